Source: an optimization exercise on an open RTL-to-GDS flow (aim: small area). Production flows keep margins and buffers that such runs may drop. Only simulation tests tie the RTL to the original design; equivalence was not proved. Runs are listed by start time; runs that overlapped did not see each other's results, and the first one shown may already differ from the original design. The series may have gaps, and a smaller design here may also do less where the tests do not look. No driver is modelled on the clock port, so clocking that relies on it looks cheaper here than on a real chip. Power figures rest on the tool's default switching activity, not on a simulated workload.

==> design/flow/design.v <==
module lacap_fifo #(
    parameter DEPTH = 8,
    parameter AW    = 3
) (
    input  wire        clk,
    input  wire        rst,
    input  wire        push,
    input  wire [31:0] push_data,
    input  wire        pop,
    input  wire        clear,
    output wire [31:0] head,
    output reg  [AW:0] level
);
    reg [31:0]   mem [0:DEPTH-1];
    reg [AW-1:0] rd_ptr;
    reg [AW-1:0] wr_ptr;
    assign head = mem[rd_ptr];
    always @(posedge clk) begin
        if (push)
            mem[wr_ptr] <= push_data;
    end
    always @(posedge clk) begin
        if (rst || clear) begin
            rd_ptr <= {AW{1'b0}};
            wr_ptr <= {AW{1'b0}};
            level  <= {(AW+1){1'b0}};
        end else begin
            if (push)
                wr_ptr <= (wr_ptr == DEPTH[AW-1:0]-1'b1) ? {AW{1'b0}} : wr_ptr + 1'b1;
            if (pop)
                rd_ptr <= (rd_ptr == DEPTH[AW-1:0]-1'b1) ? {AW{1'b0}} : rd_ptr + 1'b1;
            if (push && !pop)
                level <= level + 1'b1;
            else if (pop && !push)
                level <= level - 1'b1;
        end
    end
endmodule
module lacap_in_unit (
    input  wire [28:0] lines,
    input  wire [4:0]  in_base,
    input  wire [4:0]  count_field,    
    input  wire [31:0] isr,
    input  wire [5:0]  isr_count,      
    output wire        will_push,
    output wire [31:0] push_word,
    output wire [31:0] isr_next,
    output wire [5:0]  isr_count_next
);
    wire [5:0]  n = (count_field == 5'd0) ? 6'd32 : {1'b0, count_field};
    wire [31:0] lines_ext = {3'b000, lines};
    wire [31:0] shifted   = lines_ext >> in_base;
    wire [31:0] n_mask    = (n == 6'd32) ? 32'hFFFF_FFFF : ((32'd1 << n) - 32'd1);
    wire [31:0] v         = shifted & n_mask;
    wire [6:0]  total     = {1'b0, isr_count} + {1'b0, n};
    assign will_push      = (total >= 7'd32);
    wire [63:0] joined    = {v, isr};
    wire [63:0] after_n   = joined >> n;
    wire [5:0]  to_fill   = 6'd32 - isr_count;
    wire [63:0] at_push   = joined >> to_fill;
    wire [5:0]  rest      = {1'b0, total[4:0]};   
    wire [31:0] rest_mask = (rest == 6'd0) ? 32'd0 : ~(32'hFFFF_FFFF >> rest);
    assign push_word      = at_push[31:0];
    assign isr_next       = will_push ? (after_n[31:0] & rest_mask) : after_n[31:0];
    assign isr_count_next = will_push ? rest : total[5:0];
endmodule
module lacap_bau (
    input  wire [5:0]  pin_count,      
    input  wire [18:0] sample_count,   
    input  wire [4:0]  pin,
    input  wire [18:0] sample,
    output wire [31:0] req_words,
    output wire [31:0] word,
    output wire [4:0]  offset
);
    wire [24:0] bits_total = pin_count * sample_count;
    wire [24:0] bits_round = bits_total + 25'd31;
    assign req_words = {12'd0, bits_round[24:5]};
    wire [24:0] index = sample * pin_count + {20'd0, pin};
    assign word   = {12'd0, index[24:5]};
    assign offset = index[4:0];
endmodule
module lacap #(
    parameter [31:0] BASE = 32'h5020_0000
) (
    input  wire        clk,
    input  wire        rst,           
    input  wire        bus_valid,
    input  wire        bus_write,
    input  wire [8:0]  bus_addr,      
    input  wire [31:0] bus_wdata,
    output reg         bus_rvalid,
    output reg  [31:0] bus_rdata,
    input  wire [28:0] lines,
    output wire        mem_we,
    output wire [31:0] mem_addr,
    output wire [31:0] mem_wdata
);
    localparam FIFO_DEPTH = 8;
    localparam [31:0] RXQ_ADDR = BASE + 32'h20;
    localparam E_CAPACITY    = 1;
    localparam E_BAD_RELEASE = 3;
    localparam E_SU_ILLEGAL  = 4;
    localparam E_RESERVED    = 5;
    localparam E_QUEUE_EMPTY = 6;
    localparam E_SEQUENCE    = 9;
    localparam R_SU_CTRL      = 7'd0;
    localparam R_SU_STAT      = 7'd1;
    localparam R_SU_CLKDIV    = 7'd2;
    localparam R_SU_PINCTRL   = 7'd3;
    localparam R_SU_SHIFTCTRL = 7'd4;
    localparam R_SU_WRAP      = 7'd5;
    localparam R_SU_PC        = 7'd6;
    localparam R_SU_INSTR     = 7'd7;
    localparam R_SU_RXQ       = 7'd8;
    localparam R_SLOT_CLAIM   = 7'd9;
    localparam R_SLOT_RELEASE = 7'd10;
    localparam R_SLOT_STAT    = 7'd11;
    localparam R_LA_ERR       = 7'd12;
    localparam R_TE_READ      = 7'd64;
    localparam R_TE_WRITE     = 7'd65;
    localparam R_TE_COUNT     = 7'd66;
    localparam R_TE_CTRL      = 7'd67;
    localparam R_TE_DONE      = 7'd68;
    localparam R_GEO_PC       = 7'd80;
    localparam R_GEO_SC       = 7'd81;
    localparam R_BAU_PIN      = 7'd82;
    localparam R_BAU_SAMPLE   = 7'd83;
    localparam R_BAU_REQ      = 7'd84;
    localparam R_BAU_WORD     = 7'd85;
    localparam R_BAU_OFFSET   = 7'd86;
    reg  [15:0] imem [0:31];
    reg         slot_out;
    reg  [4:0]  slot_handle;
    reg  [4:0]  su_pc;
    reg  [4:0]  wrap_bottom;
    reg  [4:0]  wrap_top;
    reg         su_en;
    reg  [4:0]  in_base;
    reg  [15:0] clkdiv_int;
    reg  [7:0]  clkdiv_frac;
    reg  [23:0] phase;
    reg  [31:0] isr;
    reg  [5:0]  isr_count;
    reg         inj_valid;
    reg  [15:0] inj_instr;
    reg         stalled;
    reg         su_fault;
    reg  [15:0] la_err;
    reg  [31:0] te_read_addr;
    reg  [31:0] te_write_addr;
    reg  [31:0] te_count;
    reg  [31:0] te_done;
    reg         te_busy;
    reg  [5:0]  geo_pin_count;
    reg  [18:0] geo_sample_count;
    reg  [4:0]  bau_pin;
    reg  [18:0] bau_sample;
    wire [31:0] rxq_head;
    wire [3:0]  rxq_level;
    wire        rxq_empty = (rxq_level == 4'd0);
    wire        rxq_full  = (rxq_level == FIFO_DEPTH);
    wire [6:0]  widx    = bus_addr[8:2];
    wire        aligned = (bus_addr[1:0] == 2'b00);
    wire        is_imem = (widx >= 7'd32) && (widx <= 7'd63);
    wire        mapped  = aligned &&
                          ((widx <= R_LA_ERR) || is_imem ||
                           (widx >= R_TE_READ && widx <= R_TE_DONE) ||
                           (widx >= R_GEO_PC && widx <= R_BAU_OFFSET));
    wire        hw = bus_valid &&  bus_write;
    wire        hr = bus_valid && !bus_write;
    wire [31:0] v  = bus_wdata;
    wire        hwa = hw && aligned;
    reg         w_seq;
    reg         w_bad;
    always @(*) begin
        w_seq = 1'b0;
        w_bad = 1'b0;
        if (hw && mapped) begin
            case (widx)
                R_SU_CTRL:      w_bad = (v[31:3] != 29'd0);
                R_SU_CLKDIV:    begin w_seq = su_en; w_bad = (v[7:0] != 8'd0) || (v[31:16] == 16'd0); end
                R_SU_PINCTRL:   begin w_seq = su_en; w_bad = (v > 32'd28); end
                R_SU_SHIFTCTRL: begin w_seq = su_en; w_bad = (v != 32'd3); end
                R_SU_WRAP:      begin w_seq = su_en;
                                      w_bad = (v[31:13] != 19'd0) || (v[7:5] != 3'd0) || (v[4:0] > v[12:8]); end
                R_SU_PC:        begin w_seq = su_en; w_bad = (v > 32'd31); end
                R_SU_INSTR:     begin w_seq = su_en; w_bad = (v[31:16] != 16'd0); end
                R_LA_ERR:       w_bad = (v[31:16] != 16'd0);
                R_TE_READ:      begin w_seq = te_busy; w_bad = (v != RXQ_ADDR); end
                R_TE_WRITE:     begin w_seq = te_busy; w_bad = (v[1:0] != 2'b00); end
                R_TE_COUNT:     w_seq = te_busy;
                R_TE_CTRL:      begin
                                    w_seq = te_busy;
                                    w_bad = (v != 32'h34) && (v != 32'h35);
                                    if (!te_busy && !w_bad && v[0] && (te_read_addr != RXQ_ADDR))
                                        w_seq = 1'b1;
                                end
                R_GEO_PC:       w_bad = (v == 32'd0) || (v > 32'd32);
                R_GEO_SC:       w_bad = (v > 32'd500000);
                R_BAU_PIN:      w_bad = (v > 32'd31);
                R_BAU_SAMPLE:   w_bad = (v > 32'd524287);
                default:        if (is_imem) begin w_seq = su_en; w_bad = (v[31:16] != 16'd0); end
            endcase
        end
    end
    wire w_ok = !w_seq && !w_bad;
    wire rd_rxq   = hr && aligned && (widx == R_SU_RXQ);
    wire host_pop = rd_rxq && !rxq_empty;
    wire rd_claim = hr && aligned && (widx == R_SLOT_CLAIM);
    wire wr_rel   = (hwa && widx == R_SLOT_RELEASE);
    wire rel_ok   = slot_out && (v == {27'd0, slot_handle});
    wire [23:0] div256   = {clkdiv_int, clkdiv_frac};
    wire [24:0] phase_up = {1'b0, phase} + 25'd256;
    wire        su_run   = su_en && !su_fault;
    wire        tick     = su_run && (phase_up >= {1'b0, div256});
    wire [24:0] phase_dn = phase_up - {1'b0, div256};
    wire [15:0] fetched  = imem[su_pc];
    wire [15:0] instr    = inj_valid ? inj_instr : fetched;
    wire        is_in    = (instr[15:13] == 3'b010) && (instr[12:8] == 5'd0) && (instr[7:5] == 3'd0);
    wire        is_wait  = (instr[15:13] == 3'b001) && (instr[12:8] == 5'd0) && (instr[6:5] == 2'd0) &&
                           (instr[4:0] <= 5'd28);
    wire [31:0] lines_ext = {3'b000, lines};
    wire        wait_ok  = (lines_ext[instr[4:0]] == instr[7]);
    wire        in_push;
    wire [31:0] in_word;
    wire [31:0] in_isr;
    wire [5:0]  in_count;
    lacap_in_unit u_in (
        .lines          (lines),
        .in_base        (in_base),
        .count_field    (instr[4:0]),
        .isr            (isr),
        .isr_count      (isr_count),
        .will_push      (in_push),
        .push_word      (in_word),
        .isr_next       (in_isr),
        .isr_count_next (in_count)
    );
    wire in_stall   = in_push && rxq_full;
    wire t_complete = tick && ((is_in && !in_stall) || (is_wait && wait_ok));
    wire t_stall    = tick && ((is_in && in_stall) || (is_wait && !wait_ok));
    wire t_illegal  = tick && !is_in && !is_wait;
    wire su_push    = t_complete && is_in && in_push;
    wire te_step = te_busy && !rxq_empty && !rd_rxq;
    assign mem_we    = te_step;
    assign mem_addr  = te_write_addr;
    assign mem_wdata = rxq_head;
    wire ctrl_ok = (hwa && widx == R_SU_CTRL) && w_ok;
    lacap_fifo #(.DEPTH(FIFO_DEPTH), .AW(3)) u_rxq (
        .clk       (clk),
        .rst       (rst),
        .push      (su_push),
        .push_data (in_word),
        .pop       (te_step || host_pop),
        .clear     (ctrl_ok && v[1]),
        .head      (rxq_head),
        .level     (rxq_level)
    );
    wire [31:0] bau_req;
    wire [31:0] bau_word;
    wire [4:0]  bau_offset;
    lacap_bau u_bau (
        .pin_count    (geo_pin_count),
        .sample_count (geo_sample_count),
        .pin          (bau_pin),
        .sample       (bau_sample),
        .req_words    (bau_req),
        .word         (bau_word),
        .offset       (bau_offset)
    );
    wire [15:0] err_set;
    assign err_set[0]             = 1'b0;
    assign err_set[E_CAPACITY]    = rd_claim && slot_out;
    assign err_set[2]             = 1'b0;
    assign err_set[E_BAD_RELEASE] = wr_rel && !rel_ok;
    assign err_set[E_SU_ILLEGAL]  = t_illegal;
    assign err_set[E_RESERVED]    = (bus_valid && !mapped) || (hw && mapped && !w_seq && w_bad);
    assign err_set[E_QUEUE_EMPTY] = rd_rxq && rxq_empty;
    assign err_set[8:7]           = 2'b00;
    assign err_set[E_SEQUENCE]    = hw && mapped && w_seq;
    assign err_set[15:10]         = 6'd0;
    wire [15:0] err_clr = ((hwa && widx == R_LA_ERR) && w_ok) ? v[15:0] : 16'd0;
    reg [31:0] rdata;
    always @(*) begin
        rdata = 32'd0;
        if (mapped) begin
            case (widx)
                R_SU_CTRL:      rdata = {31'd0, su_en};
                R_SU_STAT:      rdata = {10'd0, isr_count, 5'd0, su_fault, inj_valid, stalled,
                                         rxq_level, 2'b00, rxq_full, rxq_empty};
                R_SU_CLKDIV:    rdata = {clkdiv_int, clkdiv_frac, 8'd0};
                R_SU_PINCTRL:   rdata = {27'd0, in_base};
                R_SU_SHIFTCTRL: rdata = 32'd3;
                R_SU_WRAP:      rdata = {19'd0, wrap_top, 3'd0, wrap_bottom};
                R_SU_PC:        rdata = {27'd0, su_pc};
                R_SU_INSTR:     rdata = {16'd0, instr};
                R_SU_RXQ:       rdata = rxq_empty ? 32'd0 : rxq_head;
                R_SLOT_CLAIM:   rdata = slot_out ? 32'hFFFF_FFFF : 32'd0;
                R_SLOT_STAT:    rdata = {19'd0, slot_handle, 7'd0, slot_out};
                R_LA_ERR:       rdata = {16'd0, la_err};
                R_TE_READ:      rdata = te_read_addr;
                R_TE_WRITE:     rdata = te_write_addr;
                R_TE_COUNT:     rdata = te_count;
                R_TE_CTRL:      rdata = {te_busy, 31'h34};
                R_TE_DONE:      rdata = te_done;
                R_GEO_PC:       rdata = {26'd0, geo_pin_count};
                R_GEO_SC:       rdata = {13'd0, geo_sample_count};
                R_BAU_PIN:      rdata = {27'd0, bau_pin};
                R_BAU_SAMPLE:   rdata = {13'd0, bau_sample};
                R_BAU_REQ:      rdata = bau_req;
                R_BAU_WORD:     rdata = bau_word;
                R_BAU_OFFSET:   rdata = {27'd0, bau_offset};
                default:        if (is_imem) rdata = {16'd0, imem[widx[4:0]]};
            endcase
        end
    end
    always @(posedge clk) begin
        if (rst) begin
            bus_rvalid <= 1'b0;
            bus_rdata  <= 32'd0;
        end else begin
            bus_rvalid <= hr;
            if (hr)
                bus_rdata <= rdata;
        end
    end
    integer k;
    always @(posedge clk) begin
        if (rst) begin
            for (k = 0; k < 32; k = k + 1)
                imem[k] <= 16'h0000;
        end else if (hw && is_imem && aligned && w_ok) begin
            imem[widx[4:0]] <= v[15:0];
        end
    end
    always @(posedge clk) begin
        if (rst) begin
            slot_out    <= 1'b0;
            slot_handle <= 5'd0;
            su_pc       <= 5'd0;
            wrap_bottom <= 5'd0;
            wrap_top    <= 5'd31;
            su_en       <= 1'b0;
            in_base     <= 5'd0;
            clkdiv_int  <= 16'd1;
            clkdiv_frac <= 8'd0;
            phase       <= 24'd0;
            isr         <= 32'd0;
            isr_count   <= 6'd0;
            inj_valid   <= 1'b0;
            inj_instr   <= 16'd0;
            stalled     <= 1'b0;
            su_fault    <= 1'b0;
            la_err      <= 16'd0;
        end else begin
            if (su_run)
                phase <= tick ? phase_dn[23:0] : phase_up[23:0];
            if (t_complete) begin
                stalled <= 1'b0;
                if (inj_valid)
                    inj_valid <= 1'b0;
                else if (su_pc == wrap_top)
                    su_pc <= wrap_bottom;
                else
                    su_pc <= su_pc + 5'd1;
                if (is_in) begin
                    isr       <= in_isr;
                    isr_count <= in_count;
                end
            end
            if (t_stall)
                stalled <= 1'b1;
            if (t_illegal)
                su_fault <= 1'b1;
            if (rd_claim && !slot_out) begin
                slot_out    <= 1'b1;
                slot_handle <= 5'd0;
            end
            if (wr_rel && rel_ok)
                slot_out <= 1'b0;
            if (ctrl_ok) begin
                if (v[2]) begin
                    isr       <= 32'd0;
                    isr_count <= 6'd0;
                    inj_valid <= 1'b0;
                    stalled   <= 1'b0;
                    su_fault  <= 1'b0;
                    phase     <= 24'd0;
                end
                su_en <= v[0];
            end
            if ((hwa && widx == R_SU_CLKDIV) && w_ok) begin
                clkdiv_int  <= v[31:16];
                clkdiv_frac <= v[15:8];
            end
            if ((hwa && widx == R_SU_PINCTRL) && w_ok)
                in_base <= v[4:0];
            if ((hwa && widx == R_SU_WRAP) && w_ok) begin
                wrap_bottom <= v[4:0];
                wrap_top    <= v[12:8];
            end
            if ((hwa && widx == R_SU_PC) && w_ok)
                su_pc <= v[4:0];
            if ((hwa && widx == R_SU_INSTR) && w_ok) begin
                inj_instr <= v[15:0];
                inj_valid <= 1'b1;
            end
            la_err <= (la_err & ~err_clr) | err_set;
        end
    end
    always @(posedge clk) begin
        if (rst) begin
            te_read_addr     <= 32'd0;
            te_write_addr    <= 32'd0;
            te_count         <= 32'd0;
            te_done          <= 32'd0;
            te_busy          <= 1'b0;
            geo_pin_count    <= 6'd1;
            geo_sample_count <= 19'd0;
            bau_pin          <= 5'd0;
            bau_sample       <= 19'd0;
        end else begin
            if (te_step) begin
                te_write_addr <= te_write_addr + 32'd4;
                te_count      <= te_count - 32'd1;
                te_done       <= te_done + 32'd1;
                if (te_count == 32'd1)
                    te_busy <= 1'b0;
            end
            if ((hwa && widx == R_TE_READ) && w_ok)
                te_read_addr <= v;
            if ((hwa && widx == R_TE_WRITE) && w_ok)
                te_write_addr <= v;
            if ((hwa && widx == R_TE_COUNT) && w_ok)
                te_count <= v;
            if ((hwa && widx == R_TE_CTRL) && w_ok && v[0]) begin
                te_done <= 32'd0;
                te_busy <= (te_count != 32'd0);
            end
            if ((hwa && widx == R_GEO_PC) && w_ok)
                geo_pin_count <= v[5:0];
            if ((hwa && widx == R_GEO_SC) && w_ok)
                geo_sample_count <= v[18:0];
            if ((hwa && widx == R_BAU_PIN) && w_ok)
                bau_pin <= v[4:0];
            if ((hwa && widx == R_BAU_SAMPLE) && w_ok)
                bau_sample <= v[18:0];
        end
    end
endmodule
==> design/flow/run.sh <==
#!/bin/bash
# synth_recipe.tcl (not shown) runs the flow's synth.tcl, then flattens the netlist and writes it again
# the make line also repeats each setting of config.mk as NAME=value (left out here)
make -C /OpenROAD-flow-scripts/flow DESIGN_CONFIG=/design/flow/config.mk WORK_HOME=/design/flow/orfs CLKGATE_MAP_FILE= SYNTH_SCRIPT=/design/flow/synth_recipe.tcl finish
==> design/flow/config.mk <==
export PLATFORM = sky130hd
export DESIGN_NAME = lacap
export DESIGN_NICKNAME = lacap
export VERILOG_FILES = /design/flow/design.v
export SDC_FILE = /design/flow/constraint.sdc
export NUM_CORES = 4
export LEC_CHECK = 0
export CAP_MARGIN = 20
export CORE_MARGIN = 2
export CORE_UTILIZATION = 40
export SLEW_MARGIN = 20
==> design/flow/constraint.sdc <==
create_clock -name core_clock -period 12.0 [get_ports {clk}]
set_input_delay 2.4000 -clock core_clock [delete_from_list [all_inputs] [get_ports {clk}]]
set_output_delay 2.4000 -clock core_clock [all_outputs]
set_load 0.01 [all_outputs]
==> results.toml, run 1 <==
[run_status]
status = "no timing/DRC/antenna violations"

[clock_tree]
postCtsSetupBuffers = 0
cts_resized = 0
cts_max_path_buffers = 3
cts_buffers = 131
clk_latency_ps = 800
cts_sinks = 1140
root_buffer = "clkbuf_16"
cts_tree = "built"
hold_buffers = 0
clk_pin_slew_ps = 60
cts_htree_levels = 4

[synth]
synth_edf_count = 768
synth_top_cell_area_share_pct = 30.9
netlist_area_um2 = 74500
ys_ff_latch = 1140
synth-seq-area-share_pct = 40.9
synthCells = 7204
yosys_most_used_dff = "edfxtp_1"
netlist-cell-type-count = 107
synth.avg_cell_area_um2 = 10.3
ys_warn_count = 2
async_flop_share_pct = 0
yosysTopAreaCell = "edfxtp_1"
synth_area_leaders = "edfxtp_1 31%, dfxtp_1 10%, mux4_2 9.8%, mux2i_1 5.0%, fa_1 3.9%"

[drt]
wl_per_cell_um = 30.0
routed-via-count = 62780
via_per_inst = 6.49
first_pass_iters = 10
ant_nets = 0
drc_errors = 0
first_iter_violations = 8686
totalWireLength_um = 290000

[worst_setup_path]
cp-start-kind = "flop"
arrival_ps = 9990
cp_max_fo = 51
cpMostUsedCell = "buf_4"
crit_path_top_delay_cell = "nand2_1"
cpPeakStageDelay_ps = 720
crit_path_end_kind = "flop"
crit_type = "reg2reg"
required_ps = 12640

[hold_path]
hp-class = "reg2reg"

[power_and_ir_drop]
pwr-share-comb_pct = 9.5
vdd_drop_max_uv = 146
p_sw_share_pct = 25.9
switching_power_mw = 2.41
clkPwrFrac_pct = 44.2
cellLeakagePower_nw = 28.6
p_int_mw = 6.92
power_density_nw_per_um2 = 112
seqPwrFrac_pct = 46.4

[placed_design]
hpwl_um = 204000
gp_congestion = 0.991
io_buffers = 171

[timing]
min_period_ps = 9350
rsz0062_at_grt = "false"
slew_violations = 0
skew_ps = 47.7
relSlewSlack_pct = 18.9
worst_hold_slack_ps = 451
finalSetupViolations = 0
min_period_over_period_pct = 77.9
tns_ps = 0
worst_pin_slew_ps = 1210
finalHoldViolations = 0
fmax_mhz = 107

[global_routing]
grt_overflow_total = 0
grt_pass1_wl_um = 423000
grt_max_degree = 99
grt_pass1_vias = 60064
antenna_found_initial = 24
track_usage_pct = 29.8

[finish]
final_cell_mix = "768 x edfxtp_1, 724 x nand2_1, 428 x nor2_1, 398 x and2_1, 375 x mux2i_1"
final_core_util_pct = 44.8
nets = 7448
syn_to_final_growth_pct = 11.3
drive_gt1_share_pct = 13.2
mostFrequentLayoutCell = "edfxtp_1"

[job]
cap_violations = 0

[floorplanning]
fp.dieH_um = 436
dieArea_um2 = 190000
ios = 172
row_count = 158
start_util_pct = 40.2
core_area_um2 = 185000
die_w_um = 436
[cells in the mapped netlist (105+ instances only)]
library cell	n
nand3_1	220
and2_1	398
inv_1	219
ha_1	158
nand2_1	728
nor2_1	435
edfxtp_1	768
a221oi_1	105
o21ai_0	263
a22oi_1	117
clkbuf_1	467
mux2i_1	375
nor3_1	261
fa_1	144
dfxtp_1	372
a21oi_1	348
mux4_2	325
[flip-flops by register name, indices dropped and copies added, names as in the netlist, 24 cells and up, named ones only]
| signal | flops |
|---|---|
| bus_rdata | 32 |
| imem | 512 |
| isr | 32 |
| phase | 24 |
| te_count | 32 |
| te_done | 32 |
| te_read_addr | 32 |
| te_write_addr | 32 |
| u_rxq.mem | 256 |
[critical path, delay by kind of cell, from the launching register on]
kind | cells | cell delay [ps]
fa+ha+maj | 3 | 890
flops | 1 | 430
buf+inv | 8 | 3380
simple gates | 10 | 2980
xor+xnor | 2 | 280
compound gates | 7 | 1180
[routing by layer]
layer	up-vias	routed length, um	track usage [%]
met5	-	48	0
met4	6	15900	13.9
met3	730	29500	6.95
met2	3702	132000	46.6
met1	31475	113000	39.0
li1	26867	-	-
[final cells by class]
type                    instances  area [um2]
fillers                     17261      102000
multi-input cells            5195       40900
well taps                    2480        3100
repair buffers                370        3240
flip-flops and latches       1140       30500
diodes                          9        22.5
inverters                     234         883
clock buffers                 166        3550
clock inverters                72         810
[through the flow]
stage	power [mW]	setup WS, ps	area (um2)	cells
after floorplan	4.89	4350	74500	7204
after global placement	5.25	2810	78400	9411
after detailed placement	5.26	2780	78500	9413
after CTS	9.33	2780	82800	9651
after global routing	9.54	2310	83000	9664
final	9.33	2650	83000	9666
[path summary, 6_finish.rpt]
| path | slack, ps | startpoint | cells after the start | endpoint |
|---|---|---|---|---|
| max | 2650 | flop | 30 | u_rxq.level[3] |
| min | 450 | bus_rdata[10] | 2 | bus_rdata[10] |
| min reg2reg | 450 | bus_rdata[10] | 2 | bus_rdata[10] |
| max reg2reg | 2650 | flop | 30 | u_rxq.level[3] |
[power groups by stage]
stage                     combinational [mW]  sequential, mW  clock, mW
after global routing                   0.906            4.33       4.30
after CTS                              0.855            4.33       4.15
after detailed placement               0.852            4.41          0
after floorplan                        0.499            4.39          0
final                                  0.884            4.33       4.12
after global placement                 0.849            4.40          0
[kinds of logic after synthesis]
group | after synthesis | synth area share (%)
buffers and inverters | 869 | 4.72
other | 1 | 0.00503
xor gates and xnor gates | 138 | 1.62
and+or+nand+nor | 2445 | 16.0
muxes | 770 | 15.9
DFF | 1140 | 40.9
adders and majority gates | 303 | 6.53
AOI/OAI and AO/OA | 1538 | 14.2
==> run 2, diff against run 1 <==
==> design/flow/design.v (replaced) <==
module lacap_fifo #(
    parameter DEPTH = 8,
    parameter AW    = 3
) (
    input  wire        clk,
    input  wire        rst,
    input  wire        push,
    input  wire [31:0] push_data,
    input  wire        pop,
    input  wire        clear,
    output wire [31:0] head,
    output reg  [AW:0] level
);
    reg [31:0]   mem [0:DEPTH-1];
    reg [AW-1:0] rd_ptr;
    reg [AW-1:0] wr_ptr;
    assign head = mem[rd_ptr];
    always @(posedge clk) begin
        if (push)
            mem[wr_ptr] <= push_data;
    end
    always @(posedge clk) begin
        if (rst || clear) begin
            rd_ptr <= {AW{1'b0}};
            wr_ptr <= {AW{1'b0}};
            level  <= {(AW+1){1'b0}};
        end else begin
            if (push)
                wr_ptr <= wr_ptr + 1'b1;
            if (pop)
                rd_ptr <= rd_ptr + 1'b1;
            if (push && !pop)
                level <= level + 1'b1;
            else if (pop && !push)
                level <= level - 1'b1;
        end
    end
endmodule
module lacap_in_unit (
    input  wire [28:0] lines,
    input  wire [4:0]  in_base,        
    input  wire [4:0]  count_field,    
    input  wire [30:0] isr,            
    input  wire [4:0]  isr_count,      
    output wire        will_push,
    output wire [31:0] push_word,
    output wire [31:0] isr_next,
    output wire [4:0]  isr_count_next
);
    wire [5:0] total = {1'b0, isr_count} + {(count_field == 5'd0), count_field};
    assign will_push      = total[5];
    assign isr_count_next = total[4:0];
    wire [5:0]  ediff = {1'b0, isr_count} - {1'b0, in_base};
    wire [4:0]  e     = ediff[4:0];
    wire        nowrap = ediff[5];            
    wire [31:0] r0 = {3'b000, lines};
    wire [31:0] r1 = e[0] ? {r0[30:0], r0[31]}    : r0;
    wire [31:0] r2 = e[1] ? {r1[29:0], r1[31:30]} : r1;
    wire [31:0] r3 = e[2] ? {r2[27:0], r2[31:28]} : r2;
    wire [31:0] r4 = e[3] ? {r3[23:0], r3[31:24]} : r3;
    wire [31:0] r5 = e[4] ? {r4[15:0], r4[31:16]} : r4;
    wire [31:0] ge_c = ~32'd0 << isr_count;    
    wire [31:0] ge_e = ~32'd0 << e;            
    wire [31:0] real_line = nowrap ? (ge_c & ~ge_e) : (ge_c | ~ge_e);
    wire [31:0] vz = r5 & real_line;
    assign push_word = ({1'b0, isr} & ~ge_c) | (vz & ge_c);
    assign isr_next  = will_push ? vz : push_word;
endmodule
module lacap_bau (
    input  wire        sel_req,        
    input  wire [5:0]  pin_count,      
    input  wire [18:0] sample_count,   
    input  wire [4:0]  pin,
    input  wire [18:0] sample,
    output wire [19:0] word,           
    output wire [4:0]  offset
);
    wire [18:0] s   = sel_req ? sample_count : sample;
    wire [4:0]  add = sel_req ? 5'd31 : pin;
    wire [23:0] prod = pin_count[5] ? {s, 5'd0} : (pin_count[4:0] * s);
    wire [24:0] index = {1'b0, prod} + {20'd0, add};
    assign word   = index[24:5];
    assign offset = index[4:0];
endmodule
module lacap #(
    parameter [31:0] BASE = 32'h5020_0000
) (
    input  wire        clk,
    input  wire        rst,           
    input  wire        bus_valid,
    input  wire        bus_write,
    input  wire [8:0]  bus_addr,      
    input  wire [31:0] bus_wdata,
    output reg         bus_rvalid,
    output reg  [31:0] bus_rdata,
    input  wire [28:0] lines,
    output wire        mem_we,
    output wire [31:0] mem_addr,
    output wire [31:0] mem_wdata
);
    localparam FIFO_DEPTH = 8;
    localparam [31:0] RXQ_ADDR = BASE + 32'h20;
    localparam R_SU_CTRL      = 7'd0;
    localparam R_SU_STAT      = 7'd1;
    localparam R_SU_CLKDIV    = 7'd2;
    localparam R_SU_PINCTRL   = 7'd3;
    localparam R_SU_SHIFTCTRL = 7'd4;
    localparam R_SU_WRAP      = 7'd5;
    localparam R_SU_PC        = 7'd6;
    localparam R_SU_INSTR     = 7'd7;
    localparam R_SU_RXQ       = 7'd8;
    localparam R_SLOT_CLAIM   = 7'd9;
    localparam R_SLOT_RELEASE = 7'd10;
    localparam R_SLOT_STAT    = 7'd11;
    localparam R_LA_ERR       = 7'd12;
    localparam R_TE_READ      = 7'd64;
    localparam R_TE_WRITE     = 7'd65;
    localparam R_TE_COUNT     = 7'd66;
    localparam R_TE_CTRL      = 7'd67;
    localparam R_TE_DONE      = 7'd68;
    localparam R_GEO_PC       = 7'd80;
    localparam R_GEO_SC       = 7'd81;
    localparam R_BAU_PIN      = 7'd82;
    localparam R_BAU_SAMPLE   = 7'd83;
    localparam R_BAU_REQ      = 7'd84;
    localparam R_BAU_WORD     = 7'd85;
    localparam R_BAU_OFFSET   = 7'd86;
    reg  [15:0] imem [0:31];
    reg  [31:0] imem_ok;           
    reg         slot_out;          
    reg  [4:0]  su_pc;
    reg  [4:0]  wrap_bottom;
    reg  [4:0]  wrap_top;
    reg         su_en;
    reg  [4:0]  in_base;
    reg  [15:0] clkdiv_int;
    reg  [7:0]  clkdiv_frac;
    reg  [23:0] phase;
    reg  [30:0] isr;               
    reg  [4:0]  isr_count;
    reg         inj_valid;
    reg  [15:0] inj_instr;
    reg         inj_ok;
    reg         stalled;
    reg         su_fault;
    reg         err_cap, err_rel, err_ill, err_res, err_emp, err_seq;
    reg         te_rd_ok;          
    reg  [29:0] te_waddr;          
    reg  [31:0] te_count;
    reg  [31:0] te_done;
    reg         te_busy;
    reg  [5:0]  geo_pin_count;
    reg  [18:0] geo_sample_count;
    reg  [4:0]  bau_pin;
    reg  [18:0] bau_sample;
    wire [31:0] rxq_head;
    wire [3:0]  rxq_level;
    wire        rxq_empty = (rxq_level == 4'd0);
    wire        rxq_full  = rxq_level[3];
    wire [6:0]  widx    = bus_addr[8:2];
    wire        aligned = (bus_addr[1:0] == 2'b00);
    wire        is_imem = (widx[6:5] == 2'b01);
    wire        mapped  = aligned &&
                          ((widx <= R_LA_ERR) || is_imem ||
                           (widx >= R_TE_READ && widx <= R_TE_DONE) ||
                           (widx >= R_GEO_PC && widx <= R_BAU_OFFSET));
    wire        hw = bus_valid &&  bus_write;
    wire        hr = bus_valid && !bus_write;
    wire [31:0] v  = bus_wdata;
    wire        hwa = hw && aligned;
    wire        hi0 = (v[31:16] == 16'd0);
    wire        v_in   = (v[15:5] == 11'b010_00000_000);
    wire        v_wait = (v[15:8] == 8'b001_00000) && (v[6:5] == 2'd0) && (v[4:0] <= 5'd28);
    wire        v_ok   = v_in || v_wait;
    reg         w_seq;
    reg         w_bad;
    always @(*) begin
        w_seq = 1'b0;
        w_bad = 1'b0;
        case (widx)
            R_SU_CTRL:      w_bad = (v[31:3] != 29'd0);
            R_SU_CLKDIV:    begin w_seq = su_en; w_bad = (v[7:0] != 8'd0) || (v[31:16] == 16'd0); end
            R_SU_PINCTRL:   begin w_seq = su_en; w_bad = (v > 32'd28); end
            R_SU_SHIFTCTRL: begin w_seq = su_en; w_bad = (v != 32'd3); end
            R_SU_WRAP:      begin w_seq = su_en;
                                  w_bad = (v[31:13] != 19'd0) || (v[7:5] != 3'd0) || (v[4:0] > v[12:8]); end
            R_SU_PC:        begin w_seq = su_en; w_bad = (v > 32'd31); end
            R_SU_INSTR:     begin w_seq = su_en; w_bad = !hi0; end
            R_LA_ERR:       w_bad = !hi0;
            R_TE_READ:      begin w_seq = te_busy; w_bad = (v != RXQ_ADDR); end
            R_TE_WRITE:     begin w_seq = te_busy; w_bad = (v[1:0] != 2'b00); end
            R_TE_COUNT:     w_seq = te_busy;
            R_TE_CTRL:      begin
                                w_bad = (v[31:1] != 31'h1A);
                                w_seq = te_busy || (!w_bad && v[0] && !te_rd_ok);
                            end
            R_GEO_PC:       w_bad = (v == 32'd0) || (v > 32'd32);
            R_GEO_SC:       w_bad = (v > 32'd500000);
            R_BAU_PIN:      w_bad = (v > 32'd31);
            R_BAU_SAMPLE:   w_bad = (v > 32'd524287);
            default:        if (is_imem) begin w_seq = su_en; w_bad = !hi0; end
        endcase
    end
    wire w_ok = hwa && !w_seq && !w_bad;    
    wire rd_rxq   = hr && aligned && (widx == R_SU_RXQ);
    wire host_pop = rd_rxq && !rxq_empty;
    wire rd_claim = hr && aligned && (widx == R_SLOT_CLAIM);
    wire wr_rel   = hwa && (widx == R_SLOT_RELEASE);
    wire rel_ok   = slot_out && (v == 32'd0);
    wire [23:0] div256   = {clkdiv_int, clkdiv_frac};
    wire [24:0] phase_up = {1'b0, phase[23:8] + 17'd1, phase[7:0]};
    wire [25:0] phase_dn = {1'b0, phase_up} - {2'b00, div256};
    wire        su_run   = su_en && !su_fault;
    wire        tick     = su_run && !phase_dn[25];
    reg  [15:0] fetched;
    reg         fetched_ok;
    always @(*) begin
        fetched    = imem[su_pc];
        fetched_ok = imem_ok[su_pc];
    end
    wire [4:0]  i_low   = inj_valid ? inj_instr[4:0] : fetched[4:0];
    wire        i_pol   = inj_valid ? inj_instr[7]   : fetched[7];
    wire        i_wait  = inj_valid ? inj_instr[13]  : fetched[13];
    wire        i_ok    = inj_valid ? inj_ok         : fetched_ok;
    wire        is_in   = i_ok && !i_wait;
    wire        is_wait = i_ok &&  i_wait;
    wire [31:0] lines_ext = {3'b000, lines};
    wire        wait_ok = (lines_ext[i_low] == i_pol);
    wire        in_push;
    wire [31:0] in_word;
    wire [31:0] in_isr;
    wire [4:0]  in_count;
    lacap_in_unit u_in (
        .lines          (lines),
        .in_base        (in_base),
        .count_field    (i_low),
        .isr            (isr),
        .isr_count      (isr_count),
        .will_push      (in_push),
        .push_word      (in_word),
        .isr_next       (in_isr),
        .isr_count_next (in_count)
    );
    wire in_stall   = in_push && rxq_full;
    wire t_complete = tick && ((is_in && !in_stall) || (is_wait && wait_ok));
    wire t_stall    = tick && ((is_in && in_stall) || (is_wait && !wait_ok));
    wire t_illegal  = tick && !i_ok;
    wire su_push    = t_complete && is_in && in_push;
    wire te_step = te_busy && !rxq_empty && !rd_rxq;
    assign mem_we    = te_step;
    assign mem_addr  = {te_waddr, 2'b00};
    assign mem_wdata = rxq_head;
    wire ctrl_ok = w_ok && (widx == R_SU_CTRL);
    lacap_fifo #(.DEPTH(FIFO_DEPTH), .AW(3)) u_rxq (
        .clk       (clk),
        .rst       (rst),
        .push      (su_push),
        .push_data (in_word),
        .pop       (te_step || host_pop),
        .clear     (ctrl_ok && v[1]),
        .head      (rxq_head),
        .level     (rxq_level)
    );
    wire [19:0] bau_word;
    wire [4:0]  bau_offset;
    lacap_bau u_bau (
        .sel_req      (widx[1:0] == 2'b00),    
        .pin_count    (geo_pin_count),
        .sample_count (geo_sample_count),
        .pin          (bau_pin),
        .sample       (bau_sample),
        .word         (bau_word),
        .offset       (bau_offset)
    );
    wire [15:0] la_err = {6'd0, err_seq, 2'b00, err_emp, err_res, err_ill, err_rel, 1'b0, err_cap, 1'b0};
    wire        rd_instr = (widx == R_SU_INSTR);
    wire [4:0]  hr_addr  = rd_instr ? su_pc : widx[4:0];
    wire [15:0] hr_imem  = imem[hr_addr];
    reg [31:0] rdata;
    always @(*) begin
        rdata = 32'd0;
        if (aligned) begin
            case (widx)
                R_SU_CTRL:      rdata = {31'd0, su_en};
                R_SU_STAT:      rdata = {11'd0, isr_count, 5'd0, su_fault, inj_valid, stalled,
                                         rxq_level, 2'b00, rxq_full, rxq_empty};
                R_SU_CLKDIV:    rdata = {clkdiv_int, clkdiv_frac, 8'd0};
                R_SU_PINCTRL:   rdata = {27'd0, in_base};
                R_SU_SHIFTCTRL: rdata = 32'd3;
                R_SU_WRAP:      rdata = {19'd0, wrap_top, 3'd0, wrap_bottom};
                R_SU_PC:        rdata = {27'd0, su_pc};
                R_SU_INSTR:     rdata = {16'd0, inj_valid ? inj_instr : hr_imem};
                R_SU_RXQ:       rdata = rxq_empty ? 32'd0 : rxq_head;
                R_SLOT_CLAIM:   rdata = {32{slot_out}};
                R_SLOT_STAT:    rdata = {31'd0, slot_out};
                R_LA_ERR:       rdata = {16'd0, la_err};
                R_TE_READ:      rdata = te_rd_ok ? RXQ_ADDR : 32'd0;
                R_TE_WRITE:     rdata = {te_waddr, 2'b00};
                R_TE_COUNT:     rdata = te_count;
                R_TE_CTRL:      rdata = {te_busy, 31'h34};
                R_TE_DONE:      rdata = te_done;
                R_GEO_PC:       rdata = {26'd0, geo_pin_count};
                R_GEO_SC:       rdata = {13'd0, geo_sample_count};
                R_BAU_PIN:      rdata = {27'd0, bau_pin};
                R_BAU_SAMPLE:   rdata = {13'd0, bau_sample};
                R_BAU_REQ:      rdata = {12'd0, bau_word};
                R_BAU_WORD:     rdata = {12'd0, bau_word};
                R_BAU_OFFSET:   rdata = {27'd0, bau_offset};
                default:        if (is_imem) rdata = {16'd0, hr_imem};
            endcase
        end
    end
    always @(posedge clk) begin
        bus_rdata <= rdata;
        if (rst)
            bus_rvalid <= 1'b0;
        else
            bus_rvalid <= hr;
    end
    wire imem_we = w_ok && is_imem;
    integer k;
    always @(posedge clk) begin
        for (k = 0; k < 32; k = k + 1) begin
            if (rst) begin
                imem[k]    <= 16'h0000;
                imem_ok[k] <= 1'b0;
            end else if (imem_we && widx[4:0] == k) begin
                imem[k]    <= v[15:0];
                imem_ok[k] <= v_ok;
            end
        end
    end
    always @(posedge clk) begin
        if (t_complete && is_in)
            isr <= in_isr[30:0];
    end
    always @(posedge clk) begin
        if (rst) begin
            slot_out    <= 1'b0;
            su_pc       <= 5'd0;
            wrap_bottom <= 5'd0;
            wrap_top    <= 5'd31;
            su_en       <= 1'b0;
            in_base     <= 5'd0;
            clkdiv_int  <= 16'd1;
            clkdiv_frac <= 8'd0;
            phase       <= 24'd0;
            isr_count   <= 5'd0;
            inj_valid   <= 1'b0;
            inj_instr   <= 16'd0;
            inj_ok      <= 1'b0;
            stalled     <= 1'b0;
            su_fault    <= 1'b0;
            err_cap     <= 1'b0;
            err_rel     <= 1'b0;
            err_ill     <= 1'b0;
            err_res     <= 1'b0;
            err_emp     <= 1'b0;
            err_seq     <= 1'b0;
        end else begin
            if (su_run)
                phase <= tick ? phase_dn[23:0] : phase_up[23:0];
            if (t_complete) begin
                stalled <= 1'b0;
                if (inj_valid)
                    inj_valid <= 1'b0;
                else if (su_pc == wrap_top)
                    su_pc <= wrap_bottom;
                else
                    su_pc <= su_pc + 5'd1;
                if (is_in)
                    isr_count <= in_count;
            end
            if (t_stall)
                stalled <= 1'b1;
            if (t_illegal)
                su_fault <= 1'b1;
            if (rd_claim)
                slot_out <= 1'b1;
            if (wr_rel && rel_ok)
                slot_out <= 1'b0;
            if (ctrl_ok) begin
                if (v[2]) begin
                    isr_count <= 5'd0;
                    inj_valid <= 1'b0;
                    stalled   <= 1'b0;
                    su_fault  <= 1'b0;
                    phase     <= 24'd0;
                end
                su_en <= v[0];
            end
            if (w_ok && widx == R_SU_CLKDIV) begin
                clkdiv_int  <= v[31:16];
                clkdiv_frac <= v[15:8];
            end
            if (w_ok && widx == R_SU_PINCTRL)
                in_base <= v[4:0];
            if (w_ok && widx == R_SU_WRAP) begin
                wrap_bottom <= v[4:0];
                wrap_top    <= v[12:8];
            end
            if (w_ok && widx == R_SU_PC)
                su_pc <= v[4:0];
            if (w_ok && widx == R_SU_INSTR) begin
                inj_instr <= v[15:0];
                inj_ok    <= v_ok;
                inj_valid <= 1'b1;
            end
            if (w_ok && widx == R_LA_ERR) begin
                if (v[1]) err_cap <= 1'b0;
                if (v[3]) err_rel <= 1'b0;
                if (v[4]) err_ill <= 1'b0;
                if (v[5]) err_res <= 1'b0;
                if (v[6]) err_emp <= 1'b0;
                if (v[9]) err_seq <= 1'b0;
            end
            if (rd_claim && slot_out)             err_cap <= 1'b1;
            if (wr_rel && !rel_ok)                err_rel <= 1'b1;
            if (t_illegal)                        err_ill <= 1'b1;
            if ((bus_valid && !mapped) || (hw && mapped && !w_seq && w_bad))
                                                  err_res <= 1'b1;
            if (rd_rxq && rxq_empty)              err_emp <= 1'b1;
            if (hw && mapped && w_seq)            err_seq <= 1'b1;
        end
    end
    always @(posedge clk) begin
        if (rst) begin
            te_rd_ok         <= 1'b0;
            te_waddr         <= 30'd0;
            te_count         <= 32'd0;
            te_done          <= 32'd0;
            te_busy          <= 1'b0;
            geo_pin_count    <= 6'd1;
            geo_sample_count <= 19'd0;
            bau_pin          <= 5'd0;
            bau_sample       <= 19'd0;
        end else begin
            if (te_step) begin
                te_waddr <= te_waddr + 30'd1;
                te_count <= te_count - 32'd1;
                te_done  <= te_done + 32'd1;
                if (te_count == 32'd1)
                    te_busy <= 1'b0;
            end
            if (w_ok && widx == R_TE_READ)
                te_rd_ok <= 1'b1;
            if (w_ok && widx == R_TE_WRITE)
                te_waddr <= v[31:2];
            if (w_ok && widx == R_TE_COUNT)
                te_count <= v;
            if (w_ok && widx == R_TE_CTRL && v[0]) begin
                te_done <= 32'd0;
                te_busy <= (te_count != 32'd0);
            end
            if (w_ok && widx == R_GEO_PC)
                geo_pin_count <= v[5:0];
            if (w_ok && widx == R_GEO_SC)
                geo_sample_count <= v[18:0];
            if (w_ok && widx == R_BAU_PIN)
                bau_pin <= v[4:0];
            if (w_ok && widx == R_BAU_SAMPLE)
                bau_sample <= v[18:0];
        end
    end
endmodule
==> results.toml, run 2 <==
[placed_design]
dpl_worst_slack_ps = 1670
io_buffers = 169
placed_area_um2 = 63700
dp.cells = 8582
hpwl_um = 173000
gp_congestion = 0.978

[global_routing]
antenna_found_initial = 9
grt_pass1_vias = 51633
track_usage_pct = 32.6
grt_overflow_total = 0
grt_pass1_wl_um = 368000
grt_max_degree = 110

[timing]
worst_hold_slack_ps = 455
skew_ps = 43.0
rsz0062_at_grt = "false"
min_period_ps = 9680
fmax_mhz = 103
setup_ws_ps = 2320
slew_violations = 0
tns_ps = 0
worst_pin_slew_ps = 1250
min_period_over_period_pct = 80.7
finalSetupViolations = 0
finalHoldViolations = 0
relSlewSlack_pct = 16.4

[finish]
nets = 6921
final_cell_mix = "829 x dfxtp_1, 803 x nand2_1, 720 x nor2_1, 614 x a21oi_1, 340 x mux2i_1"
reg_top3 = "imem x512, u_rxq.mem x256"
fill_cells = 14352
layout.area.seq_um2 = 25400
drive_gt1_share_pct = 10.4
mostFrequentLayoutCell = "dfxtp_1"
final_area_um2 = 68000
final_core_util_pct = 45.5
multi_input_area_um2 = 32100
largest_reg_flops = 512
syn_to_final_growth_pct = 13.4
fin_cells = 8816
largest-register = "imem"

[run_status]
status = "no timing/DRC/antenna violations"

[drt]
wl_per_cell_um = 29.1
routed-via-count = 55702
first_pass_iters = 7
drc_errors = 0
ant_nets = 0
first_iter_violations = 7799
via_per_inst = 6.32
totalWireLength_um = 256000

[floorplanning]
core_area_um2 = 149000
dieArea_um2 = 153000
start_util_pct = 40.1
fp.dieH_um = 391
die_w_um = 391
ios = 172
row_count = 142

[power_and_ir_drop]
cellLeakagePower_nw = 23.7
p_total_mw = 8.27
power_density_nw_per_um2 = 122
vdd_drop_max_uv = 117

[synth]
yosysTopAreaCell = "dfxtp_1"
synth_area_leaders = "dfxtp_1 28%, edfxtp_1 14%, mux2i_1 5.7%, a21oi_1 5.1%, nand2_1 5.0%"
yosys.cell_count.top_type = "dfxtp_1"
synth_edf_count = 287
yosys_most_used_dff = "dfxtp_1"
synth_top_cell_area_share_pct = 27.9
synth-seq-area-share_pct = 42.3
synthCells = 6758
async_flop_share_pct = 0
netlist-cell-type-count = 104
ys_ff_latch = 1123
ys_warn_count = 3
netlist_area_um2 = 60000
netlist_top_cells_count = "836 x dfxtp_1, 803 x nand2_1, 738 x nor2_1"
synth.avg_cell_area_um2 = 8.87

[worst_setup_path]
cp_num_cells = 22
regToRegStartpoint = "su_pc[1]"
cpMostUsedCell = "fa_1"
arrival_ps = 10330
r2r_setup_slack_ps = 3400
cp-startpoint = "bus_addr[2]"
crit_path_end_kind = "flop"
crit_family = "simple AND/OR/NAND/NOR gates"
r2r_cells = 24
crit_path_top_delay_cell = "nor2_2"
path_cells = "clkdlybuf4s50_1 -> buf_4 -> nor2_2 -> mux2i_1 -> nand2b_1 -> fa_1 -> fa_1 -> fa_1 -> inv_1 -> ha_1 -> nor2b_1 -> o21ai_0 -> a21oi_1 -> o21ai_0 -> a21oi_1 -> o311ai_0 -> nand4_1 -> nor3_1 -> and3_1 -> nor3b_1 -> xor2_1 -> o22ai_1"
cp_max_fo = 26
cpPeakStageDelay_ps = 850
cp-start-kind = "primary input"
crit_type = "in2reg"
worst-path-buf-inv = 3
required_ps = 12640

[clock_tree]
cts_tree = "built"
cts_resized = 0
hold_buffers = 0
cts_buffers = 131
clk_latency_ps = 800
cts_htree_levels = 4
cts_max_path_buffers = 3
postCtsSetupBuffers = 0
cts_sinks = 1123
clk_pin_slew_ps = 60
root_buffer = "clkbuf_16"

[job]
cap_violations = 0

[hold_path]
hp-class = "reg2reg"
holdCritStartpoint = "imem[3][11]"
whs_path_depth = 2
## run 2: changes by cell type after synthesis, moves of 66 or more
cell,before,now
a21oi_1,348,614
mux4_2,325,81
nand2_1,728,803
ha_1,158,92
nand3_1,220,286
nor2_1,435,738
dfxtp_1,372,836
and2_1,398,50
fa_1,144,56
nor3_1,261,105
edfxtp_1,768,287
## run 2: area by class of cell
cell class,instances,share of cell area (%)
Clock buffer,186,5.47
Tap cell,2016,3.71
Timing Repair Buffer,366,4.59
Multi-Input combinational cell,4905,47.2
Inverter,172,0.957
Antenna cell,3,0.0110
Sequential cell,1123,37.3
Clock inverter,45,0.763
## run 2: worst min-delay path, stage by stage, from the launching register on
cell and delay [ps]:
dfxtp_1 310, nand2_1 50, a21oi_1 50
## run 2: kinds of logic (layout without fill, tap and decap cells)
| logic type | count (synthesis) | in the layout | share of synthesized area [%] |
|---|---|---|---|
| other | 1 | 5 | 0.00625 |
| AND/OR/NAND/NOR | 2412 | 2412 | 18.4 |
| flip-flops | 1123 | 1123 | 42.3 |
| multiplexers | 506 | 506 | 10.3 |
| adder cells (fa/ha/maj) | 160 | 160 | 3.99 |
| XOR/XNOR | 146 | 146 | 2.14 |
| buffers and inverters | 731 | 769 | 4.81 |
| AO/OA/AOI/OAI | 1679 | 1679 | 18.1 |
## run 2: path summary, 6_finish.rpt
check | to
setup / recovery | bus_rdata[18]
hold / removal | imem[3][11]
setup reg to reg | u_rxq.mem[4][31]
hold reg to reg | imem[3][11]
## run 2: where the power goes
part	internal (mW)	total (mW)	switching, mW	leakage, nW
sequential	3.88	3.88	0.00127	9.32
combinational	0.0784	0.369	0.290	12.3
clock	2.32	4.02	1.70	2.05
## run 2: routing by layer
layer / up-vias / GRT usage (%) / wire length, um
li1: 24290 / - / -
met1: 27047 / 43.5 / 102000
met2: 3605 / 48.5 / 109000
met3: 750 / 8.62 / 30600
met4: 10 / 16.4 / 14500
met5: - / 0 / 71
==> run 3, diff against run 2 <==
--- a/design/flow/design.v
+++ b/design/flow/design.v
@@ -11,24 +11,36 @@
     output wire [31:0] head,
     output reg  [AW:0] level
 );
-    reg [31:0]   mem [0:DEPTH-1];
-    reg [AW-1:0] rd_ptr;
-    reg [AW-1:0] wr_ptr;
-    assign head = mem[rd_ptr];
-    always @(posedge clk) begin
-        if (push)
-            mem[wr_ptr] <= push_data;
+    reg [31:0]      mem [0:DEPTH-1];
+    reg [DEPTH-1:0] rd_oh;
+    reg [DEPTH-1:0] wr_oh;
+    reg [31:0] h;
+    integer i;
+    always @(*) begin
+        h = 32'd0;
+        for (i = 0; i < DEPTH; i = i + 1)
+            h = h | (mem[i] & {32{rd_oh[i]}});
     end
+    assign head = h;
+    genvar g;
+    generate
+        for (g = 0; g < DEPTH; g = g + 1) begin : w
+            always @(posedge clk) begin
+                if (push && wr_oh[g])
+                    mem[g] <= push_data;
+            end
+        end
+    endgenerate
     always @(posedge clk) begin
         if (rst || clear) begin
-            rd_ptr <= {AW{1'b0}};
-            wr_ptr <= {AW{1'b0}};
-            level  <= {(AW+1){1'b0}};
+            rd_oh <= {{(DEPTH-1){1'b0}}, 1'b1};
+            wr_oh <= {{(DEPTH-1){1'b0}}, 1'b1};
+            level <= {(AW+1){1'b0}};
         end else begin
             if (push)
-                wr_ptr <= wr_ptr + 1'b1;
+                wr_oh <= {wr_oh[DEPTH-2:0], wr_oh[DEPTH-1]};
             if (pop)
-                rd_ptr <= rd_ptr + 1'b1;
+                rd_oh <= {rd_oh[DEPTH-2:0], rd_oh[DEPTH-1]};
             if (push && !pop)
                 level <= level + 1'b1;
             else if (pop && !push)
@@ -44,27 +56,24 @@
     input  wire [4:0]  isr_count,      
     output wire        will_push,
     output wire [31:0] push_word,
-    output wire [31:0] isr_next,
+    output wire [31:0] new_bits,       
+    output wire [30:0] isr_load,       
     output wire [4:0]  isr_count_next
 );
     wire [5:0] total = {1'b0, isr_count} + {(count_field == 5'd0), count_field};
     assign will_push      = total[5];
     assign isr_count_next = total[4:0];
-    wire [5:0]  ediff = {1'b0, isr_count} - {1'b0, in_base};
-    wire [4:0]  e     = ediff[4:0];
-    wire        nowrap = ediff[5];            
-    wire [31:0] r0 = {3'b000, lines};
+    wire [4:0]  e  = isr_count - in_base;
+    wire [31:0] r0 = {3'b000, lines & (~29'd0 << in_base)};
     wire [31:0] r1 = e[0] ? {r0[30:0], r0[31]}    : r0;
     wire [31:0] r2 = e[1] ? {r1[29:0], r1[31:30]} : r1;
     wire [31:0] r3 = e[2] ? {r2[27:0], r2[31:28]} : r2;
     wire [31:0] r4 = e[3] ? {r3[23:0], r3[31:24]} : r3;
     wire [31:0] r5 = e[4] ? {r4[15:0], r4[31:16]} : r4;
+    assign new_bits = r5;
     wire [31:0] ge_c = ~32'd0 << isr_count;    
-    wire [31:0] ge_e = ~32'd0 << e;            
-    wire [31:0] real_line = nowrap ? (ge_c & ~ge_e) : (ge_c | ~ge_e);
-    wire [31:0] vz = r5 & real_line;
-    assign push_word = ({1'b0, isr} & ~ge_c) | (vz & ge_c);
-    assign isr_next  = will_push ? vz : push_word;
+    assign push_word = ({1'b0, isr} & ~ge_c) | (r5 & ge_c);
+    assign isr_load  = ge_c[30:0] | {31{will_push}};
 endmodule
 module lacap_bau (
     input  wire        sel_req,        
@@ -77,8 +86,7 @@
 );
     wire [18:0] s   = sel_req ? sample_count : sample;
     wire [4:0]  add = sel_req ? 5'd31 : pin;
-    wire [23:0] prod = pin_count[5] ? {s, 5'd0} : (pin_count[4:0] * s);
-    wire [24:0] index = {1'b0, prod} + {20'd0, add};
+    wire [24:0] index = pin_count * s + add;
     assign word   = index[24:5];
     assign offset = index[4:0];
 endmodule
@@ -125,8 +133,6 @@
     localparam R_BAU_REQ      = 7'd84;
     localparam R_BAU_WORD     = 7'd85;
     localparam R_BAU_OFFSET   = 7'd86;
-    reg  [15:0] imem [0:31];
-    reg  [31:0] imem_ok;           
     reg         slot_out;          
     reg  [4:0]  su_pc;
     reg  [4:0]  wrap_bottom;
@@ -212,12 +218,23 @@
     wire [25:0] phase_dn = {1'b0, phase_up} - {2'b00, div256};
     wire        su_run   = su_en && !su_fault;
     wire        tick     = su_run && !phase_dn[25];
-    reg  [15:0] fetched;
-    reg         fetched_ok;
-    always @(*) begin
-        fetched    = imem[su_pc];
-        fetched_ok = imem_ok[su_pc];
-    end
+    wire        rd_instr = (widx == R_SU_INSTR);
+    wire [15:0] fetched;
+    wire        fetched_ok;
+    wire [15:0] hr_imem;
+    lacap_imem u_imem (
+        .clk      (clk),
+        .rst      (rst),
+        .we       (w_ok && is_imem),
+        .waddr    (widx[4:0]),
+        .wdata    (v[15:0]),
+        .wok      (v_ok),
+        .raddr    (rd_instr ? su_pc : widx[4:0]),
+        .rdata    (hr_imem),
+        .faddr    (su_pc),
+        .fdata    (fetched),
+        .fok      (fetched_ok)
+    );
     wire [4:0]  i_low   = inj_valid ? inj_instr[4:0] : fetched[4:0];
     wire        i_pol   = inj_valid ? inj_instr[7]   : fetched[7];
     wire        i_wait  = inj_valid ? inj_instr[13]  : fetched[13];
@@ -228,7 +245,8 @@
     wire        wait_ok = (lines_ext[i_low] == i_pol);
     wire        in_push;
     wire [31:0] in_word;
-    wire [31:0] in_isr;
+    wire [31:0] in_bits;
+    wire [30:0] in_load;
     wire [4:0]  in_count;
     lacap_in_unit u_in (
         .lines          (lines),
@@ -238,7 +256,8 @@
         .isr_count      (isr_count),
         .will_push      (in_push),
         .push_word      (in_word),
-        .isr_next       (in_isr),
+        .new_bits       (in_bits),
+        .isr_load       (in_load),
         .isr_count_next (in_count)
     );
     wire in_stall   = in_push && rxq_full;
@@ -273,9 +292,6 @@
         .offset       (bau_offset)
     );
     wire [15:0] la_err = {6'd0, err_seq, 2'b00, err_emp, err_res, err_ill, err_rel, 1'b0, err_cap, 1'b0};
-    wire        rd_instr = (widx == R_SU_INSTR);
-    wire [4:0]  hr_addr  = rd_instr ? su_pc : widx[4:0];
-    wire [15:0] hr_imem  = imem[hr_addr];
     reg [31:0] rdata;
     always @(*) begin
         rdata = 32'd0;
@@ -317,22 +333,11 @@
         else
             bus_rvalid <= hr;
     end
-    wire imem_we = w_ok && is_imem;
-    integer k;
+    integer b;
     always @(posedge clk) begin
-        for (k = 0; k < 32; k = k + 1) begin
-            if (rst) begin
-                imem[k]    <= 16'h0000;
-                imem_ok[k] <= 1'b0;
-            end else if (imem_we && widx[4:0] == k) begin
-                imem[k]    <= v[15:0];
-                imem_ok[k] <= v_ok;
-            end
-        end
-    end
-    always @(posedge clk) begin
-        if (t_complete && is_in)
-            isr <= in_isr[30:0];
+        for (b = 0; b < 31; b = b + 1)
+            if (t_complete && is_in && in_load[b])
+                isr[b] <= in_bits[b];
     end
     always @(posedge clk) begin
         if (rst) begin
@@ -463,3 +468,36 @@
         end
     end
 endmodule
+module lacap_imem (
+    input  wire        clk,
+    input  wire        rst,
+    input  wire        we,
+    input  wire [4:0]  waddr,
+    input  wire [15:0] wdata,
+    input  wire        wok,
+    input  wire [4:0]  raddr,
+    output wire [15:0] rdata,
+    input  wire [4:0]  faddr,
+    output wire [15:0] fdata,       
+    output wire        fok
+);
+    reg  [15:0] mem [0:31];
+    reg  [31:0] ok;
+    wire [15:0] d  = wdata & {16{~rst}};
+    wire        dk = wok & ~rst;
+    genvar g;
+    generate
+        for (g = 0; g < 32; g = g + 1) begin : w
+            wire en = rst | (we && waddr == g);
+            always @(posedge clk) begin
+                if (en) begin
+                    mem[g] <= d;
+                    ok[g]  <= dk;
+                end
+            end
+        end
+    endgenerate
+    assign rdata = mem[raddr];
+    assign fdata = mem[faddr];
+    assign fok   = ok[faddr];
+endmodule
--- a/design/flow/config.mk
+++ b/design/flow/config.mk
@@ -7,5 +7,8 @@
 export LEC_CHECK = 0
 export CAP_MARGIN = 20
 export CORE_MARGIN = 2
-export CORE_UTILIZATION = 40
+export CORE_UTILIZATION = 65
+export CTS_BUF_LIST = sky130_fd_sc_hd__clkbuf_8
+export CTS_CLUSTER_DIAMETER = 80
+export CTS_CLUSTER_SIZE = 12
 export SLEW_MARGIN = 20
==> results.toml, run 3 <==
[run_status]
status = "no timing/DRC/antenna violations"

[worst_setup_path]
crit_type = "in2reg"
worst-path-buf-inv = 3
cpMostUsedCell = "fa_1"
crit_path_end_kind = "flop"
cpPeakStageDelay_ps = 810
cp-start-kind = "primary input"
arrival_ps = 9770
crit_family = "compound AO/OA/AOI/OAI gates"
cp_max_fo = 30
crit_path_top_delay_cell = "nor2_4"
required_ps = 12680

[global_routing]
grt_pass1_wl_um = 281000
grt_pass1_vias = 42528
antenna_found_initial = 9
track_usage_pct = 43.7
grt_max_degree = 99
grt_overflow_total = 0

[timing]
relSlewSlack_pct = 11.5
worst_pin_slew_ps = 1320
finalSetupViolations = 0
skew_ps = 66.8
min_period_over_period_pct = 75.8
finalHoldViolations = 0
slew_violations = 0
rsz0062_at_grt = "false"
fmax_mhz = 110
tns_ps = 0
min_period_ps = 9090

[synth]
synth-seq-area-share_pct = 55.6
synthMuxAreaShare_pct = 3.67
synth.avg_cell_area_um2 = 11.2
yosysTopAreaCell = "edfxtp_1"
netlist_area_um2 = 55600
synth-simple-area-share_pct = 13.2
netlist-cell-type-count = 100
yosys.cell_count.top_type = "edfxtp_1"
ys_warn_count = 5
netlist_top_cells_count = "831 x edfxtp_1, 427 x nand2_1, 404 x nor2_1"
synthCells = 4958
ys_ff_latch = 1130
async_flop_share_pct = 0
synth_top_cell_area_share_pct = 44.9
synth-compound-area-share_pct = 17.3
synth_comb_area_leader = "compound AO/OA/AOI/OAI gates"
synthXorXnorAreaFrac_pct = 1.86
synth_area_leaders = "edfxtp_1 45%, dfxtp_1 11%, a22oi_1 4.0%, nand2_1 2.9%, nor2_1 2.7%"
yosys_most_used_dff = "edfxtp_1"
synth_fa_ha_area_share_pct = 5.18
synth_edf_count = 831

[hold_path]
hp-class = "reg2reg"

[drt]
wl_per_cell_um = 31.0
via_per_inst = 7.25
routed-via-count = 45456
ant_nets = 0
first_iter_violations = 7741
first_pass_iters = 12
drc_errors = 0
totalWireLength_um = 194000

[floorplanning]
fp.dieH_um = 296
ios = 172
die_w_um = 296
start_util_pct = 65.4
core_area_um2 = 85000
dieArea_um2 = 87900
row_count = 107

[clock_tree]
cts_tree = "built"
clk_pin_slew_ps = 90
root_buffer = "clkbuf_8"
cts_max_path_buffers = 3
hold_buffers = 0
postCtsSetupBuffers = 0
cts_resized = 0
cts_buffers = 105
cts_sinks = 1130
cts_htree_levels = 3
clk_latency_ps = 840

[finish]
largest_reg_flops = 512
mostFrequentLayoutCell = "edfxtp_1"
final_cell_mix = "831 x edfxtp_1, 427 x nand2_1, 391 x nor2_1, 296 x a21oi_1, 295 x dfxtp_1"
drive_gt1_share_pct = 8.54
reg_top3 = "u_imem.mem x512, u_rxq.mem x256"
nets = 5309
fill_cells = 6146
syn_to_final_growth_pct = 9.16
largest-register = "u_imem.mem"
fin_cells = 6270

[power_and_ir_drop]
power_density_nw_per_um2 = 116
cellLeakagePower_nw = 21.2
vdd_drop_max_uv = 115

[placed_design]
gp_congestion = 1.02
dp.cells = 6086
hpwl_um = 129000
io_buffers = 169

[job]
cap_violations = 0
## run 3: cells by family after synthesis
logic type	Yosys count
other	1
buffers and inverters	451
and+or+nand+nor	1531
muxes	185
xor gates and xnor gates	117
AOI/OAI and AO/OA	1358
adders and majority gates	185
DFF	1130
## run 3: final timing paths
| path | cells past startpoint | slack, ps | startpoint | end |
|---|---|---|---|---|
| setup / recovery | 25 | 2910 | bus_addr[3] | bus_rdata[19] |
| setup reg to reg | 31 | 3390 | su_pc[0] | u_rxq.level[3] |
| hold reg to reg | 2 | 460 | inj_instr[11] | inj_instr[11] |
| hold / removal | 2 | 460 | inj_instr[11] | inj_instr[11] |
## run 3: through the flow
| stage | instance area [um2] | utilization (%) | setup slack, ps | hold slack [ps] | power, mW |
|---|---|---|---|---|---|
| after floorplan | 55600 | - | 3070 | 428 | 4.71 |
| after CTS | 60600 | 71.3 | 2920 | 459 | 7.02 |
| after detailed placement | 58800 | 69.2 | 2080 | 447 | 4.96 |
| final | 60700 | 71.4 | 2910 | 460 | 7.06 |
| after global routing | 60700 | 71.4 | 2430 | 482 | 7.20 |
| after global placement | 58800 | 69.2 | 2180 | 436 | 4.95 |
## run 3: worst min-delay path, stage by stage, from the launching register on
cell and delay, ps:
dfxtp_1 320, nand2_1 50, a21oi_1 50
## run 3: where the power goes
part / leakage [nW] / switching [mW] / internal, mW
logic: 9.89 / 0.345 / 0.134
registers: 10.2 / 0.0709 / 4.35
clock network: 1.12 / 1.33 / 0.830
total: 21.2 / 1.74 / 5.31
## run 3: area by class of cell
cell class / instances / area (um2) / share of cell area, %
multi-input combinational: 3378 / 23200 / 38.3
sequential: 1130 / 30900 / 51.0
antenna: 9 / 22.5 / 0.0371
timing repair buffer: 318 / 2820 / 4.65
clock inverter: 67 / 319 / 0.526
tap: 1144 / 1430 / 2.36
clock buffer: 107 / 1470 / 2.43
inverter: 117 / 442 / 0.728
## run 3: layer usage
layer	vias to the layer above	global-route usage, %	share of wire [%]
li1	19092	-	-
met1	21913	60.8	37
met2	3746	62.4	42
met3	699	15.0	16
met4	6	19.0	5.0
met5	-	0	0.015
==> run 4, diff against run 3 <==
==> design/flow/flow/run.sh (new file) <==
#!/bin/bash
# Layout flow: the standard ORFS flow (standard synthesis, floorplan,
# tap cells and power grid unchanged), with two changes:
#  - ports are buffered with sky130_fd_sc_hd__buf_1 instead of the larger
#    cell buffer_ports picks by default (every port still gets a buffer);
#  - clock tree synthesis uses clkbuf_8 with sink clusters of at most 12
#    flip-flops, and inserts no dummy loads;
# Each tool's full output goes to ORFS's own logs (orfs/logs) and the make
# output to flow_make.log in the work folder.
set -euo pipefail
cd "$(dirname "${BASH_SOURCE[0]}")/.."
export BUFFER_PORTS_ARGS="-buffer_cell sky130_fd_sc_hd__buf_1"
export CTS_ARGS="-sink_clustering_enable -repair_clock_nets -dont_use_dummy_load -buf_list sky130_fd_sc_hd__clkbuf_8 -sink_clustering_size 12 -sink_clustering_max_diameter 80"
bash standard.sh > flow_make.log 2>&1
==> design/flow/standard.sh (new file) <==
#!/bin/bash
# synth_recipe.tcl (not shown) runs the flow's synth.tcl, then flattens the netlist and writes it again
# the make line also repeats each setting of config.mk as NAME=value (left out here)
make -C /OpenROAD-flow-scripts/flow DESIGN_CONFIG=/design/flow/config.mk WORK_HOME=/design/flow/orfs CLKGATE_MAP_FILE= SYNTH_SCRIPT=/design/flow/synth_recipe.tcl "${@:-finish}"
--- a/design/flow/config.mk
+++ b/design/flow/config.mk
@@ -8,7 +8,4 @@
 export CAP_MARGIN = 20
 export CORE_MARGIN = 2
 export CORE_UTILIZATION = 65
-export CTS_BUF_LIST = sky130_fd_sc_hd__clkbuf_8
-export CTS_CLUSTER_DIAMETER = 80
-export CTS_CLUSTER_SIZE = 12
 export SLEW_MARGIN = 20
removed: design/flow/run.sh
==> results.toml, run 4 <==
[clock_tree]
cts_resized = 0
postCtsSetupBuffers = 0
cts_sinks = 1130
clk_pin_slew_ps = 80
cts_htree_levels = 3
cts_tree = "built"
cts_max_path_buffers = 3
cts_buffers = 105
clk_latency_ps = 780
root_buffer = "clkbuf_8"
hold_buffers = 0

[finish]
fill_cells = 6221
final_cell_mix = "831 x edfxtp_1, 427 x nand2_1, 390 x nor2_1, 296 x a21oi_1, 295 x dfxtp_1"
reg_top3 = "u_imem.mem x512, u_rxq.mem x256"
nets = 5309
mostFrequentLayoutCell = "edfxtp_1"
largest-register = "u_imem.mem"
drive_gt1_share_pct = 8.44
final_area_um2 = 59300
largest_reg_flops = 512
syn_to_final_growth_pct = 6.67

[power_and_ir_drop]
p_total_mw = 6.91
cellLeakagePower_nw = 20.5
power_density_nw_per_um2 = 116
vdd_drop_max_uv = 142

[hold_path]
whs_endpoint = "inj_instr[11]"
holdCritStartpoint = "inj_instr[11]"
whs_path_depth = 2
hp-class = "reg2reg"

[worst_setup_path]
timing.rr.end = "u_rxq.level[3]"
cpPeakStageDelay_ps = 630
required_ps = 12620
crit_path_end_kind = "flop"
r2r_cells = 30
arrival_ps = 9670
r2r_setup_slack_ps = 3280
crit_path_top_delay_cell = "mux2i_1"
crit_family = "compound AO/OA/AOI/OAI gates"
cp-start-kind = "primary input"
cp_max_fo = 21
regToRegStartpoint = "su_pc[0]"
cp-startpoint = "bus_addr[2]"
crit_type = "in2reg"
worst-path-buf-inv = 4
cpMostUsedCell = "fa_1"

[floorplanning]
start_util_pct = 65.4
row_count = 107
dieArea_um2 = 87900
core_area_um2 = 85000
die_w_um = 296
ios = 172
fp.dieH_um = 296

[placed_design]
placed_area_um2 = 57800
hpwl_um = 130000
gp_congestion = 1.03
io_buffers = 169

[synth]
synth.avg_cell_area_um2 = 11.2
synth_top_cell_area_share_pct = 44.9
ys_ff_latch = 1130
yosysTopAreaCell = "edfxtp_1"
ys_warn_count = 5
async_flop_share_pct = 0
netlist-cell-type-count = 100
synthCells = 4958
synth_edf_count = 831
yosys.cell_count.top_type = "edfxtp_1"
synth-seq-area-share_pct = 55.6
netlist_area_um2 = 55600
synth_area_leaders = "edfxtp_1 45%, dfxtp_1 11%, a22oi_1 4.0%, nand2_1 2.9%, nor2_1 2.7%"
yosys_most_used_dff = "edfxtp_1"
netlist_top_cells_count = "831 x edfxtp_1, 427 x nand2_1, 404 x nor2_1"

[global_routing]
grt_pass1_vias = 41700
grt_max_degree = 99
antenna_found_initial = 8
grt_overflow_total = 0
grt_pass1_wl_um = 278000
track_usage_pct = 43.3

[timing]
worst_pin_slew_ps = 1270
slew_violations = 0
relSlewSlack_pct = 14.9
tns_ps = 0
min_period_over_period_pct = 75.4
rsz0062_at_grt = "false"
finalSetupViolations = 0
finalHoldViolations = 0
min_period_ps = 9050
skew_ps = 59.3
fmax_mhz = 111

[drt]
totalWireLength_um = 194000
met3WireLength_um = 31000
routed-via-count = 45216
via_per_inst = 7.29
wl_met2_um = 80400
met1_length_um = 72700
highest_layer = "met5"
wl_per_cell_um = 31.3
first_pass_iters = 13
first_iter_violations = 7789
drc_errors = 0
ant_nets = 0

[run_status]
status = "no timing/DRC/antenna violations"

[job]
cap_violations = 0
==> run 4: cell count changes in the layout (fill, tap and decap cells not counted), sizes merged <==
| cell | change |
|---|---|
| clkinvlp | -2 |
| clkdlybuf4s50 | -168 |
| diode | -1 |
| inv | -60 |
| buf | +168 |
| clkinv | -5 |
| clkbuf | -2 |
==> run 4: logic make-up (layout without fill, tap and decap cells) <==
family | after synthesis | count (layout) | share of synthesized area, %
simple gates | 1531 | 1531 | 13.2
compound gates | 1358 | 1358 | 17.3
flops | 1130 | 1130 | 55.6
buf+inv | 451 | 540 | 3.14
fa+ha+maj | 185 | 185 | 5.18
mux | 185 | 185 | 3.67
xor+xnor | 117 | 117 | 1.86
other cells | 1 | 10 | 0.00674
==> run 4: worst min-delay path: cells and delay by family, from the launching register on <==
kind            cells  cell delay [ps]
compound gates      1               50
flops               1              320
simple gates        1               50
==> run 4: metrics by stage <==
stage | std cells | worst slack (ps) | util [%] | hold slack, ps
finish | 6200 | 2950 | 69.8 | 460
global route | 6195 | 2530 | 69.8 | 477
CTS | 6192 | 3050 | 69.7 | 459
detailed placement | 6087 | 2260 | 68.0 | 447
global placement | 6086 | 2360 | 67.9 | 437
floorplan | 4959 | 3070 | - | 428
==> run 4: report_power, final <==
part | switching, mW | total (mW) | internal, mW
registers | 0.0707 | 4.42 | 4.35
clock network | 1.25 | 2.02 | 0.776
logic | 0.347 | 0.463 | 0.116
total | 1.67 | 6.91 | 5.24
==> run 4: how the worst max path moves through the flow <==
stage | slack [ps] | cells after the start | to
2_1_floorplan | 3070 | 27 | bus_rdata[19]
3_3_place_gp | 2360 | 26 | bus_rdata[19]
3_5_place_dp | 2260 | 25 | bus_rdata[19]
4_1_cts | 3050 | 25 | bus_rdata[19]
5_1_grt | 2530 | 26 | bus_rdata[19]
6_report | 2950 | 26 | bus_rdata[19]
==> run 4: final cells by class <==
class / instances / area [um2] / share of cell area, %
timing repair buffer: 318 / 1760 / 2.97
multi-input combinational: 3378 / 23300 / 39.2
inverter: 117 / 442 / 0.745
antenna: 8 / 20.0 / 0.0338
clock buffer: 105 / 1450 / 2.44
tap: 1144 / 1430 / 2.41
sequential: 1130 / 30900 / 52.2
==> run 4: layer usage <==
metal,vias up,track usage [%]
met5,-,0
met4,4,18.9
met3,693,14.6
met2,3712,60.9
met1,21794,61.3
li1,19013,-
==> run 5, diff against run 4 <==
--- a/design/flow/design.v
+++ b/design/flow/design.v
@@ -86,7 +86,22 @@
 );
     wire [18:0] s   = sel_req ? sample_count : sample;
     wire [4:0]  add = sel_req ? 5'd31 : pin;
-    wire [24:0] index = pin_count * s + add;
+    wire [5:0]  p   = pin_count;
+    wire        one0 = p[0];
+    wire        two0 = p[1] & ~p[0];
+    wire        neg0 = p[1];
+    wire        one1 = p[2] ^ p[1];
+    wire        two1 = (p[3] & ~p[2] & ~p[1]) | (~p[3] & p[2] & p[1]);
+    wire        neg1 = p[3] & ~(p[2] & p[1]);
+    wire        one2 = p[4] ^ p[3];
+    wire        two2 = p[5] | (p[4] & p[3]);
+    wire [19:0] m0 = ({1'b0, s} & {20{one0}}) | ({s, 1'b0} & {20{two0}});
+    wire [19:0] m1 = ({1'b0, s} & {20{one1}}) | ({s, 1'b0} & {20{two1}});
+    wire [19:0] m2 = ({1'b0, s} & {20{one2}}) | ({s, 1'b0} & {20{two2}});
+    wire [24:0] r0 = {{5{neg0}}, m0 ^ {20{neg0}}};
+    wire [24:0] r1 = {{3{neg1}}, m1 ^ {20{neg1}}, 2'b00};
+    wire [24:0] r2 = {1'b0, m2, 4'b0000};
+    wire [24:0] index = r0 + r1 + r2 + {20'd0, add} + {24'd0, neg0} + {22'd0, neg1, 2'b00};
     assign word   = index[24:5];
     assign offset = index[4:0];
 endmodule
==> design/flow/flow/run.sh (replaced) <==
#!/bin/bash
# Layout flow: the standard ORFS flow (standard synthesis, floorplan,
# tap cells and power grid unchanged), with two changes:
#  - ports are buffered with sky130_fd_sc_hd__buf_1 instead of the larger
#    cell buffer_ports picks by default (every port still gets a buffer);
#  - clock tree synthesis uses clkbuf_8 with sink clusters of at most 15
#    flip-flops, and inserts no dummy loads.
# Each tool's full output goes to ORFS's own logs (orfs/logs) and the make
# output to flow_make.log in the work folder.
set -euo pipefail
cd "$(dirname "${BASH_SOURCE[0]}")/.."
export BUFFER_PORTS_ARGS="-buffer_cell sky130_fd_sc_hd__buf_1"
export CTS_ARGS="-sink_clustering_enable -repair_clock_nets -dont_use_dummy_load -buf_list sky130_fd_sc_hd__clkbuf_8 -sink_clustering_size 15 -sink_clustering_max_diameter 80"
bash standard.sh > flow_make.log 2>&1
==> results.toml, run 5 <==
[worst_setup_path]
cp-startpoint = "bus_addr[3]"
timing.rr.end = "u_rxq.level[3]"
cp_max_fo = 32
crit_path_end_kind = "flop"
required_ps = 12590
cp-start-kind = "primary input"
r2r_cells = 28
regToRegStartpoint = "su_pc[0]"
crit_path_top_delay_cell = "nor2_4"
r2r_setup_slack_ps = 3600
cpMostUsedCell = "o21ai_0"
endpoint = "bus_rdata[19]"
crit_type = "in2reg"
cpPeakStageDelay_ps = 860
arrival_ps = 10130

[synth]
async_flop_share_pct = 0
synth.avg_cell_area_um2 = 11.1
yosys.cell_count.top_type = "edfxtp_1"
synthMuxAreaShare_pct = 4.12
netlist_top_cells_count = "831 x edfxtp_1, 454 x nand2_1, 395 x nor2_1"
ys_warn_count = 5
synth-compound-area-share_pct = 18.3
synthCells = 4951
synth_fa_ha_area_share_pct = 3.03
yosys_most_used_dff = "edfxtp_1"
netlist-cell-type-count = 105
synth_comb_area_leader = "compound AO/OA/AOI/OAI gates"
synth_top_cell_area_share_pct = 45.3
synth-simple-area-share_pct = 12.5
yosysTopAreaCell = "edfxtp_1"
synth_area_leaders = "edfxtp_1 45%, dfxtp_1 11%, a22oi_1 3.4%, nand2_1 3.1%, a21oi_1 2.9%"
synth_edf_count = 831
synth-seq-area-share_pct = 56.2
netlist_area_um2 = 55100
synthXorXnorAreaFrac_pct = 2.83
ys_ff_latch = 1130

[job]
cap_violations = 0

[global_routing]
grt_pass1_wl_um = 283000
antenna_found_initial = 10
grt_max_degree = 79
track_usage_pct = 44.6
grt_pass1_vias = 41727
grt_overflow_total = 0

[hold_path]
holdCritStartpoint = "inj_instr[5]"
hp-class = "reg2reg"

[clock_tree]
postCtsSetupBuffers = 0
cts_htree_levels = 3
cts_resized = 0
cts_buffers = 89
root_buffer = "clkbuf_8"
cts_max_path_buffers = 3
clk_pin_slew_ps = 50
cts_tree = "built"
hold_buffers = 0
cts_sinks = 1130
clk_latency_ps = 760

[placed_design]
dp.cells = 6095
io_buffers = 169
hpwl_um = 133000
gp_congestion = 1.08
placed_area_um2 = 57400

[timing]
slew_violations = 0
tns_ps = 0
skew_ps = 121
min_period_ps = 9540
relSlewSlack_pct = 18.9
rsz0062_at_grt = "false"
worst_pin_slew_ps = 1210
finalSetupViolations = 0
fmax_mhz = 105
min_period_over_period_pct = 79.5
worst_hold_slack_ps = 447
finalHoldViolations = 0

[drt]
via_per_inst = 7.38
drc_errors = 0
first_iter_violations = 8435
totalWireLength_um = 199000
first_pass_iters = 11
ant_nets = 0
wl_per_cell_um = 32.1
routed-via-count = 45653

[floorplanning]
row_count = 106
start_util_pct = 65.7
fp.dieH_um = 295
core_area_um2 = 83800
die_w_um = 295
ios = 172
dieArea_um2 = 87100

[finish]
final_cell_mix = "831 x edfxtp_1, 454 x nand2_1, 384 x nor2_1, 319 x a21oi_1, 296 x dfxtp_1"
drive_gt1_share_pct = 9.05
final_core_util_pct = 70.0
mostFrequentLayoutCell = "edfxtp_1"
final_area_um2 = 58700
nets = 5253
layout.area.seq_um2 = 30900
fill_cells = 6246
multi_input_area_um2 = 22800
fin_cells = 6188
syn_to_final_growth_pct = 6.61
largest-register = "u_imem.mem"
reg_top3 = "u_imem.mem x512, u_rxq.mem x256"
largest_reg_flops = 512

[power_and_ir_drop]
cellLeakagePower_nw = 19.8
switching_power_mw = 1.65
clkPwrFrac_pct = 27.6
p_int_mw = 5.13
power_density_nw_per_um2 = 116
p_sw_share_pct = 24.3
pwr-share-comb_pct = 7.2
vdd_drop_max_uv = 126
seqPwrFrac_pct = 65.2

[run_status]
status = "no timing/DRC/antenna violations"
-- run 5: cell count changes in the layout (fill, tap and decap cells not counted), sizes merged, moves of 25 or more --
cell   delta
a21oi    +25
nor2b    -92
xnor2    +48
o22ai    +34
nand2    +27
nand3    -26
fa       -67
nor3     +33
a22o     +36
a22oi    -49
-- run 5: worst min path at each step --
| stage | end | slack [ps] | cells past startpoint |
|---|---|---|---|
| 5_1_grt | inj_instr[10] | 480 | 2 |
| 6_report | inj_instr[5] | 450 | 2 |
| 2_1_floorplan | u_rxq.wr_oh[0] | 430 | 1 |
| 4_1_cts | inj_instr[5] | 450 | 2 |
| 3_5_place_dp | inj_instr[5] | 440 | 2 |
| 3_3_place_gp | u_rxq.wr_oh[0] | 440 | 1 |
-- run 5: area by class of cell --
| cell class | count | area share [%] |
|---|---|---|
| tap | 1134 | 2.42 |
| antenna | 4 | 0.0171 |
| clock buffer | 89 | 2.09 |
| sequential | 1130 | 52.7 |
| inverter | 109 | 0.699 |
| multi-input combinational | 3388 | 38.9 |
| timing repair buffer | 334 | 3.19 |
-- run 5: layer usage --
layer / vias to the layer above / track usage [%] / part of all wire [%]
met1: 21872 / 62.0 / 36
met3: 753 / 16.7 / 17
met2: 3823 / 62.4 / 41
met4: 18 / 20.1 / 5.8
met5: - / 0.499 / 0.092
li1: 19187 / - / -
-- run 5: cell families (layout without fill, tap and decap cells) --
| group | count (synthesis) | in the layout |
|---|---|---|
| xor+xnor | 177 | 177 |
| compound gates | 1425 | 1425 |
| fa+ha+maj | 129 | 129 |
| mux | 204 | 204 |
| buf+inv | 434 | 532 |
| flops | 1130 | 1130 |
| simple gates | 1451 | 1451 |
| other cells | 1 | 6 |
-- run 5: metrics by stage --
step | total power, mW | setup WS [ps]
final | 6.78 | 2460
after global routing | 6.90 | 1870
after CTS | 6.73 | 2530
after detailed placement | 4.96 | 1850
after global placement | 4.94 | 2090
after floorplan | 4.71 | 2840
-- run 5: power groups by stage --
stage	clock (mW)	combinational (mW)	sequential (mW)
detailed placement	0	0.451	4.50
CTS	1.86	0.453	4.42
finish	1.87	0.486	4.42
global route	1.98	0.491	4.43
global placement	0	0.446	4.50
floorplan	0	0.235	4.48
-- run 5: critical path, delay by kind of cell --
kind	cells	cell delay, ps
xor gates and xnor gates	1	120
muxes	1	570
and+or+nand+nor	4	1700
AOI/OAI and AO/OA	18	3660
adders and majority gates	4	1230
buffers and inverters	2	390
==> run 6, diff against run 5 <==
==> design/flow/flow/run.sh (replaced) <==
#!/bin/bash
# Layout flow: the standard ORFS flow (standard synthesis, floorplan,
# tap cells and power grid unchanged), with three changes:
#  - ports are buffered with sky130_fd_sc_hd__buf_1 instead of the larger
#    cell buffer_ports picks by default (every port still gets a buffer);
#  - clock tree synthesis uses clkbuf_8 with sink clusters of at most 15
#    flip-flops, and inserts no dummy loads;
#  - after clock tree synthesis, gates off the critical paths are sized
#    down (repair_timing -recover_power, flow/recover.tcl).
# Each tool's full output goes to ORFS's own logs (orfs/logs) and the make
# output to flow_make.log in the work folder.
set -euo pipefail
cd "$(dirname "${BASH_SOURCE[0]}")/.."
export BUFFER_PORTS_ARGS="-buffer_cell sky130_fd_sc_hd__buf_1"
export CTS_ARGS="-sink_clustering_enable -repair_clock_nets -dont_use_dummy_load -buf_list sky130_fd_sc_hd__clkbuf_8 -sink_clustering_size 15 -sink_clustering_max_diameter 80"
export POST_CTS_TCL="$PWD/flow/recover.tcl"
bash standard.sh > flow_make.log 2>&1
==> design/flow/flow/recover.tcl (new file) <==
# Sourced at the end of ORFS's cts step (POST_CTS_TCL): size down gates
# that have timing slack to spare, then legalize the placement again.
estimate_parasitics -placement
report_design_area
repair_timing -recover_power 100 -verbose
detailed_placement
check_placement -verbose
estimate_parasitics -placement
report_worst_slack
report_design_area
==> results.toml, run 6 <==
[floorplanning]
core_area_um2 = 83800
ios = 172
dieArea_um2 = 87100
start_util_pct = 65.7
die_w_um = 295
row_count = 106
fp.dieH_um = 295

[drt]
totalWireLength_um = 199000
routed-via-count = 46028
first_iter_violations = 8684
ant_nets = 0
via_per_inst = 7.40
drc_errors = 0
wl_per_cell_um = 32.0
first_pass_iters = 13

[finish]
final_core_util_pct = 70.4
drive_gt1_share_pct = 8.50
largest-register = "u_imem.mem"
layout.area.seq_um2 = 30900
fill_cells = 6222
largest_reg_flops = 512
final_area_um2 = 59000
multi_input_area_um2 = 22800
mostFrequentLayoutCell = "edfxtp_1"
syn_to_final_growth_pct = 7.18
reg_top3 = "u_imem.mem x512, u_rxq.mem x256"
nets = 5276
fin_cells = 6217
final_cell_mix = "831 x edfxtp_1, 454 x nand2_1, 384 x nor2_1, 319 x a21oi_1, 296 x dfxtp_1"

[power_and_ir_drop]
power_density_nw_per_um2 = 115
cellLeakagePower_nw = 20.0
vdd_drop_max_uv = 125

[synth]
synth_edf_count = 831
yosysTopAreaCell = "edfxtp_1"
async_flop_share_pct = 0
ys_ff_latch = 1130
synth.avg_cell_area_um2 = 11.1
netlist_top_cells_count = "831 x edfxtp_1, 454 x nand2_1, 395 x nor2_1"
yosys_most_used_dff = "edfxtp_1"
ys_warn_count = 5
synth-seq-area-share_pct = 56.2
synth_area_leaders = "edfxtp_1 45%, dfxtp_1 11%, a22oi_1 3.4%, nand2_1 3.1%, a21oi_1 2.9%"
yosys.cell_count.top_type = "edfxtp_1"
netlist_area_um2 = 55100
netlist-cell-type-count = 105
synthCells = 4951
synth_top_cell_area_share_pct = 45.3

[timing]
worst_pin_slew_ps = 1250
slew_violations = 0
tns_ps = 0
skew_ps = 109
rsz0062_at_grt = "false"
worst_hold_slack_ps = 452
fmax_mhz = 104
finalHoldViolations = 0
min_period_over_period_pct = 80.2
min_period_ps = 9630
relSlewSlack_pct = 16.8
finalSetupViolations = 0

[placed_design]
placed_area_um2 = 57400
hpwl_um = 133000
gp_congestion = 1.08
io_buffers = 169
dp.cells = 6095

[worst_setup_path]
cpPeakStageDelay_ps = 870
cpMostUsedCell = "o21ai_0"
crit_type = "in2reg"
arrival_ps = 10220
crit_path_top_delay_cell = "nor2_4"
cp_max_fo = 32
required_ps = 12590
cp-start-kind = "primary input"
crit_path_end_kind = "flop"
r2r_setup_slack_ps = 3020

[global_routing]
antenna_found_initial = 13
met3_usage_pct = 16.9
track_usage_pct = 44.7
grt_use_met2_pct = 62.5
grt_pass1_wl_um = 283000
grt_pass1_vias = 41753
grt.busiest_layer = "met2"
grt_overflow_total = 0
grt_max_degree = 79
gr-usage-met1_pct = 62.0

[hold_path]
hp-class = "reg2reg"

[clock_tree]
cts_tree = "built"
clk_pin_slew_ps = 50
clk_latency_ps = 750
cts_sinks = 1130

[run_status]
status = "no timing/DRC/antenna violations"

[job]
cap_violations = 0
run 6: per-layer routing:
metal	part of all wire, %	vias up	routed length, um
li1	-	19239	-
met1	36	22065	71900
met2	41	3942	82200
met3	17	762	33900
met4	5.5	20	10900
met5	0.14	-	273
run 6: worst max-delay path, delay by kind of cell:
family	cells	cell delay, ps
xor+xnor	1	130
mux	1	590
simple gates	4	1720
buf+inv	2	400
fa+ha+maj	4	1230
compound gates	18	3720
run 6: final timing paths:
| path | to | start | cells after the start |
|---|---|---|---|
| worst max-delay path | bus_rdata[19] | bus_addr[3] | 30 |
| worst min-delay path | inj_instr[5] | inj_instr[5] | 2 |
| worst max register to register | u_rxq.level[3] | su_pc[0] | 28 |
| worst min register to register | inj_instr[5] | inj_instr[5] | 2 |
run 6: stage by stage:
stage | setup slack, ps | total power, mW
final | 2370 | 6.79
after global routing | 1880 | 6.91
after detailed placement | 1850 | 4.96
after global placement | 2090 | 4.94
after floorplan | 2840 | 4.71
run 6: layout make-up:
cell class | count | area share, %
inverter | 109 | 0.695
antenna | 10 | 0.0424
clock buffer | 89 | 2.08
tap | 1134 | 2.40
sequential | 1130 | 52.4
timing repair buffer | 357 | 3.74
multi-input combinational | 3388 | 38.6
run 6: cells by family after synthesis:
group                    share of synthesized area (%)
AO/OA/AOI/OAI                                     18.3
XOR/XNOR                                          2.83
adder cells (fa/ha/maj)                           3.03
buffers and inverters                             3.11
flip-flops                                        56.2
multiplexers                                      4.12
other                                          0.00681
AND/OR/NAND/NOR                                   12.5
run 6: report_power, final:
group | internal (mW) | leakage (nW) | total (mW) | switching (mW)
clock network | 0.663 | 0.640 | 1.87 | 1.21
registers | 4.35 | 10.2 | 4.42 | 0.0715
logic | 0.129 | 9.10 | 0.499 | 0.370
total | 5.14 | 20.0 | 6.79 | 1.65
==> run 7, diff against run 6 <==
--- a/design/flow/design.v
+++ b/design/flow/design.v
@@ -60,10 +60,24 @@
     output wire [30:0] isr_load,       
     output wire [4:0]  isr_count_next
 );
-    wire [5:0] total = {1'b0, isr_count} + {(count_field == 5'd0), count_field};
+    wire [5:0] n = {(count_field == 5'd0), count_field};
+    reg  [5:0] total;
+    reg  [4:0] e;              
+    reg        c, b;
+    integer i;
+    always @(*) begin
+        c = 1'b0;
+        b = 1'b1;
+        for (i = 0; i < 5; i = i + 1) begin
+            total[i] = isr_count[i] ^ n[i] ^ c;
+            c = (isr_count[i] & n[i]) | (c & (isr_count[i] ^ n[i]));
+            e[i] = isr_count[i] ^ ~in_base[i] ^ b;
+            b = (isr_count[i] & ~in_base[i]) | (b & (isr_count[i] ^ ~in_base[i]));
+        end
+        total[5] = n[5] ^ c;
+    end
     assign will_push      = total[5];
     assign isr_count_next = total[4:0];
-    wire [4:0]  e  = isr_count - in_base;
     wire [31:0] r0 = {3'b000, lines & (~29'd0 << in_base)};
     wire [31:0] r1 = e[0] ? {r0[30:0], r0[31]}    : r0;
     wire [31:0] r2 = e[1] ? {r1[29:0], r1[31:30]} : r1;
@@ -100,8 +114,22 @@
     wire [19:0] m2 = ({1'b0, s} & {20{one2}}) | ({s, 1'b0} & {20{two2}});
     wire [24:0] r0 = {{5{neg0}}, m0 ^ {20{neg0}}};
     wire [24:0] r1 = {{3{neg1}}, m1 ^ {20{neg1}}, 2'b00};
-    wire [24:0] r2 = {1'b0, m2, 4'b0000};
-    wire [24:0] index = r0 + r1 + r2 + {20'd0, add} + {24'd0, neg0} + {22'd0, neg1, 2'b00};
+    wire [24:0] r2 = {1'b0, m2, 1'b0, neg1, 1'b0, neg0};
+    wire [24:0] x  = {20'd0, add};
+    wire [24:0] s1 = r0 ^ r1 ^ r2;
+    wire [24:0] c1 = {(r0[23:0] & r1[23:0]) | (r0[23:0] & r2[23:0]) | (r1[23:0] & r2[23:0]), 1'b0};
+    wire [24:0] s2 = s1 ^ c1 ^ x;
+    wire [24:0] c2 = {(s1[23:0] & c1[23:0]) | (s1[23:0] & x[23:0]) | (c1[23:0] & x[23:0]), 1'b0};
+    reg  [24:0] index;
+    reg         cy;
+    integer i;
+    always @(*) begin
+        cy = 1'b0;
+        for (i = 0; i < 25; i = i + 1) begin
+            index[i] = s2[i] ^ c2[i] ^ cy;
+            cy = (s2[i] & c2[i]) | (cy & (s2[i] ^ c2[i]));
+        end
+    end
     assign word   = index[24:5];
     assign offset = index[4:0];
 endmodule
@@ -148,6 +176,33 @@
     localparam R_BAU_REQ      = 7'd84;
     localparam R_BAU_WORD     = 7'd85;
     localparam R_BAU_OFFSET   = 7'd86;
+    function [32:0] radd;    
+        input [31:0] a;
+        input [31:0] b;
+        input        cin;
+        integer i;
+        reg c;
+        begin
+            c = cin;
+            for (i = 0; i < 32; i = i + 1) begin
+                radd[i] = a[i] ^ b[i] ^ c;
+                c = (a[i] & b[i]) | (c & (a[i] ^ b[i]));
+            end
+            radd[32] = c;
+        end
+    endfunction
+    function rgt;
+        input [31:0] a;
+        input [31:0] b;
+        integer i;
+        reg g;
+        begin
+            g = 1'b0;
+            for (i = 0; i < 32; i = i + 1)
+                g = (a[i] & ~b[i]) | (~(a[i] ^ b[i]) & g);
+            rgt = g;
+        end
+    endfunction
     reg         slot_out;          
     reg  [4:0]  su_pc;
     reg  [4:0]  wrap_bottom;
@@ -191,7 +246,7 @@
     wire        hwa = hw && aligned;
     wire        hi0 = (v[31:16] == 16'd0);
     wire        v_in   = (v[15:5] == 11'b010_00000_000);
-    wire        v_wait = (v[15:8] == 8'b001_00000) && (v[6:5] == 2'd0) && (v[4:0] <= 5'd28);
+    wire        v_wait = (v[15:8] == 8'b001_00000) && (v[6:5] == 2'd0) && !rgt({27'd0, v[4:0]}, 32'd28);
     wire        v_ok   = v_in || v_wait;
     reg         w_seq;
     reg         w_bad;
@@ -201,11 +256,11 @@
         case (widx)
             R_SU_CTRL:      w_bad = (v[31:3] != 29'd0);
             R_SU_CLKDIV:    begin w_seq = su_en; w_bad = (v[7:0] != 8'd0) || (v[31:16] == 16'd0); end
-            R_SU_PINCTRL:   begin w_seq = su_en; w_bad = (v > 32'd28); end
+            R_SU_PINCTRL:   begin w_seq = su_en; w_bad = rgt(v, 32'd28); end
             R_SU_SHIFTCTRL: begin w_seq = su_en; w_bad = (v != 32'd3); end
             R_SU_WRAP:      begin w_seq = su_en;
-                                  w_bad = (v[31:13] != 19'd0) || (v[7:5] != 3'd0) || (v[4:0] > v[12:8]); end
-            R_SU_PC:        begin w_seq = su_en; w_bad = (v > 32'd31); end
+                                  w_bad = (v[31:13] != 19'd0) || (v[7:5] != 3'd0) || rgt({27'd0, v[4:0]}, {27'd0, v[12:8]}); end
+            R_SU_PC:        begin w_seq = su_en; w_bad = rgt(v, 32'd31); end
             R_SU_INSTR:     begin w_seq = su_en; w_bad = !hi0; end
             R_LA_ERR:       w_bad = !hi0;
             R_TE_READ:      begin w_seq = te_busy; w_bad = (v != RXQ_ADDR); end
@@ -215,10 +270,10 @@
                                 w_bad = (v[31:1] != 31'h1A);
                                 w_seq = te_busy || (!w_bad && v[0] && !te_rd_ok);
                             end
-            R_GEO_PC:       w_bad = (v == 32'd0) || (v > 32'd32);
-            R_GEO_SC:       w_bad = (v > 32'd500000);
-            R_BAU_PIN:      w_bad = (v > 32'd31);
-            R_BAU_SAMPLE:   w_bad = (v > 32'd524287);
+            R_GEO_PC:       w_bad = (v == 32'd0) || rgt(v, 32'd32);
+            R_GEO_SC:       w_bad = rgt(v, 32'd500000);
+            R_BAU_PIN:      w_bad = rgt(v, 32'd31);
+            R_BAU_SAMPLE:   w_bad = rgt(v, 32'd524287);
             default:        if (is_imem) begin w_seq = su_en; w_bad = !hi0; end
         endcase
     end
@@ -229,8 +284,10 @@
     wire wr_rel   = hwa && (widx == R_SLOT_RELEASE);
     wire rel_ok   = slot_out && (v == 32'd0);
     wire [23:0] div256   = {clkdiv_int, clkdiv_frac};
-    wire [24:0] phase_up = {1'b0, phase[23:8] + 17'd1, phase[7:0]};
-    wire [25:0] phase_dn = {1'b0, phase_up} - {2'b00, div256};
+    wire [32:0] ph_inc   = radd({16'd0, phase[23:8]}, 32'd0, 1'b1);
+    wire [24:0] phase_up = {ph_inc[16:0], phase[7:0]};
+    wire [32:0] ph_sub   = radd({7'd0, phase_up}, ~{8'd0, div256}, 1'b1);
+    wire [25:0] phase_dn = ph_sub[25:0];
     wire        su_run   = su_en && !su_fault;
     wire        tick     = su_run && !phase_dn[25];
     wire        rd_instr = (widx == R_SU_INSTR);
@@ -275,6 +332,7 @@
         .isr_load       (in_load),
         .isr_count_next (in_count)
     );
+    wire [32:0] pc_inc = radd({27'd0, su_pc}, 32'd0, 1'b1);
     wire in_stall   = in_push && rxq_full;
     wire t_complete = tick && ((is_in && !in_stall) || (is_wait && wait_ok));
     wire t_stall    = tick && ((is_in && in_stall) || (is_wait && !wait_ok));
@@ -387,7 +445,7 @@
                 else if (su_pc == wrap_top)
                     su_pc <= wrap_bottom;
                 else
-                    su_pc <= su_pc + 5'd1;
+                    su_pc <= pc_inc[4:0];
                 if (is_in)
                     isr_count <= in_count;
             end
@@ -443,6 +501,9 @@
             if (hw && mapped && w_seq)            err_seq <= 1'b1;
         end
     end
+    wire [32:0] te_waddr_inc = radd({2'b00, te_waddr}, 32'd0, 1'b1);
+    wire [32:0] te_count_dec = radd(te_count, ~32'd0, 1'b0);
+    wire [32:0] te_done_inc  = radd(te_done, 32'd0, 1'b1);
     always @(posedge clk) begin
         if (rst) begin
             te_rd_ok         <= 1'b0;
@@ -456,9 +517,9 @@
             bau_sample       <= 19'd0;
         end else begin
             if (te_step) begin
-                te_waddr <= te_waddr + 30'd1;
-                te_count <= te_count - 32'd1;
-                te_done  <= te_done + 32'd1;
+                te_waddr <= te_waddr_inc[29:0];
+                te_count <= te_count_dec[31:0];
+                te_done  <= te_done_inc[31:0];
                 if (te_count == 32'd1)
                     te_busy <= 1'b0;
             end
==> results.toml, run 7 <==
[run_status]
status = "no timing/DRC/antenna violations"

[timing]
worst_pin_slew_ps = 1190
finalHoldViolations = 0
min_period_ps = 11720
relSlewSlack_pct = 20.4
min_period_over_period_pct = 97.7
skew_ps = 82.1
finalSetupViolations = 0
slew_violations = 0
rsz0062_at_grt = "false"
worst_hold_slack_ps = 464
fmax_mhz = 85.3

[drt]
drc_errors = 0
via_per_inst = 7.28
ant_nets = 0
wl_per_cell_um = 32.5
routed-via-count = 43175
totalWireLength_um = 193000
first_pass_iters = 10
first_iter_violations = 8371

[worst_setup_path]
arrival_ps = 12380
cp-start-kind = "primary input"
required_ps = 12660
r2r_cells = 43
cpPeakStageDelay_ps = 520
regToRegStartpoint = "phase[0]"
crit_path_top_delay_cell = "fa_1"
crit_path_end_kind = "flop"
cp_max_fo = 5
cpMostUsedCell = "fa_2"
r2r_setup_slack_ps = 850
crit_type = "in2reg"
timing.rr.end = "u_rxq.level[3]"

[global_routing]
grt_max_degree = 77
grt_pass1_vias = 40116
track_usage_pct = 44.2
grt_pass1_wl_um = 275000
antenna_found_initial = 12
grt_overflow_total = 0

[synth]
netlist_area_um2 = 54100
netlist_top_cells_count = "831 x edfxtp_1, 463 x nand2_1, 457 x nor2_1"
synth.avg_cell_area_um2 = 11.4
async_flop_share_pct = 0
yosys.cell_count.top_type = "edfxtp_1"
synth_top_cell_area_share_pct = 46.1
netlist-cell-type-count = 92
synth-seq-area-share_pct = 57.2
ys_warn_count = 7
synthCells = 4758
yosys_most_used_dff = "edfxtp_1"
synth_edf_count = 831
synth_area_leaders = "edfxtp_1 46%, dfxtp_1 11%, a22oi_1 4.1%, ha_1 3.4%, nand2_1 3.2%"
ys_ff_latch = 1130
yosysTopAreaCell = "edfxtp_1"

[power_and_ir_drop]
power_density_nw_per_um2 = 116
p_total_mw = 6.77
vdd_drop_max_uv = 142
cellLeakagePower_nw = 20.5

[placed_design]
gp_congestion = 1.07
dp.cells = 5805
io_buffers = 169
hpwl_um = 125000

[finish]
final_cell_mix = "831 x edfxtp_1, 457 x nand2_1, 437 x nor2_1, 338 x a21oi_1"
layout.area.seq_um2 = 30900
largest-register = "u_imem.mem"
nets = 5155
reg_top3 = "u_imem.mem x512, u_rxq.mem x256"
drive_gt1_share_pct = 9.47
mostFrequentLayoutCell = "edfxtp_1"
largest_reg_flops = 512
syn_to_final_growth_pct = 7.58
multi_input_area_um2 = 21600
fill_cells = 6009
fin_cells = 5930

[floorplanning]
ios = 172
start_util_pct = 65.8
core_area_um2 = 82200
dieArea_um2 = 85600
row_count = 105
die_w_um = 293
fp.dieH_um = 293

[hold_path]
whs_endpoint = "phase[23]"
holdCritStartpoint = "phase[23]"
whs_path_depth = 2
hp-class = "reg2reg"

[clock_tree]
cts_tree = "built"
clk_latency_ps = 780
cts_sinks = 1130
clk_pin_slew_ps = 100

[job]
cap_violations = 0
==> run 7: cell count changes after synthesis, sizes merged, moves of 37 or more <==
| cell | change |
|---|---|
| fa | +69 |
| nor2 | +63 |
| xnor2 | -62 |
| inv | +58 |
| xor2 | -55 |
| o21ai | -54 |
| a22oi | +49 |
| and3 | -45 |
| nor3 | -43 |
| o22ai | -37 |
==> run 7: stage by stage <==
step / util, % / instance area [um2] / worst slack, ps / TNS [ps]
3_3_place_gp: 68.4 / 56300 / -96.5 / -99.2
6_report: 70.8 / 58200 / 280 / 0
5_1_grt: 70.8 / 58200 / 60.5 / 0
3_5_place_dp: 68.5 / 56300 / -230 / -393
2_1_floorplan: - / 54200 / -5.02 / -5.02
==> run 7: where the power goes <==
group | leakage [nW] | total [mW] | internal [mW] | switching [mW]
Combinational | 9.70 | 0.505 | 0.137 | 0.369
Sequential | 10.2 | 4.42 | 4.35 | 0.0669
Clock | 0.618 | 1.85 | 0.642 | 1.21
==> run 7: routing by layer <==
layer | global-route usage, % | vias up | routed length [um]
met5 | 0 | - | 103
met4 | 20.8 | 18 | 10100
met3 | 15.1 | 663 | 30100
met2 | 64.3 | 3457 | 83300
met1 | 59.8 | 20918 | 69200
li1 | - | 18119 | -
==> run 7: worst max-delay path, delay by kind of cell <==
kind                     cells  cell delay [ps]
AND/OR/NAND/NOR              3              550
AO/OA/AOI/OAI                3              410
buffers and inverters        6              420
adder cells (fa/ha/maj)     24             8080
XOR/XNOR                     3              530
==> run 7: cell type report <==
cell class | instances | share of cell area [%]
Clock buffer | 86 | 2.03
Tap cell | 1070 | 2.30
Sequential cell | 1130 | 53.1
Timing Repair Buffer | 354 | 4.30
Antenna cell | 5 | 0.0215
Inverter | 168 | 1.09
Multi-Input combinational cell | 3117 | 37.1
==> run 7: logic make-up (layout without fill, tap and decap cells) <==
group                    count (synthesis)  in the layout  share of synthesized area [%]
adder cells (fa/ha/maj)                224            224                           6.25
multiplexers                           196            196                           4.07
AO/OA/AOI/OAI                         1274           1274                           16.6
buffers and inverters                  512            608                           3.68
flip-flops                            1130           1130                           57.2
XOR/XNOR                                60             60                          0.971
other                                    1              7                        0.00693
AND/OR/NAND/NOR                       1361           1361                           11.3
==> run 7: worst max path at each step <==
stage / from / to / slack (ps) / depth (start not counted)
3_3_place_gp: bus_addr[3] / bus_rdata[19] / -100 / 39
5_1_grt: bus_addr[3] / bus_rdata[19] / 60 / 39
6_report: bus_addr[3] / bus_rdata[19] / 280 / 39
2_1_floorplan: bus_addr[2] / bus_rdata[19] / -5 / 42
3_5_place_dp: bus_addr[3] / bus_rdata[19] / -230 / 39
==> run 8, diff against run 7 <==
--- a/design/flow/design.v
+++ b/design/flow/design.v
@@ -365,40 +365,33 @@
         .offset       (bau_offset)
     );
     wire [15:0] la_err = {6'd0, err_seq, 2'b00, err_emp, err_res, err_ill, err_rel, 1'b0, err_cap, 1'b0};
-    reg [31:0] rdata;
-    always @(*) begin
-        rdata = 32'd0;
-        if (aligned) begin
-            case (widx)
-                R_SU_CTRL:      rdata = {31'd0, su_en};
-                R_SU_STAT:      rdata = {11'd0, isr_count, 5'd0, su_fault, inj_valid, stalled,
-                                         rxq_level, 2'b00, rxq_full, rxq_empty};
-                R_SU_CLKDIV:    rdata = {clkdiv_int, clkdiv_frac, 8'd0};
-                R_SU_PINCTRL:   rdata = {27'd0, in_base};
-                R_SU_SHIFTCTRL: rdata = 32'd3;
-                R_SU_WRAP:      rdata = {19'd0, wrap_top, 3'd0, wrap_bottom};
-                R_SU_PC:        rdata = {27'd0, su_pc};
-                R_SU_INSTR:     rdata = {16'd0, inj_valid ? inj_instr : hr_imem};
-                R_SU_RXQ:       rdata = rxq_empty ? 32'd0 : rxq_head;
-                R_SLOT_CLAIM:   rdata = {32{slot_out}};
-                R_SLOT_STAT:    rdata = {31'd0, slot_out};
-                R_LA_ERR:       rdata = {16'd0, la_err};
-                R_TE_READ:      rdata = te_rd_ok ? RXQ_ADDR : 32'd0;
-                R_TE_WRITE:     rdata = {te_waddr, 2'b00};
-                R_TE_COUNT:     rdata = te_count;
-                R_TE_CTRL:      rdata = {te_busy, 31'h34};
-                R_TE_DONE:      rdata = te_done;
-                R_GEO_PC:       rdata = {26'd0, geo_pin_count};
-                R_GEO_SC:       rdata = {13'd0, geo_sample_count};
-                R_BAU_PIN:      rdata = {27'd0, bau_pin};
-                R_BAU_SAMPLE:   rdata = {13'd0, bau_sample};
-                R_BAU_REQ:      rdata = {12'd0, bau_word};
-                R_BAU_WORD:     rdata = {12'd0, bau_word};
-                R_BAU_OFFSET:   rdata = {27'd0, bau_offset};
-                default:        if (is_imem) rdata = {16'd0, hr_imem};
-            endcase
-        end
-    end
+    wire        a = aligned;
+    wire [31:0] rdata =
+        ({32{a && widx == R_SU_CTRL}}      & {31'd0, su_en}) |
+        ({32{a && widx == R_SU_STAT}}      & {11'd0, isr_count, 5'd0, su_fault, inj_valid, stalled,
+                                              rxq_level, 2'b00, rxq_full, rxq_empty}) |
+        ({32{a && widx == R_SU_CLKDIV}}    & {clkdiv_int, clkdiv_frac, 8'd0}) |
+        ({32{a && widx == R_SU_PINCTRL}}   & {27'd0, in_base}) |
+        ({32{a && widx == R_SU_SHIFTCTRL}} & 32'd3) |
+        ({32{a && widx == R_SU_WRAP}}      & {19'd0, wrap_top, 3'd0, wrap_bottom}) |
+        ({32{a && widx == R_SU_PC}}        & {27'd0, su_pc}) |
+        ({32{a && widx == R_SU_INSTR}}     & {16'd0, inj_valid ? inj_instr : hr_imem}) |
+        ({32{a && widx == R_SU_RXQ && !rxq_empty}}    & rxq_head) |
+        ({32{a && widx == R_SLOT_CLAIM && slot_out}}) |
+        ({32{a && widx == R_SLOT_STAT}}    & {31'd0, slot_out}) |
+        ({32{a && widx == R_LA_ERR}}       & {16'd0, la_err}) |
+        ({32{a && widx == R_TE_READ && te_rd_ok}}     & RXQ_ADDR) |
+        ({32{a && widx == R_TE_WRITE}}     & {te_waddr, 2'b00}) |
+        ({32{a && widx == R_TE_COUNT}}     & te_count) |
+        ({32{a && widx == R_TE_CTRL}}      & {te_busy, 31'h34}) |
+        ({32{a && widx == R_TE_DONE}}      & te_done) |
+        ({32{a && widx == R_GEO_PC}}       & {26'd0, geo_pin_count}) |
+        ({32{a && widx == R_GEO_SC}}       & {13'd0, geo_sample_count}) |
+        ({32{a && widx == R_BAU_PIN}}      & {27'd0, bau_pin}) |
+        ({32{a && widx == R_BAU_SAMPLE}}   & {13'd0, bau_sample}) |
+        ({32{a && (widx == R_BAU_REQ || widx == R_BAU_WORD)}} & {12'd0, bau_word}) |
+        ({32{a && widx == R_BAU_OFFSET}}   & {27'd0, bau_offset}) |
+        ({32{a && is_imem}}                & {16'd0, hr_imem});
     always @(posedge clk) begin
         bus_rdata <= rdata;
         if (rst)
==> results.toml, run 8 <==
[run_status]
status = "no timing/DRC/antenna violations"

[finish]
largest-register = "u_imem.mem"
final_cell_mix = "831 x edfxtp_1, 517 x nand2_1, 391 x nor2_1, 296 x dfxtp_1, 272 x a22oi_1"
largest_reg_flops = 512
mostFrequentLayoutCell = "edfxtp_1"
drive_gt1_share_pct = 9.88
nets = 5140
reg_top3 = "u_imem.mem x512, u_rxq.mem x256"
syn_to_final_growth_pct = 8.08

[floorplanning]
row_count = 105
core_area_um2 = 82400
ios = 172
dieArea_um2 = 85700
die_w_um = 293
start_util_pct = 65.8
fp.dieH_um = 293

[synth]
synth_edf_count = 831
async_flop_share_pct = 0
synthCells = 4689
netlist-cell-type-count = 89
yosysTopAreaCell = "edfxtp_1"
ys_ff_latch = 1130
synth.avg_cell_area_um2 = 11.6
ys_warn_count = 7
yosys_most_used_dff = "edfxtp_1"
synth_top_cell_area_share_pct = 46.0
yosys.cell_count.top_type = "edfxtp_1"
synth_area_leaders = "edfxtp_1 46%, dfxtp_1 11%, a22oi_1 3.8%, nand2_1 3.7%, mux2i_1 3.4%"
synth-seq-area-share_pct = 57.1
netlist_top_cells_count = "831 x edfxtp_1, 529 x nand2_1, 409 x nor2_1"
netlist_area_um2 = 54200

[timing]
min_period_over_period_pct = 97.9
rsz0062_at_grt = "false"
slew_violations = 0
finalHoldViolations = 0
relSlewSlack_pct = 19.3
fmax_mhz = 85.1
worst_pin_slew_ps = 1180
finalSetupViolations = 0
worst_hold_slack_ps = 456
skew_ps = 86.7
min_period_ps = 11750
setup_ws_ps = 247

[worst_setup_path]
cp_max_fo = 5
cpPeakStageDelay_ps = 510
crit_type = "in2reg"
crit_path_end_kind = "flop"
worst-path-buf-inv = 4
required_ps = 12610
crit_family = "adder cells"
r2r_setup_slack_ps = 490
cp-start-kind = "primary input"
cpMostUsedCell = "fa_2"
arrival_ps = 12360
crit_path_top_delay_cell = "fa_1"

[job]
cap_violations = 0

[placed_design]
hpwl_um = 130000
gp_congestion = 1.03
dpl_worst_slack_ps = -507
io_buffers = 169

[global_routing]
antenna_found_initial = 9
grt_pass1_wl_um = 276000
grt_overflow_total = 0
grt_max_degree = 74
grt_pass1_vias = 39557
track_usage_pct = 44.9

[power_and_ir_drop]
cellLeakagePower_nw = 20.3
clkPwrFrac_pct = 27.4
power_density_nw_per_um2 = 115
vdd_drop_max_uv = 147
pwr-share-comb_pct = 7.2
seqPwrFrac_pct = 65.4
switching_power_mw = 1.63
p_sw_share_pct = 24.1
p_int_mw = 5.12

[drt]
first_pass_iters = 13
wl_per_cell_um = 33.2
drc_errors = 0
ant_nets = 0
routed-via-count = 43567
via_per_inst = 7.36
first_iter_violations = 8056
totalWireLength_um = 196000

[hold_path]
hp-class = "reg2reg"

[clock_tree]
cts_tree = "built"
clk_pin_slew_ps = 100
clk_latency_ps = 790
cts_sinks = 1130
## run 8: changes by cell type after synthesis, moves of 28 or more
| cell | change |
|---|---|
| a21oi_1 | -106 |
| a211o_1 | +28 |
| nor2_1 | -48 |
| nand3_1 | -48 |
| a211oi_1 | -32 |
| mux2i_1 | +72 |
| nand2_1 | +66 |
## run 8: cell families after synthesis
logic type / count (synthesis) / share of synthesized area [%]
XOR/XNOR: 62 / 1.02
flip-flops: 1130 / 57.1
other: 1 / 0.00692
AO/OA/AOI/OAI: 1141 / 15.3
adder cells (fa/ha/maj): 225 / 6.25
multiplexers: 263 / 5.33
AND/OR/NAND/NOR: 1370 / 11.5
buffers and inverters: 497 / 3.57
## run 8: path summary, 6_finish.rpt
kind,to,depth (start not counted),start
max,bus_rdata[19],38,bus_addr[3]
min reg2reg,u_rxq.wr_oh[7],2,u_rxq.wr_oh[7]
max reg2reg,u_rxq.mem[6][2],37,phase[0]
min,u_rxq.wr_oh[7],2,u_rxq.wr_oh[7]
## run 8: power by group through the flow
stage / Combinational (mW) / Clock (mW) / Sequential [mW]
finish: 0.484 / 1.85 / 4.41
global route: 0.488 / 1.96 / 4.42
detailed placement: 0.429 / 0 / 4.50
global placement: 0.426 / 0 / 4.49
floorplan: 0.214 / 0 / 4.48
## run 8: routing by layer
layer / global-route usage, % / wire length, um / part of all wire [%]
met1: 62.9 / 71700 / 37
met3: 19.0 / 35600 / 18
met4: 20.2 / 10000 / 5.1
met5: 0 / 45 / 0.023
met2: 60.7 / 79100 / 40
## run 8: through the flow
step,instance area [um2],TNS (ps),util (%),total power [mW],std cells
global route,58600,0,71.1,6.88,5911
finish,58600,0,71.1,6.75,5916
detailed placement,56700,-800,68.8,4.93,5786
global placement,56700,-679,68.8,4.92,5786
floorplan,54300,-62.3,-,4.69,4690
## run 8: worst reg2reg max path, delay by kind of cell, from the launching register on
family                     cells  cell delay (ps)
DFF                            1              340
adders and majority gates     24             8320
buffers and inverters          7             1330
and+or+nand+nor                6             1200
## run 8: layout make-up
class | instances | area (um2)
fill | 5887 | 23800
tap | 1070 | 1340
timing repair buffer | 398 | 2770
sequential | 1130 | 30900
multi-input combinational | 3063 | 21700
antenna | 6 | 15.0
clock buffer | 87 | 1200
inverter | 162 | 616
==> run 9, diff against run 8 <==
==> design/flow/flow/run.sh (replaced) <==
#!/bin/bash
# Layout flow: the standard ORFS flow (standard synthesis, floorplan,
# tap cells and power grid unchanged), with two changes:
#  - ports are buffered with sky130_fd_sc_hd__buf_1 instead of the larger
#    cell buffer_ports picks by default (every port still gets a buffer);
#  - clock tree synthesis uses clkbuf_8 with sink clusters of at most 15
#    flip-flops, and inserts no dummy loads.
# Each tool's full output goes to ORFS's own logs (orfs/logs) and the make
# output to flow_make.log in the work folder.
set -euo pipefail
cd "$(dirname "${BASH_SOURCE[0]}")/.."
export BUFFER_PORTS_ARGS="-buffer_cell sky130_fd_sc_hd__buf_1"
export CTS_ARGS="-sink_clustering_enable -repair_clock_nets -dont_use_dummy_load -buf_list sky130_fd_sc_hd__clkbuf_8 -sink_clustering_size 15 -sink_clustering_max_diameter 80"
bash standard.sh > flow_make.log 2>&1
removed: design/flow/flow/recover.tcl
==> results.toml, run 9 <==
[hold_path]
holdCritStartpoint = "u_rxq.wr_oh[7]"
whs_endpoint = "u_rxq.wr_oh[7]"
hp-class = "reg2reg"
whs_path_depth = 2

[finish]
fin_cells = 5880
largest_reg_flops = 512
mostFrequentLayoutCell = "edfxtp_1"
final_cell_mix = "831 x edfxtp_1, 517 x nand2_1, 390 x nor2_1, 296 x dfxtp_1, 272 x a22oi_1"
fill_cells = 5951
final_area_um2 = 58000
drive_gt1_share_pct = 10.4
largest-register = "u_imem.mem"
nets = 5105
syn_to_final_growth_pct = 6.95
reg_top3 = "u_imem.mem x512, u_rxq.mem x256"

[worst_setup_path]
timing.rr.end = "u_rxq.level[3]"
cpMostUsedCell = "fa_2"
cpPeakStageDelay_ps = 510
required_ps = 12610
cp-start-kind = "primary input"
r2r_cells = 42
r2r_setup_slack_ps = 620
cp_max_fo = 5
crit_type = "in2reg"
crit_path_top_delay_cell = "fa_1"
regToRegStartpoint = "phase[0]"
crit_path_end_kind = "flop"
arrival_ps = 12390

[placed_design]
hpwl_um = 130000
io_buffers = 169
gp_congestion = 1.03
placed_area_um2 = 56700
dp.cells = 5786

[synth]
synthCells = 4689
netlist_top_cells_count = "831 x edfxtp_1, 529 x nand2_1, 409 x nor2_1"
synth-seq-area-share_pct = 57.1
ys_ff_latch = 1130
async_flop_share_pct = 0
yosys.cell_count.top_type = "edfxtp_1"
ys_warn_count = 7
netlist_area_um2 = 54200
netlist-cell-type-count = 89
synth_top_cell_area_share_pct = 46.0
synth_edf_count = 831
synth_area_leaders = "edfxtp_1 46%, dfxtp_1 11%, a22oi_1 3.8%, nand2_1 3.7%, mux2i_1 3.4%"
yosys_most_used_dff = "edfxtp_1"
synth.avg_cell_area_um2 = 11.6
yosysTopAreaCell = "edfxtp_1"

[drt]
first_pass_iters = 9
wl_per_cell_um = 33.3
first_iter_violations = 7824
via_per_inst = 7.37
drc_errors = 0
routed-via-count = 43341
totalWireLength_um = 196000
ant_nets = 0

[floorplanning]
ios = 172
start_util_pct = 65.8
fp.dieH_um = 293
core_area_um2 = 82400
die_w_um = 293
row_count = 105
dieArea_um2 = 85700

[clock_tree]
cts_sinks = 1130
clk_pin_slew_ps = 100
cts_htree_levels = 3
cts_max_path_buffers = 3
cts_buffers = 87
clk_latency_ps = 800
root_buffer = "clkbuf_8"
cts_tree = "built"

[power_and_ir_drop]
clkPwrFrac_pct = 27.5
vdd_drop_max_uv = 147
power_density_nw_per_um2 = 116
cellLeakagePower_nw = 20.1
seqPwrFrac_pct = 65.6
p_sw_share_pct = 24.1
switching_power_mw = 1.62
p_int_mw = 5.10
pwr-share-comb_pct = 6.9

[timing]
min_period_over_period_pct = 98.2
slew_violations = 0
worst_hold_slack_ps = 457
min_period_ps = 11780
finalHoldViolations = 0
worst_pin_slew_ps = 1250
rsz0062_at_grt = "false"
fmax_mhz = 84.9
tns_ps = 0
skew_ps = 102
relSlewSlack_pct = 16.1
finalSetupViolations = 0

[global_routing]
grt_pass1_wl_um = 277000
grt_overflow_total = 0
grt_pass1_vias = 39503
grt_max_degree = 74
antenna_found_initial = 9
track_usage_pct = 44.9

[job]
cap_violations = 0

[run_status]
status = "no timing/DRC/antenna violations"
[run 9: cell count changes in the layout (fill, tap and decap cells not counted), moves of 17 or more]
cell / change
buf_12: -17
buf_4: +66
buf_16: -17
mux2_2: +31
clkbuf_1: -23
mux2_1: -31
clkbuf_2: -45
[run 9: power groups by stage]
| stage | registers, mW | logic [mW] | clock network (mW) |
|---|---|---|---|
| after global routing | 4.42 | 0.466 | 1.96 |
| final | 4.41 | 0.463 | 1.85 |
| after CTS | 4.41 | 0.430 | 1.84 |
| after global placement | 4.49 | 0.426 | 0 |
| after detailed placement | 4.50 | 0.429 | 0 |
| after floorplan | 4.48 | 0.214 | 0 |
[run 9: what timing repair did]
| item | in CTS | in global routing |
|---|---|---|
| setup buffers | 0 | 2 |
| hold buffers | 0 | 0 |
| gates resized for setup | 0 | 14 |
| setup endpoints to repair | 0 | 3 |
[run 9: kinds of logic (layout without fill, tap and decap cells)]
| group | after synthesis | count (layout) | share of synthesized area [%] |
|---|---|---|---|
| other cells | 1 | 7 | 0.00692 |
| xor+xnor | 62 | 62 | 1.02 |
| simple gates | 1370 | 1370 | 11.5 |
| flops | 1130 | 1130 | 57.1 |
| buf+inv | 497 | 612 | 3.57 |
| mux | 263 | 263 | 5.33 |
| fa+ha+maj | 225 | 225 | 6.25 |
| compound gates | 1141 | 1141 | 15.3 |
[run 9: layer usage]
layer	vias up	GRT usage (%)	routed length, um
met4	10	19.8	10500
met5	-	0.397	58
met1	20931	62.7	72100
met2	3812	60.8	78100
met3	698	19.3	35000
li1	17890	-	-
[run 9: final cells by class]
class / count / area [um2] / area share [%]
Antenna cell: 5 / 12.5 / 0.0216
Clock buffer: 87 / 1200 / 2.07
Inverter: 162 / 614 / 1.06
Multi-Input combinational cell: 3063 / 21800 / 37.5
Sequential cell: 1130 / 30900 / 53.4
Tap cell: 1070 / 1340 / 2.31
Timing Repair Buffer: 363 / 2110 / 3.64
[run 9: per-stage QoR]
step | worst slack, ps | power [mW] | utilization (%)
2_1_floorplan | -62.3 | 4.69 | -
3_3_place_gp | -461 | 4.92 | 68.8
3_5_place_dp | -507 | 4.93 | 68.8
4_1_cts | 258 | 6.67 | 70.3
5_1_grt | 0.155 | 6.85 | 70.4
6_report | 218 | 6.73 | 70.4
[run 9: worst max-delay path, delay by kind of cell]
kind	cells	cell delay, ps
buffers and inverters	4	280
xor gates and xnor gates	3	400
and+or+nand+nor	4	650
AOI/OAI and AO/OA	3	410
adders and majority gates	24	8250
[run 9: how the worst max path moves through the flow]
stage,startpoint,end,cells past startpoint
6_report,bus_addr[3],bus_rdata[19],38
5_1_grt,bus_addr[2],bus_rdata[19],39
4_1_cts,phase[0],u_rxq.level[3],42
3_5_place_dp,bus_addr[3],bus_rdata[19],38
3_3_place_gp,bus_addr[3],bus_rdata[19],37
2_1_floorplan,bus_addr[3],bus_rdata[19],40
==> run 10, diff against run 9 <==
--- a/design/flow/config.mk
+++ b/design/flow/config.mk
@@ -7,5 +7,5 @@
 export LEC_CHECK = 0
 export CAP_MARGIN = 20
 export CORE_MARGIN = 2
-export CORE_UTILIZATION = 65
+export CORE_UTILIZATION = 72
 export SLEW_MARGIN = 20
==> results.toml, run 10 <==
[floorplanning]
row_count = 100
core_area_um2 = 74400
die_w_um = 278
start_util_pct = 72.8
dieArea_um2 = 77500
ios = 172
fp.dieH_um = 278

[drt]
first_iter_violations = 9759
via_per_inst = 7.70
totalWireLength_um = 196000
wl_per_cell_um = 33.9
drc_errors = 0
routed-via-count = 44542
first_pass_iters = 11
ant_nets = 0

[global_routing]
grt_pass1_vias = 41409
antenna_found_initial = 15
grt_max_degree = 82
grt_overflow_total = 0
track_usage_pct = 49.8
grt_pass1_wl_um = 279000

[timing]
worst_hold_slack_ps = 432
slew_violations = 0
min_period_over_period_pct = 98.0
finalHoldViolations = 0
fmax_mhz = 85.0
finalSetupViolations = 0
min_period_ps = 11760
tns_ps = 0
worst_pin_slew_ps = 1260
skew_ps = 115
relSlewSlack_pct = 15.1

[synth]
yosysTopAreaCell = "edfxtp_1"
synth_top_cell_area_share_pct = 46.0
synth.avg_cell_area_um2 = 11.6
yosys_most_used_dff = "edfxtp_1"
async_flop_share_pct = 0
ys_ff_latch = 1130
netlist-cell-type-count = 89
synth-seq-area-share_pct = 57.1
synth_area_leaders = "edfxtp_1 46%, dfxtp_1 11%, a22oi_1 3.8%, nand2_1 3.7%, mux2i_1 3.4%"
yosys.cell_count.top_type = "edfxtp_1"
netlist_area_um2 = 54200
ys_warn_count = 7
netlist_top_cells_count = "831 x edfxtp_1, 529 x nand2_1, 409 x nor2_1"
synthCells = 4689
synth_edf_count = 831

[clock_tree]
cts_htree_levels = 3
cts_max_path_buffers = 3
root_buffer = "clkbuf_8"
hold_buffers = 0
clk_latency_ps = 790
cts_tree = "built"
clk_pin_slew_ps = 110
cts_sinks = 1130
cts_buffers = 86

[job]
cap_violations = 0

[finish]
syn_to_final_growth_pct = 6.93
fin_cells = 5788
nets = 5109
mostFrequentLayoutCell = "edfxtp_1"
drive_gt1_share_pct = 10.4
fill_cells = 4525
largest_reg_flops = 512
largest-register = "u_imem.mem"
reg_top3 = "u_imem.mem x512, u_rxq.mem x256"
final_area_um2 = 58000
final_cell_mix = "831 x edfxtp_1, 517 x nand2_1, 394 x nor2_1, 296 x dfxtp_1, 272 x a22oi_1"

[hold_path]
whs_path_depth = 2
hp-class = "reg2reg"
whs_endpoint = "u_rxq.wr_oh[7]"
holdCritStartpoint = "u_rxq.wr_oh[6]"

[worst_setup_path]
cp-start-kind = "primary input"
crit_path_top_delay_cell = "fa_1"
r2r_cells = 42
cp-startpoint = "bus_addr[2]"
required_ps = 12610
timing.rr.end = "u_rxq.level[3]"
arrival_ps = 12370
crit_type = "in2reg"
regToRegStartpoint = "phase[0]"
r2r_setup_slack_ps = 480
cpPeakStageDelay_ps = 510
cpMostUsedCell = "fa_2"
cp_max_fo = 6
crit_path_end_kind = "flop"

[placed_design]
dp.cells = 5687
io_buffers = 169
gp_congestion = 1.05
placed_area_um2 = 56500
hpwl_um = 129000

[power_and_ir_drop]
power_density_nw_per_um2 = 116
vdd_drop_max_uv = 156
cellLeakagePower_nw = 20.1
p_total_mw = 6.74

[run_status]
status = "no timing/DRC/antenna violations"
-- run 10: cell count changes in the layout (fill, tap and decap cells not counted), moves of 4 or more --
cell,delta
diode_2,+5
nand2_4,+4
buf_6,+5
nor2_1,+4
nand2_2,-4
-- run 10: area by class of cell --
type | count | area [um2] | share of cell area [%]
Sequential cell | 1130 | 30900 | 53.4
Multi-Input combinational cell | 3063 | 21800 | 37.6
Timing Repair Buffer | 368 | 2200 | 3.80
Tap cell | 969 | 1210 | 2.09
Clock buffer | 86 | 1180 | 2.04
Inverter | 162 | 614 | 1.06
Antenna cell | 10 | 25.0 | 0.0432
-- run 10: metrics by stage --
step                      utilization [%]  setup slack (ps)
after floorplan                         -             -62.3
after global placement               75.9              -460
after detailed placement             76.0              -561
after CTS                            77.5               152
after global routing                 77.8             -4.36
final                                77.9               238
-- run 10: report_power, final --
part | internal [mW] | switching, mW
Sequential | 4.35 | 0.0752
Clock | 0.642 | 1.22
Combinational | 0.112 | 0.346
-- run 10: worst max path at each step --
| stage | to |
|---|---|
| after floorplan | bus_rdata[19] |
| after global placement | bus_rdata[19] |
| after detailed placement | bus_rdata[19] |
| after CTS | bus_rdata[19] |
| after global routing | bus_rdata[19] |
| final | bus_rdata[19] |
-- run 10: logic make-up (layout without fill, tap and decap cells) --
kind of cell / Yosys count / count (layout) / share of synthesized area (%)
compound gates: 1141 / 1141 / 15.3
simple gates: 1370 / 1370 / 11.5
fa+ha+maj: 225 / 225 / 6.25
buf+inv: 497 / 616 / 3.57
flops: 1130 / 1130 / 57.1
mux: 263 / 263 / 5.33
xor+xnor: 62 / 62 / 1.02
other cells: 1 / 12 / 0.00692
-- run 10: critical path: cells and delay by family --
family	cells	cell delay, ps
compound gates	3	430
xor+xnor	3	420
fa+ha+maj	24	8240
buf+inv	4	250
simple gates	4	590
-- run 10: what timing repair did --
item,in CTS,in global routing
endpoints found under the setup margin,0,14
hold endpoints to repair,0,0
setup buffers,0,4
resized for setup,0,35
-- run 10: layer usage --
layer / share of wire, % / global-route usage, %
met1: 34 / 67.9
met2: 41 / 68.9
met3: 19 / 21.3
met4: 5.8 / 23.5
met5: 0.052 / 0.563
==> run 11, diff against run 10 <==
==> design/flow/design.v: back to that of run 7 <==
==> results.toml, run 11 <==
[global_routing]
grt_pass1_vias = 40371
grt_overflow_total = 0
antenna_found_initial = 10
grt_pass1_wl_um = 267000
track_usage_pct = 47.4
grt_max_degree = 84

[synth]
synth_area_leaders = "edfxtp_1 46%, dfxtp_1 11%, a22oi_1 4.1%, ha_1 3.4%, nand2_1 3.2%"
synth.avg_cell_area_um2 = 11.4
netlist_area_um2 = 54100
async_flop_share_pct = 0
synth_edf_count = 831
yosysTopAreaCell = "edfxtp_1"
ys_warn_count = 7
yosys.cell_count.top_type = "edfxtp_1"
synth_top_cell_area_share_pct = 46.1
synth-seq-area-share_pct = 57.2
synthCells = 4758
ys_ff_latch = 1130
netlist_top_cells_count = "831 x edfxtp_1, 463 x nand2_1, 457 x nor2_1"
netlist-cell-type-count = 92
yosys_most_used_dff = "edfxtp_1"

[hold_path]
hp-class = "reg2reg"

[placed_design]
gp_congestion = 1.03
io_buffers = 169
hpwl_um = 121000

[floorplanning]
start_util_pct = 72.7
dieArea_um2 = 77400
fp.dieH_um = 278
row_count = 100
die_w_um = 278
core_area_um2 = 74400
ios = 172

[clock_tree]
root_buffer = "clkbuf_8"
hold_buffers = 0
clk_latency_ps = 790
clk_pin_slew_ps = 110
postCtsSetupBuffers = 0
cts_buffers = 87
cts_tree = "built"
cts_htree_levels = 3
cts_resized = 0
cts_max_path_buffers = 3
cts_sinks = 1130

[power_and_ir_drop]
power_density_nw_per_um2 = 117
vdd_drop_max_uv = 134
cellLeakagePower_nw = 20.3

[finish]
reg_top3 = "u_imem.mem x512, u_rxq.mem x256"
fill_cells = 4804
final_core_util_pct = 77.3
drive_gt1_share_pct = 9.87
final_cell_mix = "831 x edfxtp_1, 459 x nand2_1, 438 x nor2_1, 338 x a21oi_1, 296 x dfxtp_1"
mostFrequentLayoutCell = "edfxtp_1"
syn_to_final_growth_pct = 6.27
largest_reg_flops = 512
largest-register = "u_imem.mem"
nets = 5131

[run_status]
status = "no timing/DRC/antenna violations"

[worst_setup_path]
required_ps = 12680
cp_max_fo = 6
cpPeakStageDelay_ps = 530
arrival_ps = 12260
crit_path_end_kind = "flop"
crit_type = "in2reg"
cp-start-kind = "primary input"
crit_path_top_delay_cell = "fa_1"
cpMostUsedCell = "fa_2"

[drt]
first_iter_violations = 8760
via_per_inst = 7.55
drc_errors = 0
totalWireLength_um = 186000
first_pass_iters = 14
routed-via-count = 43855
ant_nets = 0
wl_per_cell_um = 32.1

[timing]
slew_violations = 0
min_period_over_period_pct = 96.5
min_period_ps = 11580
relSlewSlack_pct = 20.2
rsz0062_at_grt = "false"
worst_hold_slack_ps = 467
worst_pin_slew_ps = 1190
fmax_mhz = 86.4
finalHoldViolations = 0
skew_ps = 102
finalSetupViolations = 0

[job]
cap_violations = 0
-- run 11: changes by cell type in the layout (fill, tap and decap cells not counted), moves of 35 or more --
cell	delta
nor2_1	+44
a21oi_1	+108
mux2i_1	-72
nand3_1	+49
buf_4	-35
nand2_1	-58
-- run 11: through the flow --
stage	total power, mW	cell area [um2]	std cells	setup WS, ps	TNS [ps]
2_1_floorplan	4.71	54200	4759	-5.02	-5.02
3_3_place_gp	4.94	56200	5710	-145	-190
3_5_place_dp	4.95	56200	5711	-281	-454
4_1_cts	6.69	57400	5798	488	0
5_1_grt	6.86	57500	5802	135	0
6_report	6.75	57500	5808	420	0
-- run 11: critical path: cells and delay by family --
family | cells | cell delay (ps)
adders and majority gates | 24 | 8050
and+or+nand+nor | 3 | 490
AOI/OAI and AO/OA | 3 | 380
xor gates and xnor gates | 3 | 510
buffers and inverters | 6 | 380
-- run 11: per-layer routing --
layer	vias up	track usage [%]	part of all wire [%]
met4	18	22.4	6.0
met5	-	0.750	0.13
li1	18083	-	-
met3	802	19.2	18
met1	20808	65.0	35
met2	4144	66.2	41
-- run 11: area by class of cell --
type | count | area (um2) | share of cell area, %
sequential | 1130 | 30900 | 53.8
multi-input combinational | 3117 | 21600 | 37.6
timing repair buffer | 329 | 1870 | 3.26
tap | 969 | 1210 | 2.11
clock buffer | 87 | 1200 | 2.08
inverter | 168 | 633 | 1.10
antenna | 8 | 20.0 | 0.0348
-- run 11: logic make-up after synthesis --
group / synth area share, %
compound gates: 16.6
xor+xnor: 0.971
fa+ha+maj: 6.25
buf+inv: 3.68
flops: 57.2
mux: 4.07
other cells: 0.00693
simple gates: 11.3
-- run 11: worst paths after layout --
| kind | slack, ps | to | start | depth (start not counted) |
|---|---|---|---|---|
| setup / recovery | 420 | bus_rdata[19] | bus_addr[2] | 39 |
| hold / removal | 470 | phase[10] | phase[10] | 2 |
| setup reg to reg | 770 | u_rxq.mem[7][30] | phase[0] | 37 |
| hold reg to reg | 470 | phase[10] | phase[10] | 2 |
-- run 11: power by group --
part           switching (mW)  internal (mW)  total, mW
logic                   0.366          0.119      0.485
registers              0.0667           4.35       4.42
clock network            1.20          0.649       1.85
total                    1.63           5.12       6.75

==> afterwards: timing with drivers on the ports <==
In the flow no input, the clock included, has a driving cell. The finished layouts below were timed again as built, in two steps. Step 1 (the two cells are an assumption about what drives the block):
set clk [get_ports {clk}]
set_driving_cell -lib_cell sky130_fd_sc_hd__clkbuf_16 $clk
set_driving_cell -lib_cell sky130_fd_sc_hd__buf_2 [delete_from_list [all_inputs] $clk]
Step 2 times the ports against the registers' clock, not the clock port: input delays grow and output delays shrink by t, the midpoint of the rising clock arrivals with the driver on. Slacks: no drivers / after step 1 / after step 2; pairs: no drivers / after step 1.
run | t, ns | slack for setup (ns) | pins driven straight from the clock port
run 1 | 0.876 | 2.649 / 2.649 / 2.649 | 1
run 2 | 0.862 | 2.317 / 2.377 / 1.515 | 1
run 3 | 0.874 | 2.907 / 2.952 / 2.078 | 1
run 4 | 0.821 | 2.951 / 3.000 / 2.180 | 1
run 5 | 0.777 | 2.463 / 2.445 / 1.668 | 1
run 6 | 0.775 | 2.371 / 2.358 / 1.582 | 1
run 7 | 0.809 | 0.280 / 0.323 / -0.486 | 1
run 8 | 0.795 | 0.247 / 0.288 / -0.508 | 1
run 9 | 0.802 | 0.218 / 0.257 / -0.545 | 1
run 10 | 0.808 | 0.238 / 0.276 / -0.532 | 1
run 11 | 0.804 | 0.420 / 0.466 / -0.338 | 1
Met with ideal ports but missed after step 2: setup timing in 5 of these runs. The setup slack of run 3, which loses most, moves by +0.045 ns with the drivers and by -0.829 ns with both steps.
